This is an optimization exercise on Yosys and OpenROAD, whose aim is small area, not a production implementation.
Function was checked by simulation only, so behaviour that the tests miss may differ from the original.
Order is by start time. A run may have started before the one above it ended, and the first run may already hold edits.
The series may have gaps, and a smaller design here may also do less where the tests do not look.
Power figures rest on the tool's default switching activity, not on a simulated workload.

`flow/config.mk`:
```
export PLATFORM = sky130hd
export DESIGN_NAME = drc_rx_engine
export DESIGN_NICKNAME = drc_rx_engine
export VERILOG_FILES = /design/flow/design.v
export SDC_FILE = /design/flow/constraint.sdc
export NUM_CORES = 4
export LEC_CHECK = 0
export CAP_MARGIN = 20
export CORE_MARGIN = 2
export CORE_UTILIZATION = 40
export SLEW_MARGIN = 20
```
`flow/constraint.sdc`:
```
create_clock -name core_clock -period 50.0 [get_ports {clk}]
set_input_delay 10.0000 -clock core_clock [delete_from_list [all_inputs] [get_ports {clk}]]
set_output_delay 10.0000 -clock core_clock [all_outputs]
set_load 0.01 [all_outputs]
```
`flow/design.v`:
```
module drc_rx_engine #(
    parameter P_RXMAX = 32                     
) (
    input  wire        clk,
    input  wire        rst,                    
    input  wire        rx_valid,               
    input  wire [7:0]  rx_data,
    output reg         frm_done,               
    output reg  [1:0]  frm_status,             
    output reg  [7:0]  cap_flags,
    output reg  [7:0]  cap_tid,
    output reg  [7:0]  cap_sid,
    output reg  [7:0]  cap_did,
    output reg  [7:0]  cap_cid,
    output reg  [7:0]  cap_seq,
    output reg  [7:0]  cap_err,
    output reg  [4:0]  cap_plen,
    input  wire [4:0]  pl_addr,
    output wire [7:0]  pl_data,
    output reg  [31:0] cnt_ok,
    output reg  [31:0] cnt_cksum,
    output reg  [31:0] cnt_short,
    output reg  [31:0] cnt_ovf,
    output reg  [31:0] cnt_skip
);
    localparam [7:0] SOP   = 8'h8D;
    localparam [7:0] EOP   = 8'hD8;
    localparam [7:0] ESC   = 8'hAB;
    localparam [7:0] XMASK = 8'h88;
    localparam PL_MAX = P_RXMAX - 5;           
    localparam [1:0] S_HUNT = 2'd0;
    localparam [1:0] S_BODY = 2'd1;
    localparam [1:0] S_ESC  = 2'd2;
    localparam [1:0] ST_OK    = 2'd0;
    localparam [1:0] ST_CKSUM = 2'd1;
    localparam [1:0] ST_SHORT = 2'd2;
    localparam [1:0] ST_OVF   = 2'd3;
    reg [1:0] state;
    reg [5:0] len;                             
    reg [7:0] rx_buf [0:P_RXMAX-1];
    reg [7:0] cap_pl [0:PL_MAX-1];
    wire       in_hunt   = (state == S_HUNT);
    wire       in_body   = (state == S_BODY);
    wire       in_esc    = (state == S_ESC);
    wire       got_sop   = rx_valid && in_hunt && (rx_data == SOP);
    wire       got_skip  = rx_valid && in_hunt && (rx_data != SOP);
    wire       got_eop   = rx_valid && in_body && (rx_data == EOP);
    wire       got_esc   = rx_valid && in_body && (rx_data == ESC);
    wire       do_append = rx_valid && (in_esc || (in_body && rx_data != EOP && rx_data != ESC));
    wire [7:0] app_val   = in_esc ? (rx_data ^ XMASK) : rx_data;
    wire       overflow  = do_append && (len == P_RXMAX);
    integer i;
    reg [7:0] sum_all;
    always @* begin
        sum_all = 8'd0;
        for (i = 0; i < P_RXMAX; i = i + 1)
            if (i < len)
                sum_all = sum_all + rx_buf[i];
    end
    wire [7:0] f       = rx_buf[0];
    wire [5:0] blen    = len - 6'd1;                        
    wire [3:0] hlen    = 4'd4 + f[4] + f[5] + f[0];
    wire       empty   = (len == 6'd0);
    wire       cks_ok  = (sum_all == 8'hFF);
    wire       short   = (blen < {2'b00, hlen});
    wire [2:0] p_sid   = 3'd1 + f[4];
    wire [2:0] p_did   = 3'd1 + f[4] + f[5];
    function [7:0] buf_at(input [5:0] idx);
        buf_at = (idx < P_RXMAX) ? rx_buf[idx[4:0]] : 8'd0;
    endfunction
    wire [7:0] h_tid   = f[4] ? rx_buf[1] : 8'd0;
    wire [7:0] h_sid   = f[5] ? rx_buf[p_sid] : 8'd0;
    wire [7:0] h_did   = rx_buf[p_did];
    wire [7:0] h_cid   = rx_buf[p_did + 3'd1];
    wire [7:0] h_seq   = rx_buf[p_did + 3'd2];
    wire [7:0] h_err   = f[0] ? rx_buf[p_did + 3'd3] : 8'd0;
    wire [5:0] h_plen  = blen - {2'b00, hlen};
    wire [1:0] verdict = empty   ? ST_SHORT :
                         !cks_ok ? ST_CKSUM :
                         short   ? ST_SHORT : ST_OK;
    wire       frame_ok = got_eop && (verdict == ST_OK);
    always @(posedge clk) begin
        if (rst) begin
            state      <= S_HUNT;
            len        <= 6'd0;
            frm_done   <= 1'b0;
            frm_status <= ST_OK;
            cap_flags  <= 8'd0;
            cap_tid    <= 8'd0;
            cap_sid    <= 8'd0;
            cap_did    <= 8'd0;
            cap_cid    <= 8'd0;
            cap_seq    <= 8'd0;
            cap_err    <= 8'd0;
            cap_plen   <= 5'd0;
            cnt_ok     <= 32'd0;
            cnt_cksum  <= 32'd0;
            cnt_short  <= 32'd0;
            cnt_ovf    <= 32'd0;
            cnt_skip   <= 32'd0;
        end else begin
            frm_done <= 1'b0;
            if (got_skip)
                cnt_skip <= cnt_skip + 32'd1;
            if (got_sop) begin
                len   <= 6'd0;
                state <= S_BODY;
            end
            if (got_esc)
                state <= S_ESC;
            if (do_append) begin
                if (overflow) begin
                    frm_done   <= 1'b1;
                    frm_status <= ST_OVF;
                    cnt_ovf    <= cnt_ovf + 32'd1;
                    len        <= 6'd0;
                    state      <= S_HUNT;
                end else begin
                    len   <= len + 6'd1;
                    state <= S_BODY;
                end
            end
            if (got_eop) begin
                frm_done   <= 1'b1;
                frm_status <= verdict;
                len        <= 6'd0;
                state      <= S_HUNT;
                case (verdict)
                    ST_OK:    cnt_ok    <= cnt_ok + 32'd1;
                    ST_CKSUM: cnt_cksum <= cnt_cksum + 32'd1;
                    default:  cnt_short <= cnt_short + 32'd1;
                endcase
                if (frame_ok) begin
                    cap_flags <= f;
                    cap_tid   <= h_tid;
                    cap_sid   <= h_sid;
                    cap_did   <= h_did;
                    cap_cid   <= h_cid;
                    cap_seq   <= h_seq;
                    cap_err   <= h_err;
                    cap_plen  <= h_plen[4:0];
                end
            end
        end
    end
    always @(posedge clk) begin
        if (do_append && !overflow)
            rx_buf[len[4:0]] <= app_val;
    end
    integer j;
    always @(posedge clk) begin
        if (!rst && frame_ok)
            for (j = 0; j < PL_MAX; j = j + 1)
                cap_pl[j] <= buf_at({2'b00, hlen} + j[5:0]);
    end
    assign pl_data = (pl_addr < cap_plen) ? cap_pl[pl_addr] : 8'd0;
endmodule
```
`flow/run.sh`:
```
#!/bin/bash
# synth_recipe.tcl (not shown) runs the flow's synth.tcl, then flattens the netlist and writes it again
# the make line also repeats each setting of config.mk as NAME=value (left out here)
make -C /OpenROAD-flow-scripts/flow DESIGN_CONFIG=/design/flow/config.mk WORK_HOME=/design/flow/orfs CLKGATE_MAP_FILE= SYNTH_SCRIPT=/design/flow/synth_recipe.tcl finish
```
==> results.tsv, run 1 <==
stage	metric	value	unit
sta	slew margin rel.	16.4	%
grt	initial antenna violation count	10	
drt	residual DRC count	0	
grt	largest net degree at the start of global routing	183	
yosys	Seq/Total Area, Yosys	39.2	%
run	MaxCap Viol Count	0	
drt	met3 WL	23700	um
yosys	FFs w/ async S/R, synth	0	%
worst_setup_path	critical path depth	163	
sta	Max Slew Vio Count	0	
sta	clock skew	54.7	ps
yosys	Yosys cell types	114	
worst_setup_path	Crit. End Element	flip-flop	
final_layout	Fill cells	11100	
yosys	Syn Area/Cell	10.8	um^2
placed_design	IO buf count	247	
die	Die X	351	um
worst_setup_path	Crit Path Max Fanout	82	
worst_setup_path	Worst Setup Path Type	flip-flop to flip-flop	
grt	GRT overflow	0	
outcome	outcome	finished clean	
die	CORE AREA	119000	um^2
sta	Max Freq	24.5	MHz
sta	TNS Setup	0	ps
yosys	Gate Count Post-Synth	4449	
worst_setup_path	Crit path arrival time	41060	ps
yosys	area share of the largest cell type after synthesis	29.5	%
final_layout	fraction of layout cells with a size suffix above 1	14.1	%
grt	first-pass GRT wire length	267000	um
die	die area	123000	um^2
clock_tree	Root Buffer	clkbuf_16	
clock_tree	Clock Latency Late Sink	720	ps
clock_tree	Num CTS Buffers	86	
placed_design	Placer Congestion	1.00	
worst_setup_path	CP Launch Type	flip-flop	
sta	Fin. Hold Viols	0	
grt	vias in the first global route	36600	
clock_tree	Clock Sinks	704	
worst_setup_path	buffer and inverter count on the worst path	8	
worst_setup_path	worst r2r path cells	163	
drt	met1 WL	77900	um
sta	fin crit share	81.5	%
min_path	worst hold stages	2	
drt	DR pass1 iterations	7	
drt	vias per cell	6.30	
sta	Worst Max-Slew Pin Slew	1240	ps
worst_setup_path	Critical Path Most Common Cell	ha_1	
yosys	Ys Warns	2	
drt	DRT iter0 DRCs	5426	
clock_tree	Post CTS Setup Buffer Count	0	
yosys	EDFF count, synth	472	
drt	routed length on met2	81400	um
die	Site Rows	127	
final_layout	Area Growth Syn to Fin	14.7	%
clock_tree	CTS tree	done	
clock_tree	# H-tree levels	3	
die	Die Y	351	um
drt	Highest Signal Layer	met5	
die	Initial Utilization	40.2	%
yosys	synthesized area	48100	um^2
clock_tree	clock transition at the registers of the reported paths	60	ps
yosys	Top FF cell, synth	edfxtp_1	
worst_setup_path	CP peak stage delay	940	ps
grt	Tot GR Track Use	30.1	%
placed_design	HPWL after DPL	143000	um
sta	Final setup viols	0	
yosys	most frequent cell after synthesis	edfxtp_1	
drt	vias	39800	
sta	crit path time final	40740	ps
worst_setup_path	Critical-path top delay cell	buf_4	
clock_tree	Max Root-Sink Buffers	3	
sta	RSZ-0062 raised after global routing	false	
yosys	leading area contributor after synthesis	edfxtp_1	
clock_tree	Resized Gates After CTS	0	
worst_setup_path	Data required, critical path	50320	ps
final_layout	fin nets	4968	
yosys	Post-synth top cells	472 x edfxtp_1, 432 x nor2_1, 418 x nand2_1, 292 x ha_1, 257 x a21oi_1	
drt	Post-Route WL	189000	um
min_path	min-delay worst type	flip-flop to flip-flop	
drt	routed wire length per instance	30.0	um
drt	Final ANT Viol Nets	0	
worst_setup_path	delay-heaviest family, CP	compound AO/OA/AOI/OAI gates	
die	# IOs	248	
clock_tree	Hold Buf Count CTS	0	
yosys	largest cells by area after synthesis	edfxtp_1 29%, mux4_2 12%, dfxtp_1 9.7%	
yosys	Yosys reg bits	704	
worst reg2reg max path: cells and delay by family (launching register included):
family          cells  cell delay, ps
compound gates     51           12000
flops               1             390
xor+xnor           21            4990
mux                 4            1070
buf+inv             8            3390
simple gates       45            7360
fa+ha+maj          34           11180
layer usage:
layer  GRT usage [%]  up-vias
met4            9.74        2
met1            42.6    19900
met2            43.5     2224
li1                -    17400
met3            9.27      331
met5               0        -
flip-flops by register name (all words and copies together), names as in the netlist:
signal and count:
cap_flags 8, cnt_ok 32, cap_seq 8, cap_plen 5
rx_buf 256, cap_sid 8, cap_tid 8, cnt_cksum 32
cap_err 8, cap_cid 8, cap_pl 216, cap_did 8
cnt_skip 32, cnt_short 32, frm_status 2, len 6
cnt_ovf 32, frm_done 1, state 2
per-stage QoR:
step	worst slack [ps]	cell area, um^2	hold slack, ps	cells	util [%]
after floorplan	7900	48100	476	4451	-
after global placement	10750	52100	442	6151	43.6
after detailed placement	9950	52200	444	6151	43.6
after CTS	9800	55100	453	6313	46.1
after global routing	6480	55100	470	6314	46.1
final	9260	55100	450	6314	46.1
final timing paths:
check | startpoint | to | slack [ps]
min | cap_tid[3] | cap_tid[3] | 450
max | len[0] | cap_pl[26][6] | 9260
max reg2reg | len[0] | cap_pl[26][6] | 9260
min reg2reg | cap_tid[3] | cap_tid[3] | 450
cells in the final DEF (no fill, tap or decap), drive strengths merged, types with 107 or more instances in the layout:
cell type      count
a21oi            263
o21ai            176
edfxtp           472
xnor2            154
mux4             254
clkdlybuf4s50    240
dfxtp            232
nand2            419
clkbuf           108
xor2             119
nand3            146
ha               292
nor2             438
mux2             107
cell type report:
type	instances	area (um^2)	share of cell area, %
clock buffer	108	2340	4.24
sequential	704	18800	34.1
tap	1612	2020	3.66
clock inverter	54	618	1.12
multi-input combinational	3431	28100	50.9
timing repair buffer	305	2900	5.27
inverter	99	372	0.674
antenna	1	2.50	0.00454
cells by family after synthesis:
kind of cell               Yosys count  synth area share (%)
and+or+nand+nor                   1429                  14.2
AOI/OAI and AO/OA                  957                  13.6
DFF                                704                  39.2
muxes                              434                  15.9
adders and majority gates          325                  8.98
buffers and inverters              316                  2.71
xor gates and xnor gates           283                  5.44
other                                1               0.00780
Power of run 1 is not shown: the default activity estimate is doubtful for this run.
==> run 2, diff against run 1 <==
==> flow/design.v (replaced) <==
module drc_rx_engine #(
    parameter P_RXMAX = 32                     
) (
    input  wire        clk,
    input  wire        rst,                    
    input  wire        rx_valid,               
    input  wire [7:0]  rx_data,
    output reg         frm_done,               
    output reg  [1:0]  frm_status,             
    output wire [7:0]  cap_flags,
    output wire [7:0]  cap_tid,
    output wire [7:0]  cap_sid,
    output wire [7:0]  cap_did,
    output wire [7:0]  cap_cid,
    output wire [7:0]  cap_seq,
    output wire [7:0]  cap_err,
    output reg  [4:0]  cap_plen,
    input  wire [4:0]  pl_addr,
    output wire [7:0]  pl_data,
    output reg  [31:0] cnt_ok,
    output reg  [31:0] cnt_cksum,
    output reg  [31:0] cnt_short,
    output reg  [31:0] cnt_ovf,
    output reg  [31:0] cnt_skip
);
    localparam [7:0] SOP   = 8'h8D;
    localparam [7:0] EOP   = 8'hD8;
    localparam [7:0] ESC   = 8'hAB;
    localparam [7:0] XMASK = 8'h88;
    localparam NSLOT = P_RXMAX - 1;            
    localparam [1:0] S_HUNT = 2'd0;
    localparam [1:0] S_BODY = 2'd1;
    localparam [1:0] S_ESC  = 2'd2;
    localparam [1:0] ST_OK    = 2'd0;
    localparam [1:0] ST_CKSUM = 2'd1;
    localparam [1:0] ST_SHORT = 2'd2;
    localparam [1:0] ST_OVF   = 2'd3;
    reg [1:0] state;
    reg [5:0] len;                             
    reg [7:0] sum;                             
    reg [7:0] rx_buf [0:NSLOT-1];
    reg [7:0] cap_buf [0:NSLOT-1];
    wire       in_hunt   = (state == S_HUNT);
    wire       in_body   = (state == S_BODY);
    wire       in_esc    = (state == S_ESC);
    wire       got_sop   = rx_valid && in_hunt && (rx_data == SOP);
    wire       got_skip  = rx_valid && in_hunt && (rx_data != SOP);
    wire       got_eop   = rx_valid && in_body && (rx_data == EOP);
    wire       got_esc   = rx_valid && in_body && (rx_data == ESC);
    wire       do_append = rx_valid && (in_esc || (in_body && rx_data != EOP && rx_data != ESC));
    wire [7:0] app_val   = in_esc ? (rx_data ^ XMASK) : rx_data;
    wire       overflow  = do_append && (len == P_RXMAX);
    wire       append    = do_append && !overflow;
    wire [7:0] f     = rx_buf[0];
    wire [4:0] k     = len[4:0];
    wire [1:0] n45   = {1'b0, f[4]} + {1'b0, f[5]};
    wire [1:0] nopt  = n45 + {1'b0, f[0]};
    wire [3:0] hlen  = 4'd4 + {2'b00, nopt};
    reg  [4:0] waddr;
    reg        wen;
    always @* begin
        wen   = 1'b1;
        waddr = k - {3'b000, nopt};                         
        if (k == 5'd0)
            waddr = 5'd0;                                   
        else if (f[4] && k == 5'd1)
            waddr = 5'd30;                                  
        else if (f[5] && k == 5'd1 + {4'b0000, f[4]})
            waddr = 5'd30 - {4'b0000, f[4]};                
        else if (k == 5'd1 + {3'b000, n45})
            waddr = 5'd1;                                   
        else if (k == 5'd2 + {3'b000, n45})
            waddr = 5'd2;                                   
        else if (k == 5'd3 + {3'b000, n45})
            waddr = 5'd3;                                   
        else if (f[0] && k == 5'd4 + {3'b000, n45})
            waddr = 5'd30 - {3'b000, n45};                  
        else if (k == 5'd31)
            wen = 1'b0;                                     
    end
    wire       empty   = (len == 6'd0);
    wire       cks_ok  = (sum == 8'hFF);
    wire [5:0] blen    = len - 6'd1;
    wire       short   = (blen < {2'b00, hlen});
    wire [1:0] verdict = empty   ? ST_SHORT :
                         !cks_ok ? ST_CKSUM :
                         short   ? ST_SHORT : ST_OK;
    wire       frame_ok = got_eop && (verdict == ST_OK);
    wire [5:0] h_plen  = blen - {2'b00, hlen};
    always @(posedge clk) begin
        if (rst) begin
            state    <= S_HUNT;
            frm_done <= 1'b0;
        end else begin
            frm_done <= got_eop || overflow;
            if (got_sop || got_esc)
                state <= S_ESC ^ {got_sop, got_sop};        
            if (do_append)
                state <= overflow ? S_HUNT : S_BODY;
            if (got_eop)
                state <= S_HUNT;
        end
    end
    always @(posedge clk)
        frm_status <= overflow ? ST_OVF : verdict;
    always @(posedge clk) begin
        if (got_sop) begin
            len <= 6'd0;
            sum <= 8'd0;
        end else if (append) begin
            len <= len + 6'd1;
            sum <= sum + app_val;
        end
    end
    always @(posedge clk) begin
        if (rst) begin
            cnt_ok    <= 32'd0;
            cnt_cksum <= 32'd0;
            cnt_short <= 32'd0;
            cnt_ovf   <= 32'd0;
            cnt_skip  <= 32'd0;
        end else begin
            cnt_skip  <= cnt_skip  + {31'd0, got_skip};
            cnt_ovf   <= cnt_ovf   + {31'd0, overflow};
            cnt_ok    <= cnt_ok    + {31'd0, got_eop && verdict == ST_OK};
            cnt_cksum <= cnt_cksum + {31'd0, got_eop && verdict == ST_CKSUM};
            cnt_short <= cnt_short + {31'd0, got_eop && verdict == ST_SHORT};
        end
    end
    always @(posedge clk) begin
        if (append && wen)
            rx_buf[waddr] <= app_val;
    end
    integer j;
    always @(posedge clk) begin
        if (rst) begin
            for (j = 0; j < 4; j = j + 1)
                cap_buf[j] <= 8'd0;
            cap_plen <= 5'd0;
        end else if (frame_ok) begin
            for (j = 0; j < NSLOT; j = j + 1)
                cap_buf[j] <= rx_buf[j];
            cap_plen <= h_plen[4:0];
        end
    end
    wire [7:0] cf = cap_buf[0];
    assign cap_flags = cf;
    assign cap_did   = cap_buf[1];
    assign cap_cid   = cap_buf[2];
    assign cap_seq   = cap_buf[3];
    assign cap_tid   = cf[4] ? cap_buf[30] : 8'd0;
    assign cap_sid   = cf[5] ? (cf[4] ? cap_buf[29] : cap_buf[30]) : 8'd0;
    assign cap_err   = !cf[0] ? 8'd0 :
                       (cf[4] & cf[5]) ? cap_buf[28] :
                       (cf[4] | cf[5]) ? cap_buf[29] : cap_buf[30];
    wire [4:0] pidx = pl_addr + 5'd4;
    assign pl_data = (pl_addr < cap_plen) ? cap_buf[pidx] : 8'd0;
endmodule
==> results.tsv, run 2 <==
stage	metric	value	unit
yosys	synthesized area	26900	um^2
drt	routed wire length per instance	26.3	um
placed_design	HPWL after DPL	61300	um
pwr	Gate power share	3.2	%
yosys	leading area contributor after synthesis	edfxtp_1	
sta	Worst Max-Slew Pin Slew	1120	ps
sta	slew margin rel.	24.6	%
die	Die Y	263	um
sta	crit path time final	23910	ps
worst_setup_path	CP Launch Type	primary input	
sta	TNS Setup	0	ps
sta	Max Freq	41.8	MHz
outcome	outcome	finished clean	
min_path	min-delay src	rx_buf[27][5]	
final_layout	fraction of layout cells with a size suffix above 1	7.93	%
die	Initial Utilization	40.6	%
min_path	min-delay worst type	flip-flop to flip-flop	
clock_tree	# H-tree levels	3	
min_path	Hold EP	cap_buf[27][5]	
min_path	worst hold stages	0	
pwr	Pint	0.924	mW
die	die area	69200	um^2
clock_tree	Root Buffer	clkbuf_16	
yosys	Seq/Total Area, Yosys	68.0	%
grt	first-pass GRT wire length	123000	um
die	CORE AREA	66100	um^2
yosys	Gate Count Post-Synth	2091	
yosys	Top FF cell, synth	edfxtp_1	
sta	Max Slew Vio Count	0	
drt	DRT iter0 DRCs	1787	
worst_setup_path	Crit Path Max Fanout	27	
sta	RSZ-0062 raised after global routing	false	
worst_setup_path	Reg2Reg Capture Point	cnt_ok[27]	
yosys	FFs w/ async S/R, synth	0	%
pwr	Switch Pwr	0.252	mW
sta	fin crit share	47.8	%
final_layout	fin util	49.5	%
clock_tree	Clock Latency Late Sink	640	ps
worst_setup_path	Crit path arrival time	13910	ps
drt	vias per cell	5.57	
sta	Final WS setup	26090	ps
clock_tree	clock transition at the registers of the reported paths	70	ps
yosys	largest cells by area after synthesis	edfxtp_1 52%, dfxtp_1 16%, nor2_1 3.4%	
clock_tree	Post CTS Setup Buffer Count	0	
final_layout	ANT cells	0	
placed_design	IO buf count	247	
grt	initial antenna violation count	3	
pwr	Leak	10.8	nW
sta	Fin. Hold Viols	0	
yosys	Yosys reg bits	680	
yosys	Post-synth top cells	464 x edfxtp_1, 243 x nor2_1, 216 x dfxtp_1, 175 x nand2_1, 99 x xor2_1	
clock_tree	Resized Gates After CTS	0	
drt	Post-Route WL	86300	um
yosys	area share of the largest cell type after synthesis	51.9	%
die	# IOs	248	
final_layout	Area Growth Syn to Fin	21.8	%
clock_tree	Hold Buf Count CTS	0	
die	Die X	263	um
pwr	worst vdd ir	0.0243	mV
drt	residual DRC count	0	
clock_tree	Clock Sinks	680	
pwr	Sw Ratio	21.5	%
drt	vias	18300	
final_layout	highest-count cells in the layout ignoring fill and taps	464 x edfxtp_1, 243 x clkdlybuf4s50_1, 238 x nor2_1	
worst_setup_path	Worst Setup Path Type	primary input to output port	
grt	vias in the first global route	17500	
run	MaxCap Viol Count	0	
grt	GRT overflow	0	
yosys	most frequent cell after synthesis	edfxtp_1	
pwr	clock power share	45.9	%
worst_setup_path	Data required, critical path	40000	ps
drt	DR pass1 iterations	5	
yosys	Yosys cell types	80	
final_layout	Fill cells	5758	
final_layout	commonest non-fill, non-tap cell in the layout	edfxtp_1	
clock_tree	Num CTS Buffers	74	
drt	Final ANT Viol Nets	0	
grt	largest net degree at the start of global routing	101	
yosys	Ys Warns	2	
die	Site Rows	94	
yosys	Syn Area/Cell	12.8	um^2
final_layout	fin nets	2414	
pwr	sequential power share	50.9	%
placed_design	Placer Congestion	0.921	
grt	Tot GR Track Use	24.5	%
yosys	EDFF count, synth	464	
worst_setup_path	R2R Setup Slk	44830	ps
placed_design	Place WS	25940	ps
pwr	PwrDens	35.9	nW/um^2
clock_tree	Max Root-Sink Buffers	3	
sta	Final setup viols	0	
sta	clock skew	28.6	ps
worst_setup_path	worst r2r path cells	14	
worst_setup_path	Crit. End Element	output port	
sta	Hold Worst Slack	400	ps
worst_setup_path	worst r2r src	len[0]	
clock_tree	CTS tree	done	
-- run 2: cell count changes after synthesis, sizes merged, moves of 43 or more --
cell / delta
ha: -260
mux4: -254
nand2: -244
nor2: -189
a21oi: -173
o21ai: -132
xnor2: -99
clkbuf: -86
mux2: -86
a21o: -72
nand3: -72
inv: -66
buf: -53
a211oi: -43
-- run 2: power groups by stage --
stage          sequential [mW]  combinational (mW)  clock [mW]
4_1_cts                  0.599              0.0378       0.549
5_1_grt                  0.598              0.0407       0.571
6_report                 0.599              0.0381       0.539
3_5_place_dp             0.611              0.0377           0
3_3_place_gp             0.611              0.0374           0
2_1_floorplan            0.610              0.0198           0
-- run 2: per-stage QoR --
| step | area, um^2 | cells | power [mW] |
|---|---|---|---|
| floorplan | 26900 | 2091 | 0.630 |
| global placement | 30300 | 3150 | 0.648 |
| detailed placement | 30300 | 3151 | 0.648 |
| CTS | 32700 | 3285 | 1.19 |
| global route | 32700 | 3285 | 1.21 |
| finish | 32700 | 3285 | 1.18 |
-- run 2: worst max path at each step --
stage | from | end | cells past startpoint
3_3_place_gp | pl_addr[0] | pl_data[1] | 10
2_1_floorplan | pl_addr[1] | pl_data[3] | 9
6_report | pl_addr[0] | pl_data[1] | 10
5_1_grt | pl_addr[0] | pl_data[1] | 10
4_1_cts | pl_addr[1] | pl_data[1] | 9
3_5_place_dp | pl_addr[1] | pl_data[1] | 9
-- run 2: layout make-up --
type / instances / area [um^2] / share of cell area, %
inverter: 33 / 124 / 0.379
tap: 864 / 1080 / 3.30
sequential: 680 / 18300 / 55.8
clock inverter: 41 / 462 / 1.41
multi-input combinational: 1300 / 8190 / 25.0
timing repair buffer: 274 / 2660 / 8.13
clock buffer: 93 / 1940 / 5.94
-- run 2: logic make-up (layout without fill, tap and decap cells) --
logic type / Yosys count / in the layout / synth area share [%]
AO/OA/AOI/OAI: 293 / 293 / 7.46
XOR/XNOR: 154 / 154 / 5.02
adder cells (fa/ha/maj): 35 / 35 / 1.71
buffers and inverters: 111 / 441 / 1.77
flip-flops: 680 / 680 / 68.0
multiplexers: 55 / 55 / 2.15
AND/OR/NAND/NOR: 763 / 763 / 13.9
-- run 2: metal layers --
layer  GRT usage, %  vias up  part of all wire [%]
li1               -     8233                     -
met1           34.4     9223                    44
met3           5.93      130                   8.1
met2           37.1      706                    44
met4           8.23        2                   3.1
met5              0        -                 0.015
-- run 2: worst max-delay path: stages --
cell,delay [ps]
clkdlybuf4s50_1,450
buf_4,350
nand2b_1,560
nor2_1,350
a22o_1,320
a221oi_1,240
nand4_1,130
a2111oi_1,740
a21oi_1,220
clkdlybuf4s50_1,530
==> run 3, diff against run 2 <==
--- a/flow/design.v
+++ b/flow/design.v
@@ -114,16 +114,19 @@
     end
+    function [31:0] count(input [31:0] q, input inc, input clr);
+        integer b;
+        reg t;
+        begin
+            t = inc;
+            for (b = 0; b < 32; b = b + 1) begin
+                count[b] = (q[b] ^ t) & ~clr;
+                t = t & q[b];
+            end
+        end
+    endfunction
     always @(posedge clk) begin
-        if (rst) begin
-            cnt_ok    <= 32'd0;
-            cnt_cksum <= 32'd0;
-            cnt_short <= 32'd0;
-            cnt_ovf   <= 32'd0;
-            cnt_skip  <= 32'd0;
-        end else begin
-            cnt_skip  <= cnt_skip  + {31'd0, got_skip};
-            cnt_ovf   <= cnt_ovf   + {31'd0, overflow};
-            cnt_ok    <= cnt_ok    + {31'd0, got_eop && verdict == ST_OK};
-            cnt_cksum <= cnt_cksum + {31'd0, got_eop && verdict == ST_CKSUM};
-            cnt_short <= cnt_short + {31'd0, got_eop && verdict == ST_SHORT};
-        end
+        cnt_skip  <= count(cnt_skip,  got_skip,                         rst);
+        cnt_ovf   <= count(cnt_ovf,   overflow,                         rst);
+        cnt_ok    <= count(cnt_ok,    got_eop && verdict == ST_OK,      rst);
+        cnt_cksum <= count(cnt_cksum, got_eop && verdict == ST_CKSUM,   rst);
+        cnt_short <= count(cnt_short, got_eop && verdict == ST_SHORT,   rst);
     end
@@ -155,4 +158,11 @@
                        (cf[4] | cf[5]) ? cap_buf[29] : cap_buf[30];
-    wire [4:0] pidx = pl_addr + 5'd4;
-    assign pl_data = (pl_addr < cap_plen) ? cap_buf[pidx] : 8'd0;
+    reg [7:0] pl_sel;
+    integer p;
+    always @* begin
+        pl_sel = 8'd0;
+        for (p = 0; p < NSLOT - 4; p = p + 1)
+            if (pl_addr == p)
+                pl_sel = pl_sel | cap_buf[p + 4];
+    end
+    assign pl_data = (pl_addr < cap_plen) ? pl_sel : 8'd0;
 endmodule
--- a/flow/config.mk
+++ b/flow/config.mk
@@ -10,2 +10,5 @@
 export CORE_UTILIZATION = 40
+export CTS_BUF_LIST = sky130_fd_sc_hd__clkbuf_8
+export CTS_CLUSTER_DIAMETER = 60
+export CTS_CLUSTER_SIZE = 20
 export SLEW_MARGIN = 20
==> results.tsv, run 3 <==
stage	metric	value	unit
placed_design	IO buf count	247	
final_layout	Multi-input gate area	7420	um^2
drt	Post-Route WL	69900	um
sta	clock skew	37.3	ps
run	MaxCap Viol Count	0	
drt	met1 WL	29000	um
drt	residual DRC count	0	
yosys	Syn Area/Cell	14.7	um^2
pwr	sequential power share	60.6	%
final_layout	fraction of layout cells with a size suffix above 1	7.60	%
yosys	Yosys reg bits	680	
grt	GRT overflow	0	
clock_tree	# H-tree levels	2	
drt	routed wire length per instance	23.9	um
die	Die Y	259	um
yosys	largest cells by area after synthesis	edfxtp_1 54%, dfxtp_1 17%, ha_1 8.6%	
sta	TNS Setup	0	ps
die	CORE AREA	64300	um^2
die	die area	67100	um^2
die	Site Rows	93	
clock_tree	Resized Gates After CTS	0	
pwr	clock power share	30.5	%
pwr	worst vdd ir	0.0227	mV
sta	Hold Worst Slack	413	ps
placed_design	HPWL after DPL	49300	um
yosys	EDFF count, synth	464	
pwr	Switch Pwr	0.257	mW
yosys	Gate Count Post-Synth	1765	
final_layout	commonest non-fill, non-tap cell in the layout	edfxtp_1	
yosys	FFs w/ async S/R, synth	0	%
min_path	min-delay worst type	flip-flop to flip-flop	
clock_tree	CTS tree	done	
drt	Highest Signal Layer	met4	
grt	initial antenna violation count	2	
drt	vias per cell	5.15	
yosys	Yosys cell types	77	
final_layout	Fill cells	5635	
sta	RSZ-0062 raised after global routing	false	
placed_design	Post-Place Cells	2832	
grt	Tot GR Track Use	20.7	%
final_layout	Area Growth Syn to Fin	17.5	%
clock_tree	Hold Buf Count CTS	0	
drt	routed length on met2	35700	um
sta	Fin. Hold Viols	0	
final_layout	highest-count cells in the layout ignoring fill and taps	464 x edfxtp_1, 246 x clkdlybuf4s50_1, 215 x dfxtp_1	
yosys	leading area contributor after synthesis	edfxtp_1	
sta	Worst Max-Slew Pin Slew	1110	ps
clock_tree	Num CTS Buffers	49	
die	# IOs	248	
clock_tree	Post CTS Setup Buffer Count	0	
final_layout	Reg area	18300	um^2
drt	DRT iter0 DRCs	1161	
yosys	area share of the largest cell type after synthesis	53.5	%
clock_tree	Clock Latency Late Sink	690	ps
worst_setup_path	Worst Setup Path Type	primary input to output port	
die	Initial Utilization	40.4	%
yosys	synthesized area	26000	um^2
grt	first-pass GRT wire length	102000	um
final_layout	max reg flops	248	
drt	met3 WL	3690	um
clock_tree	Root Buffer	clkbuf_8	
yosys	most frequent cell after synthesis	edfxtp_1	
worst_setup_path	Data required, critical path	40000	ps
outcome	outcome	finished clean	
yosys	Top FF cell, synth	edfxtp_1	
pwr	Gate power share	8.9	%
worst_setup_path	Crit. End Element	output port	
pwr	Leak	11.2	nW
die	Die X	259	um
grt	vias in the first global route	15100	
yosys	Seq/Total Area, Yosys	70.2	%
clock_tree	Clock Sinks	680	
sta	crit path time final	23770	ps
placed_design	Placer Congestion	0.915	
worst_setup_path	Crit Path Max Fanout	19	
sta	fin crit share	47.5	%
yosys	Post-synth top cells	464 x edfxtp_1, 216 x dfxtp_1, 178 x ha_1, 178 x nor2b_1, 123 x nand2_1	
pwr	Pint	0.746	mW
drt	DR pass1 iterations	6	
sta	Final setup viols	0	
drt	Final ANT Viol Nets	0	
final_layout	fin nets	2226	
clock_tree	clock transition at the registers of the reported paths	110	ps
worst_setup_path	R2R Setup Slk	40490	ps
worst_setup_path	Crit path arrival time	13770	ps
sta	Max Slew Vio Count	0	
final_layout	Layout Cells excl Fill	2922	
clock_tree	Max Root-Sink Buffers	3	
sta	Max Freq	42.1	MHz
worst_setup_path	CP Launch Type	primary input	
grt	largest net degree at the start of global routing	192	
pwr	Sw Ratio	25.6	%
drt	vias	15100	
pwr	post-layout total power	1.00	mW
sta	slew margin rel.	26.2	%
pwr	PwrDens	32.8	nW/um^2
final_layout	fin util	47.5	%
yosys	Ys Warns	2	
run 3: cell count changes after synthesis, sizes merged, moves of 26 or more:
| cell | change |
|---|---|
| nor2b | +141 |
| o21ai | -29 |
| xnor2 | -38 |
| nand3 | -59 |
| nor2 | -157 |
| nand2 | -52 |
| and3 | -26 |
| ha | +146 |
| xor2 | -88 |
run 3: layout make-up:
class / instances / area share, %
Tap cell: 855 / 3.50
Inverter: 23 / 0.282
Sequential cell: 680 / 59.7
Antenna cell: 2 / 0.0164
Multi-Input combinational cell: 998 / 24.3
Clock inverter: 39 / 1.20
Timing Repair Buffer: 276 / 8.84
Clock buffer: 49 / 2.20
run 3: final timing paths:
check / startpoint / endpoint / cells after the start
min reg2reg: rx_buf[23][0] / cap_buf[23][0] / 0
max reg2reg: rx_buf[0][4] / cnt_ok[31] / 43
max: pl_addr[2] / pl_data[2] / 8
min: rx_buf[23][0] / cap_buf[23][0] / 0
run 3: power by group through the flow:
stage	Combinational (mW)	Sequential, mW	Clock [mW]
3_3_place_gp	0.0873	0.620	0
5_1_grt	0.0988	0.608	0.334
3_5_place_dp	0.0892	0.620	0
2_1_floorplan	0.0650	0.616	0
4_1_cts	0.0896	0.607	0.316
6_report	0.0894	0.607	0.306
run 3: worst max-delay path: stages:
cell	delay (ps)
clkdlybuf4s50_1	1060
nor2b_1	490
nand2_1	210
nor2_1	610
a221oi_1	200
and4_1	190
a31oi_1	370
clkdlybuf4s50_1	630
run 3: per-stage QoR:
step	instance area (um^2)	setup slack, ps
after floorplan	26000	28460
after global placement	29500	26320
after detailed placement	29500	26210
after CTS	30600	26190
after global routing	30600	26010
final	30600	26230
run 3: logic make-up after synthesis:
kind of cell    share of synthesized area [%]
fa+ha+maj                                8.87
compound gates                           5.66
mux                                      1.84
buf+inv                                  1.53
simple gates                             11.0
flops                                    70.2
xor+xnor                                 1.00
run 3: per-layer routing:
metal,vias to the layer above,track usage [%]
li1,7013,-
met1,7585,25.9
met2,366,36.8
met3,86,3.75
met4,0,5.25
met5,-,0
==> run 4, diff against run 3 <==
==> flow/flow/run.sh (new file) <==
#!/bin/bash
# The standard ORFS layout, with three changes aimed at cell area:
#  - synthesis maps the logic with an area-oriented ABC script (flow/abc_area.script);
#    everything else in synthesis is synth_recipe.tcl unchanged, so the registers are the same
#  - port buffers are sky130_fd_sc_hd__buf_1 instead of the default delay buffer
#  - CTS uses clkbuf_8 with small sink clusters and no dummy loads
set -euo pipefail
here=$(pwd)
cat > "$here/area_synth.tcl" <<EOT
proc abc {args} {
  set i [lsearch \$args -script]
  lset args [expr {\$i + 1}] $here/flow/abc_area.script
  yosys abc {*}\$args
}
source $here/synth_recipe.tcl
EOT
bash standard.sh \
  "SYNTH_SCRIPT=$here/area_synth.tcl" \
  "BUFFER_PORTS_ARGS=-buffer_cell sky130_fd_sc_hd__buf_1" \
  "CTS_ARGS=-sink_clustering_enable -repair_clock_nets -dont_use_dummy_load -buf_list sky130_fd_sc_hd__clkbuf_8 -sink_clustering_size 16 -sink_clustering_max_diameter 50" \
  finish > flow_make.log 2>&1
==> flow/flow/abc_area.script (new file) <==
&get -n
&st
&dc2
&dch -f
&nf -R 1000
&st
&dch -f
&nf -R 1000
&put
topo
==> flow/standard.sh (new file) <==
#!/bin/bash
# synth_recipe.tcl (not shown) runs the flow's synth.tcl, then flattens the netlist and writes it again
# the make line also repeats each setting of config.mk as NAME=value (left out here)
make -C /OpenROAD-flow-scripts/flow DESIGN_CONFIG=/design/flow/config.mk WORK_HOME=/design/flow/orfs CLKGATE_MAP_FILE= SYNTH_SCRIPT=/design/flow/synth_recipe.tcl "${@:-finish}"
--- a/flow/config.mk
+++ b/flow/config.mk
@@ -10,5 +10,2 @@
 export CORE_UTILIZATION = 40
-export CTS_BUF_LIST = sky130_fd_sc_hd__clkbuf_8
-export CTS_CLUSTER_DIAMETER = 60
-export CTS_CLUSTER_SIZE = 20
 export SLEW_MARGIN = 20
removed: flow/run.sh
==> results.tsv, run 4 <==
stage	metric	value	unit
yosys	largest cells by area after synthesis	edfxtp_1 56%, dfxtp_1 17%, ha_1 9.0%	
grt	vias in the first global route	13800	
clock_tree	Max Root-Sink Buffers	3	
sta	slew margin rel.	13.6	%
clock_tree	Clock Sinks	680	
clock_tree	# H-tree levels	3	
yosys	leading area contributor after synthesis	edfxtp_1	
grt	first-pass GRT wire length	99400	um
yosys	FFs w/ async S/R, synth	0	%
die	Die X	253	um
final_layout	fin nets	2147	
final_layout	Area Growth Syn to Fin	12.7	%
clock_tree	Resized Gates After CTS	0	
final_layout	max reg flops	248	
worst_setup_path	Worst Setup Path Type	primary input to output port	
yosys	Gate Count Post-Synth	1610	
pwr	Leak	10.2	nW
yosys	Seq/Total Area, Yosys	73.5	%
final_layout	commonest non-fill, non-tap cell in the layout	edfxtp_1	
worst_setup_path	Crit path arrival time	12750	ps
placed_design	Placed Area	27000	um^2
grt	Tot GR Track Use	22.0	%
sta	RSZ-0062 raised after global routing	false	
final_layout	finished layout cell area	28000	um^2
yosys	Yosys reg bits	680	
sta	Final setup viols	0	
sta	Max Slew Vio Count	0	
sta	crit path time final	22750	ps
yosys	area share of the largest cell type after synthesis	56.1	%
yosys	Yosys cell types	39	
outcome	outcome	finished clean	
final_layout	Reg area	18300	um^2
clock_tree	Clock Latency Late Sink	680	ps
pwr	worst vdd ir	0.0142	mV
die	die area	64100	um^2
clock_tree	clock transition at the registers of the reported paths	100	ps
sta	Hold Worst Slack	357	ps
die	Site Rows	91	
worst_setup_path	Crit Path Max Fanout	8	
worst_setup_path	Crit. End Element	output port	
die	Initial Utilization	40.3	%
clock_tree	Root Buffer	clkbuf_8	
worst_setup_path	R2R Setup Slk	41420	ps
die	# IOs	248	
placed_design	HPWL after DPL	49700	um
placed_design	IO buf count	247	
min_path	min-delay worst type	flip-flop to flip-flop	
sta	Worst Max-Slew Pin Slew	1300	ps
yosys	Ys Warns	2	
grt	largest net degree at the start of global routing	174	
final_layout	highest-count cells in the layout ignoring fill and taps	464 x edfxtp_1, 240 x buf_1, 216 x dfxtp_1	
clock_tree	Num CTS Buffers	71	
final_layout	fraction of layout cells with a size suffix above 1	5.24	%
drt	Post-Route WL	70200	um
die	CORE AREA	61600	um^2
grt	initial antenna violation count	5	
pwr	PwrDens	34.2	nW/um^2
yosys	synthesized area	24800	um^2
yosys	most frequent cell after synthesis	edfxtp_1	
sta	fin crit share	45.5	%
sta	Max Freq	44.0	MHz
placed_design	Placer Congestion	0.906	
sta	TNS Setup	0	ps
drt	routed wire length per instance	25.2	um
clock_tree	CTS tree	done	
drt	DR pass1 iterations	9	
yosys	Syn Area/Cell	15.4	um^2
run	MaxCap Viol Count	0	
drt	DRT iter0 DRCs	1595	
grt	GRT overflow	0	
worst_setup_path	CP Launch Type	primary input	
clock_tree	Hold Buf Count CTS	0	
yosys	Top FF cell, synth	edfxtp_1	
yosys	Post-synth top cells	464 x edfxtp_1, 216 x dfxtp_1, 178 x ha_1, 178 x nor2_1, 161 x nor2b_1	
drt	Final ANT Viol Nets	0	
die	Die Y	253	um
clock_tree	Post CTS Setup Buffer Count	0	
final_layout	Fill cells	5461	
drt	residual DRC count	0	
sta	clock skew	107	ps
final_layout	Multi-input gate area	6520	um^2
sta	Fin. Hold Viols	0	
worst_setup_path	Data required, critical path	40000	ps
yosys	EDFF count, synth	464	
drt	vias	14500	
drt	vias per cell	5.22	
==> run 4: final timing paths <==
check                     start             end  cells past startpoint
hold reg to reg   rx_buf[18][0]  cap_buf[18][0]                      0
hold / removal    rx_buf[18][0]  cap_buf[18][0]                      0
setup reg to reg   rx_buf[0][4]   cnt_short[31]                     40
setup / recovery     pl_addr[3]      pl_data[0]                      8
==> run 4: final cells by class <==
| cell class | instances | share of cell area, % |
|---|---|---|
| well taps | 837 | 3.74 |
| repair buffers | 266 | 3.91 |
| clock buffers | 71 | 3.49 |
| inverters | 21 | 0.282 |
| diodes | 2 | 0.0179 |
| flip-flops and latches | 680 | 65.3 |
| multi-input cells | 909 | 23.3 |
==> run 4: per-layer routing <==
metal,part of all wire (%),vias to the layer above,GRT usage [%]
li1,-,6670,-
met3,6.5,107,4.16
met1,43,7261,29.8
met5,0.053,-,0
met2,48,489,35.8
met4,2.3,6,6.71
==> run 4: power by group <==
group | total (mW) | internal, mW | leakage, nW | switching [mW]
combinational | 0.0549 | 0.0178 | 3.76 | 0.0372
sequential | 0.603 | 0.599 | 5.91 | 0.00384
clock | 0.300 | 0.126 | 0.510 | 0.173
total | 0.958 | 0.744 | 10.2 | 0.214
==> run 4: logic make-up (layout without fill, tap and decap cells) <==
family	Yosys count	after routing	share of synthesized area (%)
XOR/XNOR	25	25	0.882
multiplexers	2	2	0.0806
AND/OR/NAND/NOR	522	522	10.7
adder cells (fa/ha/maj)	182	182	9.29
flip-flops	680	680	73.5
buffers and inverters	21	358	0.317
other	0	2	0
AO/OA/AOI/OAI	178	178	5.26
==> run 4: worst max-delay path, stage by stage <==
cell and delay (ps):
buf_1 200, or2_0 460, nor2_1 350, a222oi_1 410
nand4_1 130, a2111oi_0 710, a41oi_1 290, buf_1 190
==> run 4: per-stage QoR <==
stage	power (mW)	cells	setup WS (ps)	utilization (%)
2_1_floorplan	0.649	1610	28530	-
3_3_place_gp	0.669	2713	27160	43.8
3_5_place_dp	0.671	2713	27210	43.8
4_1_cts	0.968	2784	27210	45.4
5_1_grt	0.994	2785	27010	45.4
6_report	0.958	2786	27250	45.4
==> run 5, diff against run 4 <==
--- a/flow/flow/run.sh
+++ b/flow/flow/run.sh
@@ -19,3 +19,3 @@
   "BUFFER_PORTS_ARGS=-buffer_cell sky130_fd_sc_hd__buf_1" \
-  "CTS_ARGS=-sink_clustering_enable -repair_clock_nets -dont_use_dummy_load -buf_list sky130_fd_sc_hd__clkbuf_8 -sink_clustering_size 16 -sink_clustering_max_diameter 50" \
+  "CTS_ARGS=-sink_clustering_enable -repair_clock_nets -dont_use_dummy_load -buf_list sky130_fd_sc_hd__clkbuf_16 -sink_clustering_size 36 -sink_clustering_max_diameter 80" \
   finish > flow_make.log 2>&1
==> results.tsv, run 5 <==
stage	metric	value	unit
outcome	outcome	finished clean	
yosys	FFs w/ async S/R, synth	0	%
worst_setup_path	Critical Path Most Common Cell	buf_1	
drt	Final ANT Viol Nets	0	
yosys	leading area contributor after synthesis	edfxtp_1	
min_path	min-delay worst type	flip-flop to flip-flop	
sta	slew margin rel.	21.1	%
final_layout	Area Growth Syn to Fin	11.6	%
yosys	Yosys cell types	39	
grt	GRT overflow	0	
yosys	EDFF count, synth	464	
yosys	Seq/Total Area, Yosys	73.5	%
clock_tree	clock transition at the registers of the reported paths	120	ps
clock_tree	Post CTS Setup Buffer Count	0	
die	# IOs	248	
drt	residual DRC count	0	
drt	routed wire length per instance	25.2	um
final_layout	commonest non-fill, non-tap cell in the layout	edfxtp_1	
drt	vias per cell	5.19	
sta	RSZ-0062 raised after global routing	false	
placed_design	Place WS	27210	ps
drt	vias	14200	
grt	GRT busiest layer	met2	
final_layout	fraction of layout cells with a size suffix above 1	3.15	%
sta	crit path time final	22760	ps
die	die area	64100	um^2
yosys	Post-synth top cells	464 x edfxtp_1, 216 x dfxtp_1, 178 x ha_1, 178 x nor2_1, 161 x nor2b_1	
yosys	largest cells by area after synthesis	edfxtp_1 56%, dfxtp_1 17%, ha_1 9.0%	
clock_tree	# H-tree levels	1	
worst_setup_path	CP peak stage delay	710	ps
sta	Worst Max-Slew Pin Slew	1180	ps
grt	Tot GR Track Use	21.4	%
sta	clock skew	78.6	ps
grt	met2 usage	35.8	%
sta	Fin. Hold Viols	0	
yosys	Top FF cell, synth	edfxtp_1	
placed_design	HPWL after DPL	49700	um
final_layout	max reg flops	248	
clock_tree	Max Root-Sink Buffers	3	
final_layout	Fill cells	5481	
yosys	synthesized area	24800	um^2
run	MaxCap Viol Count	0	
grt	largest net degree at the start of global routing	174	
grt	met1 Usage GRT	30.1	%
worst_setup_path	Crit Path Max Fanout	8	
die	Site Rows	91	
grt	first-pass GRT wire length	98100	um
clock_tree	Num CTS Buffers	29	
grt	vias in the first global route	13500	
yosys	most frequent cell after synthesis	edfxtp_1	
pwr	PwrDens	33.2	nW/um^2
die	CORE AREA	61600	um^2
worst_setup_path	Crit path arrival time	12760	ps
yosys	Yosys reg bits	680	
die	Initial Utilization	40.3	%
placed_design	Post-Place Cells	2713	
clock_tree	CTS tree	done	
worst_setup_path	worst path cell trace	buf_1 -> or2_0 -> nor2_1 -> a222oi_1 -> nand4_1 -> a2111oi_0 -> a41oi_1 -> buf_1	
sta	Hold Worst Slack	331	ps
drt	Post-Route WL	69000	um
die	Die Y	253	um
worst_setup_path	CP Launch Type	primary input	
clock_tree	Clock Sinks	680	
die	Die X	253	um
clock_tree	Clock Latency Late Sink	640	ps
sta	Final WS setup	27240	ps
drt	DR pass1 iterations	8	
sta	TNS Setup	0	ps
clock_tree	Root Buffer	clkbuf_16	
placed_design	Placer Congestion	0.906	
grt	met3 Use GR	2.71	%
final_layout	Layout Cells excl Fill	2743	
worst_setup_path	Worst Setup Path Type	primary input to output port	
sta	fin crit share	45.5	%
sta	Max Slew Vio Count	0	
final_layout	highest-count cells in the layout ignoring fill and taps	464 x edfxtp_1, 240 x buf_1, 216 x dfxtp_1	
pwr	Leak	10.0	nW
sta	Max Freq	43.9	MHz
worst_setup_path	buffer and inverter count on the worst path	2	
placed_design	IO buf count	247	
clock_tree	Hold Buf Count CTS	0	
worst_setup_path	delay-heaviest family, CP	compound AO/OA/AOI/OAI gates	
sta	Final setup viols	0	
yosys	area share of the largest cell type after synthesis	56.1	%
placed_design	Placed Area	27000	um^2
worst_setup_path	Crit. End Element	output port	
grt	initial antenna violation count	4	
worst_setup_path	Data required, critical path	40000	ps
yosys	Ys Warns	2	
final_layout	fin nets	2105	
pwr	worst vdd ir	0.0351	mV
drt	DRT iter0 DRCs	1632	
clock_tree	Resized Gates After CTS	0	
yosys	Syn Area/Cell	15.4	um^2
final_layout	finished layout cell area	27700	um^2
worst_setup_path	Critical-path top delay cell	a2111oi_0	
yosys	Gate Count Post-Synth	1610	
## run 5: cell counts after synthesis
No cell type changed its count.
## run 5: report_power, final
| group | leakage (nW) | internal (mW) | switching, mW | total (mW) |
|---|---|---|---|---|
| Combinational | 3.76 | 0.0178 | 0.0372 | 0.0550 |
| Clock | 0.357 | 0.104 | 0.160 | 0.263 |
| Sequential | 5.91 | 0.599 | 0.00385 | 0.603 |
| Total | 10.0 | 0.721 | 0.201 | 0.921 |
## run 5: final timing paths
kind / cells after the start / slack, ps / start / to
setup / recovery: 8 / 27240 / pl_addr[2] / pl_data[0]
hold / removal: 0 / 330 / rx_buf[18][0] / cap_buf[18][0]
setup reg to reg: 40 / 41370 / rx_buf[0][0] / cnt_short[31]
hold reg to reg: 0 / 330 / rx_buf[18][0] / cap_buf[18][0]
## run 5: metal layers
metal / share of wire [%] / vias to the layer above
met5: 0.051 / -
met4: 1.7 / 6
met1: 45 / 7162
met3: 5.5 / 68
met2: 48 / 407
li1: - / 6598
## run 5: cell families after synthesis
kind of cell / Yosys count / synth area share (%)
flip-flops: 680 / 73.5
AND/OR/NAND/NOR: 522 / 10.7
adder cells (fa/ha/maj): 182 / 9.29
AO/OA/AOI/OAI: 178 / 5.26
XOR/XNOR: 25 / 0.882
buffers and inverters: 21 / 0.317
multiplexers: 2 / 0.0806
## run 5: metrics by stage
stage | power, mW | utilization (%)
after global routing | 0.955 | 45.0
after floorplan | 0.649 | -
after global placement | 0.669 | 43.8
after CTS | 0.930 | 45.0
final | 0.921 | 45.0
after detailed placement | 0.671 | 43.8
## run 5: layout make-up
class                      count  area, um^2  area share [%]
clock buffer                  29         726            2.62
sequential                   680       18300            65.9
antenna                        1        2.50         0.00903
multi-input combinational    909        6520            23.5
tap                          837        1050            3.78
timing repair buffer         266        1090            3.94
inverter                      21        78.8           0.284
## run 5: worst register-to-register path, delay by kind of cell, from the launching register on
kind	cells	cell delay, ps
DFF	1	570
xor gates and xnor gates	1	170
and+or+nand+nor	4	520
adders and majority gates	34	6990
AOI/OAI and AO/OA	1	280
==> run 6, diff against run 5 <==
==> flow/flow/run.sh (replaced) <==
#!/bin/bash
# The standard ORFS layout, with three changes aimed at cell area:
#  - synthesis maps the logic with an area-oriented ABC script (flow/abc_area.script);
#    and leaves adders to ABC too (no ADDER_MAP_FILE); everything else in synthesis is
#    synth_recipe.tcl unchanged, so the registers are the same
#  - port buffers are sky130_fd_sc_hd__buf_1 instead of the default delay buffer
#  - CTS uses clkbuf_16 with sink clusters of up to 30 and no dummy loads
set -euo pipefail
here=$(pwd)
cat > "$here/area_synth.tcl" <<EOT
proc abc {args} {
  set i [lsearch \$args -script]
  lset args [expr {\$i + 1}] $here/flow/abc_area.script
  yosys abc {*}\$args
}
source $here/synth_recipe.tcl
EOT
bash standard.sh \
  "SYNTH_SCRIPT=$here/area_synth.tcl" \
  "ADDER_MAP_FILE=" \
  "BUFFER_PORTS_ARGS=-buffer_cell sky130_fd_sc_hd__buf_1" \
  "CTS_ARGS=-sink_clustering_enable -repair_clock_nets -dont_use_dummy_load -buf_list sky130_fd_sc_hd__clkbuf_16 -sink_clustering_size 30 -sink_clustering_max_diameter 80" \
  finish > flow_make.log 2>&1
==> results.tsv, run 6 <==
stage	metric	value	unit
outcome	outcome	finished clean	
die	Site Rows	89	
worst_setup_path	worst r2r src	rx_buf[0][4]	
sta	Final WS setup	27350	ps
sta	TNS Setup	0	ps
pwr	Sw Ratio	21.4	%
sta	clock skew	105	ps
die	Die Y	248	um
grt	initial antenna violation count	3	
final_layout	commonest non-fill, non-tap cell in the layout	edfxtp_1	
sta	Final setup viols	0	
sta	Max Freq	44.1	MHz
yosys	EDFF count, synth	464	
clock_tree	Post CTS Setup Buffer Count	0	
grt	GRT busiest layer	met2	
die	CORE AREA	59000	um^2
sta	fin crit share	45.3	%
yosys	synthesized area	23800	um^2
worst_setup_path	Crit Path Max Fanout	9	
placed_design	IO buf count	247	
yosys	largest cells by area after synthesis	edfxtp_1 58%, dfxtp_1 18%, a21oi_1 3.3%	
final_layout	max reg flops	248	
min_path	min-delay worst type	flip-flop to flip-flop	
drt	Final ANT Viol Nets	0	
drt	vias per cell	5.43	
grt	first-pass GRT wire length	95400	um
pwr	post-layout total power	0.924	mW
pwr	Leak	8.69	nW
pwr	Switch Pwr	0.198	mW
clock_tree	Clock Sinks	680	
drt	DR pass1 iterations	7	
final_layout	fraction of layout cells with a size suffix above 1	3.19	%
worst_setup_path	Crit. End Element	output port	
pwr	worst vdd ir	0.0257	mV
yosys	area share of the largest cell type after synthesis	58.4	%
yosys	leading area contributor after synthesis	edfxtp_1	
grt	met3 Use GR	4.09	%
final_layout	Area Growth Syn to Fin	12.0	%
pwr	clock power share	29.5	%
yosys	Syn Area/Cell	14.2	um^2
yosys	Gate Count Post-Synth	1679	
die	Initial Utilization	40.4	%
final_layout	highest-count cells in the layout ignoring fill and taps	464 x edfxtp_1, 240 x buf_1, 216 x dfxtp_1	
sta	Worst Max-Slew Pin Slew	1160	ps
pwr	Pint	0.726	mW
yosys	Yosys cell types	42	
drt	residual DRC count	0	
clock_tree	Resized Gates After CTS	0	
sta	Max Slew Vio Count	0	
clock_tree	Clock Latency Late Sink	660	ps
worst_setup_path	Setup crit start	pl_addr[1]	
yosys	FFs w/ async S/R, synth	0	%
drt	routed wire length per instance	24.3	um
sta	slew margin rel.	22.2	%
pwr	PwrDens	34.6	nW/um^2
sta	RSZ-0062 raised after global routing	false	
die	Die X	248	um
worst_setup_path	Crit path arrival time	12650	ps
clock_tree	clock transition at the registers of the reported paths	100	ps
drt	DRT iter0 DRCs	1272	
die	die area	61600	um^2
pwr	Gate power share	5.1	%
clock_tree	CTS tree	done	
sta	Fin. Hold Viols	0	
pwr	sequential power share	65.4	%
clock_tree	Num CTS Buffers	31	
min_path	min-delay src	rx_buf[13][5]	
grt	met2 usage	36.5	%
yosys	Ys Warns	2	
yosys	Post-synth top cells	464 x edfxtp_1, 216 x dfxtp_1, 166 x nor2_1, 157 x a21oi_1, 116 x nor3_1	
clock_tree	Hold Buf Count CTS	0	
clock_tree	Max Root-Sink Buffers	3	
placed_design	HPWL after DPL	47300	um
drt	Post-Route WL	66900	um
placed_design	Placer Congestion	0.890	
clock_tree	# H-tree levels	1	
clock_tree	Root Buffer	clkbuf_16	
sta	crit path time final	22650	ps
yosys	Seq/Total Area, Yosys	76.6	%
yosys	most frequent cell after synthesis	edfxtp_1	
run	MaxCap Viol Count	0	
worst_setup_path	Data required, critical path	40000	ps
grt	met1 Usage GRT	27.8	%
yosys	Top FF cell, synth	edfxtp_1	
drt	vias	15000	
grt	GRT overflow	0	
final_layout	fin nets	1995	
grt	largest net degree at the start of global routing	88	
yosys	Yosys reg bits	680	
die	# IOs	248	
worst_setup_path	Worst Setup Path Type	primary input to output port	
worst_setup_path	CP Launch Type	primary input	
grt	vias in the first global route	14300	
grt	Tot GR Track Use	21.3	%
placed_design	Place WS	27460	ps
## run 6: changes by cell type after synthesis, moves of 9 or more
cell      delta
and2_0      +44
nor2_1      -12
nor3_1      +70
o21bai_1    +49
nor2b_1    -154
ha_1       -178
nand4_1      -9
and3_1      +56
nand2_1     +63
a21oi_1    +129
## run 6: power groups by stage
stage	sequential [mW]	combinational, mW	clock (mW)
2_1_floorplan	0.616	0.0289	0
3_3_place_gp	0.617	0.0466	0
3_5_place_dp	0.617	0.0475	0
4_1_cts	0.604	0.0478	0.278
5_1_grt	0.605	0.0525	0.295
6_report	0.604	0.0474	0.272
## run 6: worst paths after layout
check	depth (start not counted)	slack, ps	to
max	8	27350	pl_data[7]
min	0	350	cap_buf[13][5]
max reg2reg	32	42020	cnt_ok[31]
min reg2reg	0	350	cap_buf[13][5]
## run 6: logic make-up (layout without fill, tap and decap cells)
kind of cell	after synthesis	count (layout)	share of synthesized area (%)
muxes	1	1	0.0420
and+or+nand+nor	584	584	11.8
xor gates and xnor gates	31	31	1.14
other	0	3	0
DFF	680	680	76.6
adders and majority gates	8	8	0.336
AOI/OAI and AO/OA	360	360	9.87
buffers and inverters	15	313	0.236
## run 6: critical path, cell delays in order
cell       delay [ps]
buf_1             160
or3_1             460
nor2_1            880
a222oi_1          300
nand4_1           270
a2111oi_0         110
a41oi_1           270
buf_1             190
## run 6: metrics by stage
step	instances	hold slack, ps	utilization, %	cell area [um^2]
after detailed placement	2719	405	43.9	25900
after floorplan	1679	400	-	23800
after CTS	2750	354	45.2	26700
after global routing	2750	367	45.3	26700
after global placement	2719	400	43.9	25900
final	2753	350	45.3	26700
## run 6: metal layers
metal / wire [um] / part of all wire, % / up-vias
li1: - / - / 7013
met1: 28100 / 42 / 7447
met2: 33100 / 49 / 410
met3: 3940 / 5.9 / 79
met4: 1810 / 2.7 / 2
met5: 13 / 0.019 / -
## run 6: final cells by class
type / count / area [um^2]
fillers: 5358 / 32300
repair buffers: 267 / 1090
clock buffers: 31 / 776
well taps: 773 / 967
flip-flops and latches: 680 / 18300
inverters: 15 / 56.3
diodes: 3 / 7.51
multi-input cells: 984 / 5560
==> run 7, diff against run 6 <==
--- a/flow/flow/run.sh
+++ b/flow/flow/run.sh
@@ -2,3 +2,3 @@
 # The standard ORFS layout, with three changes aimed at cell area:
-#  - synthesis maps the logic with an area-oriented ABC script (flow/abc_area.script);
+#  - synthesis maps the logic with an area-oriented ABC script (flow/abc_area.script)
 #    and leaves adders to ABC too (no ADDER_MAP_FILE); everything else in synthesis is
==> results.tsv, run 7 <==
stage	metric	value	unit
grt	GRT overflow	0	
pwr	Pint	0.726	mW
final_layout	finished layout cell area	26700	um^2
yosys	synthesized area	23800	um^2
placed_design	Placed Area	25900	um^2
pwr	Leak	8.69	nW
yosys	largest cells by area after synthesis	edfxtp_1 58%, dfxtp_1 18%, a21oi_1 3.3%	
clock_tree	CTS tree	done	
placed_design	IO buf count	247	
die	Initial Utilization	40.4	%
grt	first-pass GRT wire length	95400	um
final_layout	fraction of layout cells with a size suffix above 1	3.19	%
die	Site Rows	89	
grt	GRT busiest layer	met2	
worst_setup_path	Crit path arrival time	12650	ps
sta	crit path time final	22650	ps
final_layout	fin util	45.3	%
grt	met2 usage	36.5	%
yosys	area share of the largest cell type after synthesis	58.4	%
yosys	leading area contributor after synthesis	edfxtp_1	
die	CORE AREA	59000	um^2
worst_setup_path	Crit. End Element	output port	
drt	DR pass1 iterations	7	
worst_setup_path	Data required, critical path	40000	ps
clock_tree	Num CTS Buffers	31	
pwr	clock power share	29.5	%
sta	Hold Worst Slack	350	ps
grt	initial antenna violation count	3	
placed_design	Placer Congestion	0.890	
clock_tree	Clock Sinks	680	
yosys	FFs w/ async S/R, synth	0	%
yosys	most frequent cell after synthesis	edfxtp_1	
pwr	post-layout total power	0.924	mW
clock_tree	clock transition at the registers of the reported paths	100	ps
pwr	Switch Pwr	0.198	mW
min_path	min-delay src	rx_buf[13][5]	
sta	RSZ-0062 raised after global routing	false	
grt	met1 Usage GRT	27.8	%
die	die area	61600	um^2
pwr	worst vdd ir	0.0257	mV
worst_setup_path	Setup crit start	pl_addr[1]	
yosys	Yosys cell types	42	
yosys	Post-synth top cells	464 x edfxtp_1, 216 x dfxtp_1, 166 x nor2_1, 157 x a21oi_1, 116 x nor3_1	
sta	clock skew	105	ps
yosys	EDFF count, synth	464	
final_layout	highest-count cells in the layout ignoring fill and taps	464 x edfxtp_1, 240 x buf_1, 216 x dfxtp_1	
final_layout	max reg flops	248	
worst_setup_path	Crit Path Max Fanout	9	
sta	Final setup viols	0	
pwr	sequential power share	65.4	%
yosys	Gate Count Post-Synth	1679	
yosys	Yosys reg bits	680	
clock_tree	Max Root-Sink Buffers	3	
drt	Final ANT Viol Nets	0	
placed_design	HPWL after DPL	47300	um
sta	Fin. Hold Viols	0	
sta	fin crit share	45.3	%
pwr	Sw Ratio	21.4	%
sta	TNS Setup	0	ps
clock_tree	# H-tree levels	1	
drt	vias per cell	5.43	
die	# IOs	248	
final_layout	fin nets	1995	
grt	Tot GR Track Use	21.3	%
worst_setup_path	CP Launch Type	primary input	
drt	residual DRC count	0	
min_path	min-delay worst type	flip-flop to flip-flop	
clock_tree	Resized Gates After CTS	0	
yosys	Seq/Total Area, Yosys	76.6	%
drt	vias	15000	
clock_tree	Post CTS Setup Buffer Count	0	
sta	Max Slew Vio Count	0	
run	MaxCap Viol Count	0	
sta	slew margin rel.	22.2	%
drt	routed wire length per instance	24.3	um
final_layout	Fill cells	5358	
outcome	outcome	finished clean	
yosys	Top FF cell, synth	edfxtp_1	
clock_tree	Root Buffer	clkbuf_16	
worst_setup_path	Worst Setup Path Type	primary input to output port	
worst_setup_path	worst r2r src	rx_buf[0][4]	
pwr	Gate power share	5.1	%
drt	Post-Route WL	66900	um
final_layout	Area Growth Syn to Fin	12.0	%
die	Die Y	248	um
grt	largest net degree at the start of global routing	88	
die	Die X	248	um
grt	vias in the first global route	14300	
sta	Worst Max-Slew Pin Slew	1160	ps
drt	DRT iter0 DRCs	1272	
yosys	Syn Area/Cell	14.2	um^2
pwr	PwrDens	34.6	nW/um^2
clock_tree	Clock Latency Late Sink	660	ps
final_layout	commonest non-fill, non-tap cell in the layout	edfxtp_1	
grt	met3 Use GR	4.09	%
clock_tree	Hold Buf Count CTS	0	
sta	Max Freq	44.1	MHz
yosys	Ys Warns	2	
==> run 7: layout make-up <==
class	count	area, um^2	share of cell area [%]
Sequential cell	680	18300	68.3
Multi-Input combinational cell	984	5560	20.8
Timing Repair Buffer	267	1090	4.09
Tap cell	773	967	3.62
Clock buffer	31	776	2.90
Inverter	15	56.3	0.211
Antenna cell	3	7.51	0.0281
==> run 7: final timing paths <==
path | to | slack (ps) | cells after the start
setup / recovery | pl_data[7] | 27350 | 8
hold / removal | cap_buf[13][5] | 350 | 0
setup reg to reg | cnt_ok[31] | 42020 | 32
hold reg to reg | cap_buf[13][5] | 350 | 0
==> run 7: per-stage QoR <==
step	instances	setup slack, ps
2_1_floorplan	1679	28510
3_3_place_gp	2719	27500
3_5_place_dp	2719	27460
4_1_cts	2750	27450
5_1_grt	2750	27280
6_report	2753	27350
==> run 7: per-layer routing <==
metal | vias to the layer above | part of all wire [%] | wire, um
met5 | - | 0.019 | 13
met4 | 2 | 2.7 | 1810
met3 | 79 | 5.9 | 3940
met2 | 410 | 49 | 33100
met1 | 7447 | 42 | 28100
li1 | 7013 | - | -
==> run 7: logic make-up (layout without fill, tap and decap cells) <==
logic type | after synthesis | after routing | share of synthesized area, %
DFF | 680 | 680 | 76.6
and+or+nand+nor | 584 | 584 | 11.8
AOI/OAI and AO/OA | 360 | 360 | 9.87
xor gates and xnor gates | 31 | 31 | 1.14
buffers and inverters | 15 | 313 | 0.236
adders and majority gates | 8 | 8 | 0.336
muxes | 1 | 1 | 0.0420
other | 0 | 3 | 0
==> run 7: critical path, stage by stage <==
cell and delay, ps:
buf_1 160, or3_1 460, nor2_1 880, a222oi_1 300, nand4_1 270, a2111oi_0 110
a41oi_1 270, buf_1 190
==> run 7: power groups by stage <==
stage	clock, mW	sequential, mW	combinational [mW]
finish	0.272	0.604	0.0474
floorplan	0	0.616	0.0289
global route	0.295	0.605	0.0525
CTS	0.278	0.604	0.0478
detailed placement	0	0.617	0.0475
global placement	0	0.617	0.0466
==> run 8, diff against run 7 <==
--- a/flow/config.mk
+++ b/flow/config.mk
@@ -9,3 +9,4 @@
 export CORE_MARGIN = 2
-export CORE_UTILIZATION = 40
+export CORE_UTILIZATION = 65
+export PLACE_DENSITY = 0.75
 export SLEW_MARGIN = 20
==> results.tsv, run 8 <==
stage	metric	value	unit
outcome	outcome	finished clean	
die	Die Y	196	um
clock_tree	Post CTS Setup Buffer Count	0	
yosys	xor/xnor cell area share of the yosys netlist	1.14	%
worst_setup_path	Worst Setup Path Type	primary input to output port	
placed_design	Placer Congestion	0.906	
final_layout	ANT cells	0	
sta	TNS Setup	0	ps
grt	initial antenna violation count	2	
worst_setup_path	Critical-path top delay cell	nor2_1	
clock_tree	Hold Buf Count CTS	0	
worst_setup_path	Crit Path Max Fanout	9	
drt	Post-Route WL	61000	um
drt	DR pass1 iterations	6	
final_layout	commonest non-fill, non-tap cell in the layout	edfxtp_1	
placed_design	HPWL after DPL	41700	um
yosys	leading area contributor after synthesis	edfxtp_1	
drt	routed wire length per instance	25.0	um
clock_tree	clock transition at the registers of the reported paths	110	ps
final_layout	fraction of layout cells with a size suffix above 1	2.99	%
die	Initial Utilization	65.6	%
yosys	EDFF count, synth	464	
sta	RSZ-0062 raised after global routing	false	
die	CORE AREA	36300	um^2
final_layout	highest-count cells in the layout ignoring fill and taps	464 x edfxtp_1, 240 x buf_1, 216 x dfxtp_1	
pwr	Gate power share	5.2	%
sta	fin crit share	45.1	%
yosys	Seq/Total Area, Yosys	76.6	%
yosys	synthesized area	23800	um^2
sta	crit path time final	22530	ps
clock_tree	Num CTS Buffers	29	
grt	met3 Use GR	5.22	%
yosys	Post-synth top cells	464 x edfxtp_1, 216 x dfxtp_1, 166 x nor2_1, 157 x a21oi_1, 116 x nor3_1	
sta	Max Slew Vio Count	0	
pwr	Leak	8.65	nW
run	MaxCap Viol Count	0	
pwr	Sw Ratio	20.9	%
yosys	Yosys reg bits	680	
pwr	PwrDens	34.6	nW/um^2
yosys	Top FF cell, synth	edfxtp_1	
clock_tree	Clock Latency Late Sink	610	ps
clock_tree	Resized Gates After CTS	0	
grt	GRT overflow	0	
worst_setup_path	R2R Setup Slk	41840	ps
pwr	worst vdd ir	0.0247	mV
clock_tree	# H-tree levels	1	
yosys	Simple-Gate Fraction of Synth Area	11.8	%
yosys	Ys Warns	2	
die	# IOs	248	
die	die area	38200	um^2
drt	residual DRC count	0	
sta	Final WS setup	27470	ps
final_layout	Area Growth Syn to Fin	10.2	%
yosys	largest cells by area after synthesis	edfxtp_1 58%, dfxtp_1 18%, a21oi_1 3.3%	
yosys	main combinational cell family by area after synthesis	simple AND/OR/NAND/NOR gates	
final_layout	max reg flops	248	
yosys	FFs w/ async S/R, synth	0	%
grt	met1 Usage GRT	44.1	%
clock_tree	CTS tree	done	
sta	clock skew	62.5	ps
grt	Tot GR Track Use	31.9	%
clock_tree	Max Root-Sink Buffers	3	
yosys	compound-cell area share of the yosys netlist	9.87	%
worst_setup_path	Crit. End Element	output port	
yosys	post-synthesis mux area share	0.0420	%
grt	vias in the first global route	14400	
pwr	sequential power share	66.5	%
placed_design	Place WS	27540	ps
yosys	Syn Area/Cell	14.2	um^2
sta	Worst Max-Slew Pin Slew	1170	ps
pwr	Pint	0.719	mW
grt	first-pass GRT wire length	89500	um
grt	GRT busiest layer	met2	
drt	vias	15300	
clock_tree	Clock Sinks	680	
yosys	area share of the largest cell type after synthesis	58.4	%
die	Site Rows	70	
pwr	post-layout total power	0.909	mW
worst_setup_path	Critical Path Most Common Cell	buf_1	
worst_setup_path	Data required, critical path	40000	ps
grt	met2 usage	52.9	%
final_layout	Fill cells	2352	
drt	Final ANT Viol Nets	0	
pwr	clock power share	28.4	%
sta	slew margin rel.	21.6	%
die	Die X	196	um
placed_design	IO buf count	247	
sta	Final setup viols	0	
worst_setup_path	worst path cell trace	buf_1 -> or3_1 -> nor2_1 -> a222oi_1 -> nand4_1 -> a2111oi_0 -> a41oi_1 -> buf_1	
grt	largest net degree at the start of global routing	154	
sta	Fin. Hold Viols	0	
min_path	min-delay worst type	flip-flop to flip-flop	
worst_setup_path	CP peak stage delay	750	ps
yosys	adder-cell share of the synthesized area	0.336	%
yosys	most frequent cell after synthesis	edfxtp_1	
pwr	Switch Pwr	0.190	mW
worst_setup_path	CP Launch Type	primary input	
yosys	Gate Count Post-Synth	1679	
yosys	Yosys cell types	42	
worst_setup_path	Crit path arrival time	12530	ps
drt	vias per cell	6.28	
drt	DRT iter0 DRCs	1720	
sta	Hold Worst Slack	393	ps
final_layout	fin nets	1990	
clock_tree	Root Buffer	clkbuf_16	
sta	Max Freq	44.4	MHz
-- run 8: cell counts after synthesis --
No cell type changed its count.
-- run 8: final cells by class --
| type | count | area, um^2 | area share (%) |
|---|---|---|---|
| Sequential cell | 680 | 18300 | 69.5 |
| Tap cell | 468 | 586 | 2.23 |
| Timing Repair Buffer | 264 | 1080 | 4.11 |
| Clock buffer | 29 | 726 | 2.76 |
| Multi-Input combinational cell | 984 | 5560 | 21.2 |
| Inverter | 15 | 56.3 | 0.214 |
-- run 8: final timing paths --
check          startpoint             to  cells after the start
max reg2reg  rx_buf[0][4]     cnt_ok[31]                     32
min reg2reg  rx_buf[7][6]  cap_buf[7][6]                      0
min          rx_buf[7][6]  cap_buf[7][6]                      0
max            pl_addr[1]     pl_data[7]                      8
-- run 8: metrics by stage --
step	cell area, um^2	util (%)	cells
3_5_place_dp	25500	70.2	2411
4_1_cts	26300	72.2	2440
6_report	26300	72.3	2440
5_1_grt	26300	72.3	2440
2_1_floorplan	23800	-	1679
3_3_place_gp	25500	70.2	2411
-- run 8: power groups by stage --
stage	clock network, mW	registers [mW]	logic (mW)
detailed placement	0	0.617	0.0460
finish	0.258	0.604	0.0468
CTS	0.260	0.604	0.0462
floorplan	0	0.616	0.0289
global placement	0	0.616	0.0442
global route	0.276	0.605	0.0511
-- run 8: cells by family (layout without fill, tap and decap cells) --
family | count (synthesis) | count (layout)
flip-flops | 680 | 680
buffers and inverters | 15 | 308
XOR/XNOR | 31 | 31
AO/OA/AOI/OAI | 360 | 360
multiplexers | 1 | 1
AND/OR/NAND/NOR | 584 | 584
adder cells (fa/ha/maj) | 8 | 8
-- run 8: worst max-delay path: cells and delay by family --
| kind | cells | cell delay [ps] |
|---|---|---|
| AO/OA/AOI/OAI | 3 | 670 |
| buffers and inverters | 2 | 400 |
| AND/OR/NAND/NOR | 3 | 1460 |
-- run 8: routing by layer --
layer | part of all wire [%] | vias up | wire length (um)
met5 | 0 | - | 0
li1 | - | 6978 | -
met4 | 3.0 | 0 | 1860
met1 | 40 | 7440 | 24200
met3 | 9.3 | 95 | 5650
met2 | 48 | 804 | 29300
==> run 9, diff against run 8 <==
--- a/flow/design.v
+++ b/flow/design.v
@@ -82,4 +82,4 @@
     wire       cks_ok  = (sum == 8'hFF);
-    wire [5:0] blen    = len - 6'd1;
-    wire       short   = (blen < {2'b00, hlen});
+    wire [6:0] rem     = {1'b0, len} - 7'd1 - {3'b000, hlen};
+    wire       short   = rem[6];
     wire [1:0] verdict = empty   ? ST_SHORT :
@@ -88,3 +88,3 @@
     wire       frame_ok = got_eop && (verdict == ST_OK);
-    wire [5:0] h_plen  = blen - {2'b00, hlen};
+    wire [5:0] h_plen  = rem[5:0];
     always @(posedge clk) begin
--- a/flow/flow/run.sh
+++ b/flow/flow/run.sh
@@ -21,3 +21,3 @@
   "BUFFER_PORTS_ARGS=-buffer_cell sky130_fd_sc_hd__buf_1" \
-  "CTS_ARGS=-sink_clustering_enable -repair_clock_nets -dont_use_dummy_load -buf_list sky130_fd_sc_hd__clkbuf_16 -sink_clustering_size 30 -sink_clustering_max_diameter 80" \
+  "CTS_ARGS=-sink_clustering_enable -repair_clock_nets -dont_use_dummy_load -buf_list sky130_fd_sc_hd__clkbuf_16 -sink_clustering_size 40 -sink_clustering_max_diameter 60" \
   finish > flow_make.log 2>&1
==> results.tsv, run 9 <==
stage	metric	value	unit
worst_setup_path	worst path cell trace	buf_1 -> clkinv_1 -> or3_1 -> nor2_1 -> a22oi_1 -> nand3_1 -> a2111oi_0 -> a41oi_1 -> buf_1	
worst_setup_path	worst r2r src	rx_buf[0][4]	
sta	TNS Setup	0	ps
clock_tree	CTS tree	done	
sta	Final WS setup	27590	ps
sta	crit path time final	22410	ps
clock_tree	Clock Latency Late Sink	570	ps
worst_setup_path	Critical Path Most Common Cell	buf_1	
drt	DRT iter0 DRCs	1945	
sta	RSZ-0062 raised after global routing	false	
worst_setup_path	Data required, critical path	40000	ps
pwr	worst vdd ir	0.0278	mV
clock_tree	Root Buffer	clkbuf_16	
pwr	PwrDens	35.5	nW/um^2
sta	Max Slew Vio Count	0	
die	Initial Utilization	65.4	%
drt	Post-Route WL	60800	um
yosys	Syn Area/Cell	14.3	um^2
yosys	leading area contributor after synthesis	edfxtp_1	
placed_design	Placer Congestion	0.964	
yosys	Gate Count Post-Synth	1666	
yosys	Ys Warns	2	
final_layout	fin util	72.4	%
final_layout	ANT cells	0	
yosys	EDFF count, synth	464	
placed_design	Place WS	27700	ps
sta	Worst Max-Slew Pin Slew	1170	ps
clock_tree	clock transition at the registers of the reported paths	120	ps
worst_setup_path	Crit. End Element	output port	
grt	initial antenna violation count	0	
worst_setup_path	CP Launch Type	primary input	
placed_design	IO buf count	247	
worst_setup_path	Setup crit start	pl_addr[4]	
grt	first-pass GRT wire length	90000	um
worst_setup_path	Worst Setup Path Type	primary input to output port	
yosys	Top FF cell, synth	edfxtp_1	
sta	slew margin rel.	21.7	%
final_layout	fin nets	1980	
die	die area	38100	um^2
grt	largest net degree at the start of global routing	90	
worst_setup_path	worst r2r path cells	29	
worst_setup_path	Crit path arrival time	12410	ps
placed_design	HPWL after DPL	42100	um
drt	vias per cell	6.34	
die	Die Y	195	um
clock_tree	Resized Gates After CTS	0	
min_path	min-delay worst type	flip-flop to flip-flop	
clock_tree	Num CTS Buffers	36	
clock_tree	Hold Buf Count CTS	0	
run	MaxCap Viol Count	0	
sta	Fin. Hold Viols	0	
die	# IOs	248	
die	CORE AREA	36300	um^2
yosys	largest cells by area after synthesis	edfxtp_1 59%, dfxtp_1 18%, a21oi_1 3.3%	
yosys	Yosys reg bits	680	
drt	Final ANT Viol Nets	0	
worst_setup_path	Crit Path Max Fanout	8	
yosys	Yosys cell types	46	
die	Die X	195	um
drt	DR pass1 iterations	6	
sta	fin crit share	44.8	%
yosys	FFs w/ async S/R, synth	0	%
clock_tree	# H-tree levels	2	
sta	Final setup viols	0	
sta	clock skew	71.7	ps
worst_setup_path	CP peak stage delay	680	ps
final_layout	fraction of layout cells with a size suffix above 1	3.01	%
grt	GRT overflow	0	
worst_setup_path	Reg2Reg Capture Point	cnt_short[31]	
drt	residual DRC count	0	
yosys	synthesized area	23800	um^2
clock_tree	Max Root-Sink Buffers	3	
clock_tree	Clock Sinks	680	
yosys	most frequent cell after synthesis	edfxtp_1	
pwr	Leak	8.74	nW
final_layout	highest-count cells in the layout ignoring fill and taps	464 x edfxtp_1, 240 x buf_1, 216 x dfxtp_1	
drt	routed wire length per instance	25.0	um
sta	Max Freq	44.6	MHz
final_layout	commonest non-fill, non-tap cell in the layout	edfxtp_1	
die	Site Rows	70	
yosys	Seq/Total Area, Yosys	76.8	%
final_layout	max reg flops	248	
worst_setup_path	R2R Setup Slk	42150	ps
final_layout	Area Growth Syn to Fin	10.7	%
drt	vias	15400	
outcome	outcome	finished clean	
yosys	Post-synth top cells	464 x edfxtp_1, 216 x dfxtp_1, 170 x nor2_1, 156 x a21oi_1, 118 x nor3_1	
grt	vias in the first global route	14600	
clock_tree	Post CTS Setup Buffer Count	0	
final_layout	Fill cells	2349	
worst_setup_path	Critical-path top delay cell	nor2_1	
yosys	area share of the largest cell type after synthesis	58.6	%
grt	Tot GR Track Use	32.1	%
worst_setup_path	Worst Setup EP	pl_data[6]	
[run 9: changes by cell type after synthesis, moves of 5 or more]
cell      delta
o21ai_0      -5
nand3_1      +6
nor2b_1      -5
xnor2_1      -6
nand2_1     -10
clkinv_1     -5
[run 9: logic make-up after synthesis]
logic type	after synthesis	synth area share, %
compound gates	368	10.2
xor+xnor	25	0.921
fa+ha+maj	7	0.295
buf+inv	10	0.158
flops	680	76.8
mux	1	0.0421
simple gates	575	11.6
[run 9: worst min-delay path by stage]
stage / startpoint / to / slack (ps) / depth (start not counted)
final: rx_buf[6][3] / cap_buf[6][3] / 380 / 0
after global routing: rx_buf[6][3] / cap_buf[6][3] / 380 / 0
after CTS: rx_buf[6][3] / cap_buf[6][3] / 380 / 0
after detailed placement: rx_buf[10][3] / cap_buf[10][3] / 400 / 0
after global placement: rx_buf[30][4] / cap_buf[30][4] / 400 / 0
after floorplan: rx_buf[10][0] / cap_buf[10][0] / 400 / 0
[run 9: critical path: cells and delay by family]
kind | cells | cell delay [ps]
and+or+nand+nor | 3 | 1210
AOI/OAI and AO/OA | 3 | 610
buffers and inverters | 3 | 570
[run 9: metal layers]
metal	up-vias	track usage, %	wire [um]
met2	741	53.5	29600
met4	0	11.2	2010
met5	-	0	0
met3	103	4.92	4910
met1	7582	43.7	24300
li1	6977	-	-
[run 9: layout make-up]
type | instances | area [um^2] | area share, %
tap | 468 | 586 | 2.22
clock buffer | 36 | 901 | 3.42
inverter | 10 | 37.5 | 0.143
timing repair buffer | 260 | 1040 | 3.94
sequential | 680 | 18300 | 69.4
multi-input combinational | 976 | 5510 | 20.9
[run 9: report_power, final]
| part | leakage (nW) | total [mW] | internal (mW) | switching [mW] |
|---|---|---|---|---|
| logic | 2.38 | 0.0425 | 0.0140 | 0.0284 |
| registers | 5.91 | 0.604 | 0.599 | 0.00465 |
| clock network | 0.444 | 0.287 | 0.129 | 0.159 |
| total | 8.74 | 0.934 | 0.742 | 0.192 |
[run 9: stage by stage]
step | area [um^2] | total power, mW | hold WS (ps) | std cells
final | 26300 | 0.934 | 385 | 2430
after global routing | 26300 | 0.960 | 380 | 2430
after CTS | 26300 | 0.937 | 382 | 2430
after detailed placement | 25400 | 0.658 | 405 | 2394
after global placement | 25400 | 0.656 | 401 | 2394
after floorplan | 23800 | 0.642 | 400 | 1666
==> run 10, diff against run 9 <==
--- a/flow/flow/run.sh
+++ b/flow/flow/run.sh
@@ -21,3 +21,3 @@
   "BUFFER_PORTS_ARGS=-buffer_cell sky130_fd_sc_hd__buf_1" \
-  "CTS_ARGS=-sink_clustering_enable -repair_clock_nets -dont_use_dummy_load -buf_list sky130_fd_sc_hd__clkbuf_16 -sink_clustering_size 40 -sink_clustering_max_diameter 60" \
+  "CTS_ARGS=-sink_clustering_enable -repair_clock_nets -dont_use_dummy_load -buf_list sky130_fd_sc_hd__clkbuf_8 -sink_clustering_size 20 -sink_clustering_max_diameter 45" \
   finish > flow_make.log 2>&1
==> results.tsv, run 10 <==
stage	metric	value	unit
drt	vias per cell	6.30	
sta	Final setup viols	0	
final_layout	ANT cells	0	
yosys	Yosys cell types	46	
die	Die X	195	um
clock_tree	Num CTS Buffers	53	
yosys	xor/xnor cell area share of the yosys netlist	0.921	%
drt	DR pass1 iterations	6	
worst_setup_path	buffer and inverter count on the worst path	3	
yosys	area share of the largest cell type after synthesis	58.6	%
worst_setup_path	Worst Setup Path Type	primary input to output port	
drt	Final ANT Viol Nets	0	
pwr	Leak	8.68	nW
yosys	most frequent cell after synthesis	edfxtp_1	
clock_tree	CTS tree	done	
yosys	leading area contributor after synthesis	edfxtp_1	
die	Initial Utilization	65.4	%
worst_setup_path	Crit. End Element	output port	
yosys	synthesized area	23800	um^2
final_layout	commonest non-fill, non-tap cell in the layout	edfxtp_1	
sta	clock skew	111	ps
yosys	Ys Warns	2	
worst_setup_path	Data required, critical path	40000	ps
run	MaxCap Viol Count	0	
yosys	Post-synth top cells	464 x edfxtp_1, 216 x dfxtp_1, 170 x nor2_1, 156 x a21oi_1, 118 x nor3_1	
outcome	outcome	finished clean	
worst_setup_path	Crit path arrival time	12400	ps
worst_setup_path	CP peak stage delay	660	ps
drt	residual DRC count	0	
die	Die Y	195	um
sta	Worst Max-Slew Pin Slew	1190	ps
sta	fin crit share	44.8	%
yosys	Seq/Total Area, Yosys	76.8	%
placed_design	HPWL after DPL	42100	um
placed_design	IO buf count	247	
yosys	FFs w/ async S/R, synth	0	%
final_layout	fin nets	1997	
grt	Tot GR Track Use	32.3	%
sta	Max Slew Vio Count	0	
die	die area	38100	um^2
clock_tree	Max Root-Sink Buffers	3	
final_layout	highest-count cells in the layout ignoring fill and taps	464 x edfxtp_1, 240 x buf_1, 216 x dfxtp_1	
placed_design	Placer Congestion	0.964	
grt	vias in the first global route	14800	
sta	Final WS setup	27600	ps
sta	RSZ-0062 raised after global routing	false	
clock_tree	Clock Latency Late Sink	670	ps
clock_tree	Hold Buf Count CTS	0	
min_path	min-delay worst type	flip-flop to flip-flop	
yosys	Top FF cell, synth	edfxtp_1	
yosys	largest cells by area after synthesis	edfxtp_1 59%, dfxtp_1 18%, a21oi_1 3.3%	
sta	Max Freq	44.6	MHz
yosys	adder-cell share of the synthesized area	0.295	%
yosys	Syn Area/Cell	14.3	um^2
drt	DRT iter0 DRCs	1757	
clock_tree	Post CTS Setup Buffer Count	0	
final_layout	fraction of layout cells with a size suffix above 1	3.84	%
worst_setup_path	Critical-path top delay cell	nor2_1	
sta	crit path time final	22400	ps
yosys	Gate Count Post-Synth	1666	
drt	routed wire length per instance	25.0	um
clock_tree	Resized Gates After CTS	0	
grt	first-pass GRT wire length	90600	um
pwr	worst vdd ir	0.0247	mV
pwr	PwrDens	34.4	nW/um^2
grt	initial antenna violation count	0	
sta	Fin. Hold Viols	0	
grt	largest net degree at the start of global routing	90	
worst_setup_path	CP Launch Type	primary input	
clock_tree	Root Buffer	clkbuf_8	
clock_tree	# H-tree levels	2	
clock_tree	clock transition at the registers of the reported paths	90	ps
grt	GRT overflow	0	
clock_tree	Clock Sinks	680	
worst_setup_path	worst path cell trace	buf_1 -> clkinv_1 -> or3_1 -> nor2_1 -> a22oi_1 -> nand4_1 -> nor2_1 -> a31oi_1 -> buf_1	
drt	Post-Route WL	61100	um
die	Site Rows	70	
die	CORE AREA	36300	um^2
sta	TNS Setup	0	ps
final_layout	max reg flops	248	
yosys	compound-cell area share of the yosys netlist	10.2	%
yosys	EDFF count, synth	464	
yosys	main combinational cell family by area after synthesis	simple AND/OR/NAND/NOR gates	
yosys	post-synthesis mux area share	0.0421	%
die	# IOs	248	
worst_setup_path	delay-heaviest family, CP	simple AND/OR/NAND/NOR gates	
yosys	Yosys reg bits	680	
sta	slew margin rel.	20.5	%
yosys	Simple-Gate Fraction of Synth Area	11.6	%
drt	vias	15400	
final_layout	Area Growth Syn to Fin	9.98	%
placed_design	Place WS	27700	ps
worst_setup_path	Crit Path Max Fanout	8	
run 10: cell families after synthesis:
family	count (synthesis)
AOI/OAI and AO/OA	368
xor gates and xnor gates	25
adders and majority gates	7
buffers and inverters	10
DFF	680
muxes	1
and+or+nand+nor	575
run 10: worst reg2reg max path, delay by kind of cell (launching register included):
kind / cells / cell delay [ps]
simple gates: 27 / 6540
compound gates: 2 / 660
flops: 1 / 530
run 10: power by group:
part / internal (mW) / switching (mW)
Sequential: 0.599 / 0.00465
Combinational: 0.0140 / 0.0285
Clock: 0.0946 / 0.158
run 10: area by class of cell:
type,instances,area [um^2]
tap,468,586
sequential,680,18300
multi-input combinational,976,5510
timing repair buffer,260,1040
clock buffer,53,729
inverter,10,37.5
fill,2357,10200
run 10: final timing paths:
check | from | end | slack (ps) | depth (start not counted)
setup / recovery | pl_addr[4] | pl_data[1] | 27600 | 9
hold / removal | rx_buf[15][5] | cap_buf[15][5] | 380 | 0
setup reg to reg | rx_buf[0][4] | cnt_short[31] | 42080 | 29
hold reg to reg | rx_buf[15][5] | cap_buf[15][5] | 380 | 0
run 10: routing by layer:
layer	wire (um)	share of wire, %	vias to the layer above	track usage [%]
li1	-	-	7014	-
met1	24600	40	7525	43.5
met3	4910	8.0	121	5.44
met4	2210	3.6	0	12.4
met2	29400	48	744	53.4
met5	0	0	-	0
run 10: stage by stage:
stage	hold slack [ps]	power [mW]	utilization, %	std cells	instance area [um^2]
finish	378	0.899	72.0	2447	26200
global route	378	0.926	72.0	2447	26200
CTS	382	0.902	72.0	2447	26200
detailed placement	405	0.658	70.0	2394	25400
global placement	401	0.656	70.0	2394	25400
floorplan	400	0.642	-	1666	23800
==> run 11, diff against run 10 <==
--- a/flow/flow/run.sh
+++ b/flow/flow/run.sh
@@ -6,3 +6,3 @@
 #  - port buffers are sky130_fd_sc_hd__buf_1 instead of the default delay buffer
-#  - CTS uses clkbuf_16 with sink clusters of up to 30 and no dummy loads
+#  - CTS uses clkbuf_8 with sink clusters of up to 20 and no dummy loads
 set -euo pipefail
==> results.tsv, run 11 <==
stage	metric	value	unit
sta	Max Freq	44.6	MHz
die	CORE AREA	36300	um^2
worst_setup_path	Data required, critical path	40000	ps
yosys	EDFF count, synth	464	
clock_tree	Clock Sinks	680	
outcome	outcome	finished clean	
die	# IOs	248	
sta	Fin. Hold Viols	0	
min_path	worst hold stages	0	
worst_setup_path	Crit Path Max Fanout	8	
drt	vias	15400	
pwr	post-layout total power	0.899	mW
yosys	Yosys cell types	46	
die	die area	38100	um^2
pwr	Switch Pwr	0.191	mW
yosys	Post-synth top cells	464 x edfxtp_1, 216 x dfxtp_1, 170 x nor2_1, 156 x a21oi_1, 118 x nor3_1	
clock_tree	Hold Buf Count CTS	0	
yosys	Syn Area/Cell	14.3	um^2
drt	DRT iter0 DRCs	1757	
sta	Hold Worst Slack	378	ps
final_layout	commonest non-fill, non-tap cell in the layout	edfxtp_1	
grt	GRT overflow	0	
sta	fin crit share	44.8	%
yosys	Ys Warns	2	
final_layout	Area Growth Syn to Fin	9.98	%
drt	residual DRC count	0	
drt	met1 WL	24600	um
grt	initial antenna violation count	0	
sta	Max Slew Vio Count	0	
grt	largest net degree at the start of global routing	90	
yosys	area share of the largest cell type after synthesis	58.6	%
die	Die Y	195	um
yosys	Top FF cell, synth	edfxtp_1	
sta	clock skew	111	ps
clock_tree	Max Root-Sink Buffers	3	
drt	Final ANT Viol Nets	0	
pwr	sequential power share	67.2	%
min_path	min-delay worst type	flip-flop to flip-flop	
worst_setup_path	CP peak stage delay	660	ps
drt	Highest Signal Layer	met4	
worst_setup_path	Crit. End Element	output port	
yosys	Seq/Total Area, Yosys	76.8	%
grt	Tot GR Track Use	32.3	%
pwr	clock power share	28.1	%
final_layout	ANT cells	0	
clock_tree	clock transition at the registers of the reported paths	90	ps
yosys	synthesized area	23800	um^2
final_layout	Fill cells	2357	
placed_design	Placer Congestion	0.964	
final_layout	highest-count cells in the layout ignoring fill and taps	464 x edfxtp_1, 240 x buf_1, 216 x dfxtp_1	
pwr	Pint	0.708	mW
final_layout	fin nets	1997	
sta	crit path time final	22400	ps
clock_tree	Num CTS Buffers	53	
worst_setup_path	Crit path arrival time	12400	ps
yosys	Yosys reg bits	680	
worst_setup_path	worst path cell trace	buf_1 -> clkinv_1 -> or3_1 -> nor2_1 -> a22oi_1 -> nand4_1 -> nor2_1 -> a31oi_1 -> buf_1	
placed_design	HPWL after DPL	42100	um
drt	Post-Route WL	61100	um
final_layout	max reg flops	248	
yosys	Gate Count Post-Synth	1666	
worst_setup_path	CP Launch Type	primary input	
clock_tree	CTS tree	done	
drt	routed length on met2	29400	um
final_layout	fraction of layout cells with a size suffix above 1	3.84	%
placed_design	IO buf count	247	
sta	TNS Setup	0	ps
clock_tree	Clock Latency Late Sink	670	ps
clock_tree	Root Buffer	clkbuf_8	
grt	vias in the first global route	14800	
worst_setup_path	Critical-path top delay cell	nor2_1	
yosys	FFs w/ async S/R, synth	0	%
pwr	PwrDens	34.4	nW/um^2
sta	Worst Max-Slew Pin Slew	1190	ps
drt	DR pass1 iterations	6	
sta	slew margin rel.	20.5	%
grt	first-pass GRT wire length	90600	um
die	Site Rows	70	
clock_tree	Post CTS Setup Buffer Count	0	
drt	met3 WL	4910	um
run	MaxCap Viol Count	0	
sta	RSZ-0062 raised after global routing	false	
pwr	Gate power share	4.7	%
pwr	worst vdd ir	0.0247	mV
worst_setup_path	worst r2r path cells	29	
die	Die X	195	um
yosys	most frequent cell after synthesis	edfxtp_1	
worst_setup_path	Worst Setup Path Type	primary input to output port	
drt	routed wire length per instance	25.0	um
clock_tree	Resized Gates After CTS	0	
die	Initial Utilization	65.4	%
pwr	Sw Ratio	21.3	%
drt	vias per cell	6.30	
clock_tree	# H-tree levels	2	
yosys	largest cells by area after synthesis	edfxtp_1 59%, dfxtp_1 18%, a21oi_1 3.3%	
sta	Final setup viols	0	
yosys	leading area contributor after synthesis	edfxtp_1	
pwr	Leak	8.68	nW
## run 11: cell counts after synthesis
Identical to the previous run, type by type.
## run 11: worst paths after layout
path | from | end | slack, ps
max reg2reg | rx_buf[0][4] | cnt_short[31] | 42080
max | pl_addr[4] | pl_data[1] | 27600
min | rx_buf[15][5] | cap_buf[15][5] | 380
min reg2reg | rx_buf[15][5] | cap_buf[15][5] | 380
## run 11: power groups by stage
stage | clock, mW | sequential (mW) | combinational, mW
floorplan | 0 | 0.616 | 0.0255
global placement | 0 | 0.616 | 0.0398
global route | 0.275 | 0.605 | 0.0460
detailed placement | 0 | 0.617 | 0.0417
CTS | 0.256 | 0.604 | 0.0420
finish | 0.253 | 0.604 | 0.0425
## run 11: final cells by class
type	count	area, um^2	area share [%]
tap	468	586	2.24
multi-input combinational	976	5510	21.1
clock buffer	53	729	2.79
inverter	10	37.5	0.144
sequential	680	18300	69.8
timing repair buffer	260	1040	3.96
## run 11: logic make-up (layout without fill, tap and decap cells)
family	after synthesis	after routing	synth area share [%]
fa+ha+maj	7	7	0.295
compound gates	368	368	10.2
mux	1	1	0.0421
flops	680	680	76.8
simple gates	575	575	11.6
buf+inv	10	323	0.158
xor+xnor	25	25	0.921
## run 11: worst max-delay path: cells and delay by family
family | cells | cell delay, ps
AOI/OAI and AO/OA | 2 | 510
buffers and inverters | 3 | 580
and+or+nand+nor | 4 | 1300
## run 11: metal layers
layer  vias up  track usage [%]
li1       7014                -
met1      7525             43.5
met2       744             53.4
met3       121             5.44
met4         0             12.4
met5         -                0
## run 11: stage by stage
stage	setup WS [ps]	instance area [um^2]	cells	util (%)
final	27600	26200	2447	72.0
after detailed placement	27700	25400	2394	70.0
after global routing	27410	26200	2447	72.0
after floorplan	28370	23800	1666	-
after CTS	27690	26200	2447	72.0
after global placement	27700	25400	2394	70.0
==> run 12, diff against run 11 <==
--- a/flow/flow/run.sh
+++ b/flow/flow/run.sh
@@ -21,3 +21,3 @@
   "BUFFER_PORTS_ARGS=-buffer_cell sky130_fd_sc_hd__buf_1" \
-  "CTS_ARGS=-sink_clustering_enable -repair_clock_nets -dont_use_dummy_load -buf_list sky130_fd_sc_hd__clkbuf_8 -sink_clustering_size 20 -sink_clustering_max_diameter 45" \
+  "CTS_ARGS=-sink_clustering_enable -repair_clock_nets -dont_use_dummy_load -buf_list sky130_fd_sc_hd__clkbuf_8 -sink_clustering_size 20 -sink_clustering_max_diameter 60" \
   finish > flow_make.log 2>&1
==> results.tsv, run 12 <==
stage	metric	value	unit
outcome	outcome	finished clean	
grt	initial antenna violation count	0	
die	CORE AREA	36300	um^2
die	# IOs	248	
worst_setup_path	worst r2r path cells	29	
drt	residual DRC count	0	
grt	first-pass GRT wire length	90200	um
final_layout	commonest non-fill, non-tap cell in the layout	edfxtp_1	
drt	Post-Route WL	61200	um
worst_setup_path	CP Launch Type	primary input	
drt	vias	15400	
clock_tree	Hold Buf Count CTS	0	
yosys	most frequent cell after synthesis	edfxtp_1	
worst_setup_path	Reg2Reg Capture Point	cnt_short[31]	
worst_setup_path	Worst Setup Path Type	primary input to output port	
grt	vias in the first global route	14600	
yosys	Yosys cell types	46	
die	Die X	195	um
drt	Final ANT Viol Nets	0	
worst_setup_path	Crit path arrival time	12410	ps
final_layout	Area Growth Syn to Fin	9.34	%
clock_tree	CTS tree	done	
drt	DR pass1 iterations	6	
placed_design	Placer Congestion	0.964	
final_layout	fraction of layout cells with a size suffix above 1	3.30	%
sta	slew margin rel.	19.8	%
yosys	Syn Area/Cell	14.3	um^2
placed_design	Place WS	27700	ps
final_layout	max reg flops	248	
yosys	Ys Warns	2	
sta	Hold Worst Slack	380	ps
yosys	Gate Count Post-Synth	1666	
yosys	largest cells by area after synthesis	edfxtp_1 59%, dfxtp_1 18%, a21oi_1 3.3%	
pwr	worst vdd ir	0.0239	mV
worst_setup_path	Data required, critical path	40000	ps
yosys	Seq/Total Area, Yosys	76.8	%
yosys	leading area contributor after synthesis	edfxtp_1	
placed_design	IO buf count	247	
clock_tree	Resized Gates After CTS	0	
final_layout	ANT cells	0	
pwr	post-layout total power	0.877	mW
worst_setup_path	R2R Setup Slk	42010	ps
worst_setup_path	Worst Setup EP	pl_data[6]	
die	Site Rows	70	
clock_tree	Clock Sinks	680	
worst_setup_path	Crit. End Element	output port	
clock_tree	Clock Latency Late Sink	650	ps
clock_tree	Root Buffer	clkbuf_8	
pwr	PwrDens	33.7	nW/um^2
sta	Max Slew Vio Count	0	
drt	routed wire length per instance	25.1	um
grt	GRT overflow	0	
final_layout	Layout Cells excl Fill	2436	
die	Initial Utilization	65.4	%
yosys	synthesized area	23800	um^2
sta	crit path time final	22410	ps
clock_tree	# H-tree levels	2	
grt	Tot GR Track Use	32.2	%
sta	Fin. Hold Viols	0	
sta	Final WS setup	27590	ps
drt	vias per cell	6.33	
final_layout	highest-count cells in the layout ignoring fill and taps	464 x edfxtp_1, 240 x buf_1, 216 x dfxtp_1	
sta	Final setup viols	0	
drt	DRT iter0 DRCs	1753	
yosys	FFs w/ async S/R, synth	0	%
grt	largest net degree at the start of global routing	90	
clock_tree	Num CTS Buffers	42	
die	die area	38100	um^2
pwr	Leak	8.60	nW
sta	RSZ-0062 raised after global routing	false	
placed_design	Post-Place Cells	2394	
final_layout	fin nets	1986	
sta	Worst Max-Slew Pin Slew	1170	ps
yosys	Post-synth top cells	464 x edfxtp_1, 216 x dfxtp_1, 170 x nor2_1, 156 x a21oi_1, 118 x nor3_1	
yosys	EDFF count, synth	464	
worst_setup_path	Crit Path Max Fanout	8	
run	MaxCap Viol Count	0	
clock_tree	Max Root-Sink Buffers	3	
clock_tree	clock transition at the registers of the reported paths	110	ps
placed_design	HPWL after DPL	42100	um
yosys	Top FF cell, synth	edfxtp_1	
min_path	min-delay worst type	flip-flop to flip-flop	
sta	Max Freq	44.6	MHz
die	Die Y	195	um
sta	fin crit share	44.8	%
clock_tree	Post CTS Setup Buffer Count	0	
sta	TNS Setup	0	ps
worst_setup_path	Setup crit start	pl_addr[4]	
worst_setup_path	worst r2r src	rx_buf[0][4]	
yosys	area share of the largest cell type after synthesis	58.6	%
yosys	Yosys reg bits	680	
sta	clock skew	86.8	ps
[run 12: cell counts after synthesis]
No cell type changed its count.
[run 12: worst min-delay path by stage]
stage | from | endpoint | slack, ps | cells past startpoint
2_1_floorplan | rx_buf[10][0] | cap_buf[10][0] | 400 | 0
3_3_place_gp | rx_buf[30][4] | cap_buf[30][4] | 400 | 0
3_5_place_dp | rx_buf[10][3] | cap_buf[10][3] | 400 | 0
4_1_cts | rx_buf[27][6] | cap_buf[27][6] | 380 | 0
5_1_grt | rx_buf[27][6] | cap_buf[27][6] | 370 | 0
6_report | rx_buf[27][6] | cap_buf[27][6] | 380 | 0
[run 12: cells by family (layout without fill, tap and decap cells)]
kind of cell	Yosys count	in the layout	share of synthesized area [%]
xor gates and xnor gates	25	25	0.921
and+or+nand+nor	575	575	11.6
AOI/OAI and AO/OA	368	368	10.2
muxes	1	1	0.0421
adders and majority gates	7	7	0.295
buffers and inverters	10	312	0.158
DFF	680	680	76.8
[run 12: stage by stage]
step | util [%] | area [um^2]
2_1_floorplan | - | 23800
3_3_place_gp | 70.0 | 25400
3_5_place_dp | 70.0 | 25400
4_1_cts | 71.5 | 26000
5_1_grt | 71.5 | 26000
6_report | 71.5 | 26000
[run 12: area by class of cell]
class / instances / area [um^2]
well taps: 468 / 586
repair buffers: 260 / 1040
multi-input cells: 976 / 5510
fillers: 2372 / 10300
flip-flops and latches: 680 / 18300
inverters: 10 / 37.5
clock buffers: 42 / 578
[run 12: layer usage]
metal	GRT usage, %	vias to the layer above	wire length [um]
met1	43.5	7571	24600
met2	54.0	741	29800
met3	5.11	115	4750
li1	-	6987	-
met4	11.3	0	2070
met5	0	-	0
[run 12: critical path, cell delays in order]
cell	delay, ps
buf_1	190
clkinv_1	200
or3_1	400
nor2_1	660
a22oi_1	210
nand3_1	130
a2111oi_0	70
a41oi_1	340
buf_1	200
[run 12: power by group]
part	internal (mW)	switching [mW]	total, mW	leakage [nW]
Clock	0.0761	0.154	0.230	0.302
Sequential	0.600	0.00469	0.604	5.91
Combinational	0.0140	0.0284	0.0425	2.38
==> run 13, diff against run 12 <==
--- a/flow/flow/run.sh
+++ b/flow/flow/run.sh
@@ -21,3 +21,3 @@
   "BUFFER_PORTS_ARGS=-buffer_cell sky130_fd_sc_hd__buf_1" \
-  "CTS_ARGS=-sink_clustering_enable -repair_clock_nets -dont_use_dummy_load -buf_list sky130_fd_sc_hd__clkbuf_8 -sink_clustering_size 20 -sink_clustering_max_diameter 60" \
+  "CTS_ARGS=-sink_clustering_enable -repair_clock_nets -dont_use_dummy_load -buf_list sky130_fd_sc_hd__clkbuf_8 -sink_clustering_size 18 -sink_clustering_max_diameter 70" \
   finish > flow_make.log 2>&1
==> results.tsv, run 13 <==
stage	metric	value	unit
sta	fin crit share	44.8	%
clock_tree	clock transition at the registers of the reported paths	100	ps
drt	routed wire length per instance	25.0	um
drt	DRT iter0 DRCs	1785	
die	CORE AREA	36300	um^2
clock_tree	CTS tree	done	
worst_setup_path	CP Launch Type	primary input	
final_layout	max reg flops	248	
min_path	min-delay worst type	flip-flop to flip-flop	
grt	largest net degree at the start of global routing	90	
die	die area	38100	um^2
sta	Fin. Hold Viols	0	
yosys	Yosys cell types	46	
die	# IOs	248	
clock_tree	Hold Buf Count CTS	0	
sta	clock skew	79.4	ps
worst_setup_path	worst path cell trace	buf_1 -> clkinv_1 -> or3_1 -> nor2_1 -> a22oi_1 -> nand3_1 -> a2111oi_0 -> a41oi_1 -> buf_1	
yosys	area share of the largest cell type after synthesis	58.6	%
worst_setup_path	Crit Path Max Fanout	8	
sta	Worst Max-Slew Pin Slew	1180	ps
sta	crit path time final	22390	ps
drt	Final ANT Viol Nets	0	
run	MaxCap Viol Count	0	
sta	TNS Setup	0	ps
sta	RSZ-0062 raised after global routing	false	
clock_tree	# H-tree levels	2	
worst_setup_path	CP peak stage delay	670	ps
min_path	worst hold stages	0	
clock_tree	Post CTS Setup Buffer Count	0	
outcome	outcome	finished clean	
drt	residual DRC count	0	
yosys	Seq/Total Area, Yosys	76.8	%
placed_design	Placer Congestion	0.964	
yosys	Syn Area/Cell	14.3	um^2
grt	Tot GR Track Use	32.2	%
clock_tree	Max Root-Sink Buffers	3	
drt	Post-Route WL	61000	um
clock_tree	Root Buffer	clkbuf_8	
worst_setup_path	Worst Setup Path Type	primary input to output port	
worst_setup_path	Crit path arrival time	12390	ps
worst_setup_path	Critical-path top delay cell	nor2_1	
drt	DR pass1 iterations	8	
die	Die X	195	um
worst_setup_path	Data required, critical path	40000	ps
grt	initial antenna violation count	0	
grt	GRT overflow	0	
sta	Max Slew Vio Count	0	
final_layout	Area Growth Syn to Fin	9.52	%
yosys	most frequent cell after synthesis	edfxtp_1	
clock_tree	Resized Gates After CTS	0	
yosys	Top FF cell, synth	edfxtp_1	
final_layout	ANT cells	0	
placed_design	IO buf count	247	
yosys	Post-synth top cells	464 x edfxtp_1, 216 x dfxtp_1, 170 x nor2_1, 156 x a21oi_1, 118 x nor3_1	
sta	Final setup viols	0	
grt	first-pass GRT wire length	90300	um
yosys	Gate Count Post-Synth	1666	
die	Site Rows	70	
sta	Final WS setup	27610	ps
final_layout	fraction of layout cells with a size suffix above 1	3.45	%
final_layout	fin nets	1989	
yosys	EDFF count, synth	464	
clock_tree	Num CTS Buffers	45	
sta	slew margin rel.	21.6	%
yosys	Ys Warns	2	
drt	vias per cell	6.27	
worst_setup_path	worst r2r path cells	29	
pwr	Leak	8.62	nW
worst_setup_path	Crit. End Element	output port	
yosys	leading area contributor after synthesis	edfxtp_1	
placed_design	HPWL after DPL	42100	um
sta	Max Freq	44.7	MHz
clock_tree	Clock Latency Late Sink	660	ps
grt	vias in the first global route	14700	
yosys	largest cells by area after synthesis	edfxtp_1 59%, dfxtp_1 18%, a21oi_1 3.3%	
yosys	synthesized area	23800	um^2
die	Initial Utilization	65.4	%
final_layout	highest-count cells in the layout ignoring fill and taps	464 x edfxtp_1, 240 x buf_1, 216 x dfxtp_1	
final_layout	Fill cells	2360	
worst_setup_path	Critical Path Most Common Cell	buf_1	
final_layout	commonest non-fill, non-tap cell in the layout	edfxtp_1	
die	Die Y	195	um
yosys	Yosys reg bits	680	
pwr	worst vdd ir	0.0235	mV
drt	vias	15300	
yosys	FFs w/ async S/R, synth	0	%
sta	Hold Worst Slack	374	ps
clock_tree	Clock Sinks	680	
placed_design	Place WS	27700	ps
pwr	PwrDens	33.9	nW/um^2
==> run 13: changes by cell type in the layout (fill, tap and decap cells not counted), sizes merged <==
cell | previous run | this run
clkbuf | 49 | 52
==> run 13: through the flow <==
step	total power [mW]	area [um^2]	instances	utilization [%]
3_5_place_dp	0.658	25400	2394	70.0
4_1_cts	0.887	26000	2439	71.7
2_1_floorplan	0.642	23800	1666	-
3_3_place_gp	0.656	25400	2394	70.0
5_1_grt	0.909	26000	2439	71.7
6_report	0.884	26000	2439	71.7
==> run 13: area by class of cell <==
cell class,instances,area (um^2),share of cell area [%]
clock buffers,45,619,2.38
multi-input cells,976,5510,21.2
repair buffers,260,1040,3.98
well taps,468,586,2.25
flip-flops and latches,680,18300,70.1
inverters,10,37.5,0.144
==> run 13: cells by family after synthesis <==
logic type	Yosys count	share of synthesized area, %
buffers and inverters	10	0.158
xor gates and xnor gates	25	0.921
DFF	680	76.8
and+or+nand+nor	575	11.6
muxes	1	0.0421
adders and majority gates	7	0.295
AOI/OAI and AO/OA	368	10.2
==> run 13: layer usage <==
metal  GRT usage (%)  wire (um)  vias to the layer above
met3            6.17       4720                      106
met4            10.9       1940                        0
met1            43.3      24700                     7493
met2            53.5      29600                      699
li1                -          -                     6993
met5               0          0                        -
==> run 13: critical path, delay by kind of cell <==
family,cells,cell delay (ps)
buffers and inverters,3,580
and+or+nand+nor,3,1200
AOI/OAI and AO/OA,3,610
==> run 13: final timing paths <==
path                                     from             end  slack [ps]
worst max-delay path               pl_addr[4]      pl_data[6]       27610
worst min-delay path            rx_buf[15][2]  cap_buf[15][2]         370
worst max register to register   rx_buf[0][4]   cnt_short[31]       42150
worst min register to register  rx_buf[15][2]  cap_buf[15][2]         370
==> run 13: where the power goes <==
| group | total (mW) | internal (mW) | switching, mW |
|---|---|---|---|
| logic | 0.0424 | 0.0140 | 0.0284 |
| clock network | 0.237 | 0.0811 | 0.156 |
| registers | 0.604 | 0.600 | 0.00467 |
==> run 14, diff against run 13 <==
--- a/flow/flow/run.sh
+++ b/flow/flow/run.sh
@@ -6,3 +6,3 @@
 #  - port buffers are sky130_fd_sc_hd__buf_1 instead of the default delay buffer
-#  - CTS uses clkbuf_8 with sink clusters of up to 20 and no dummy loads
+#  - CTS uses clkbuf_8 with sink clusters of up to 18 and no dummy loads
 set -euo pipefail
==> results.tsv, run 14 <==
stage	metric	value	unit
outcome	outcome	finished clean	
clock_tree	Post CTS Setup Buffer Count	0	
yosys	Post-synth top cells	464 x edfxtp_1, 216 x dfxtp_1, 170 x nor2_1, 156 x a21oi_1, 118 x nor3_1	
sta	Hold Worst Slack	374	ps
die	Initial Utilization	65.4	%
yosys	synthesized area	23800	um^2
drt	residual DRC count	0	
die	Die X	195	um
clock_tree	Num CTS Buffers	45	
yosys	leading area contributor after synthesis	edfxtp_1	
worst_setup_path	buffer and inverter count on the worst path	3	
clock_tree	clock transition at the registers of the reported paths	100	ps
grt	Tot GR Track Use	32.2	%
worst_setup_path	critical path depth	9	
drt	DR pass1 iterations	8	
die	Die Y	195	um
sta	Fin. Hold Viols	0	
grt	largest net degree at the start of global routing	90	
worst_setup_path	Critical Path Most Common Cell	buf_1	
clock_tree	CTS tree	done	
placed_design	Placed Area	25400	um^2
worst_setup_path	worst path cell trace	buf_1 -> clkinv_1 -> or3_1 -> nor2_1 -> a22oi_1 -> nand3_1 -> a2111oi_0 -> a41oi_1 -> buf_1	
die	die area	38100	um^2
drt	vias	15300	
sta	TNS Setup	0	ps
drt	Post-Route WL	61000	um
drt	Final ANT Viol Nets	0	
final_layout	Area Growth Syn to Fin	9.52	%
worst_setup_path	worst r2r src	rx_buf[0][4]	
clock_tree	Hold Buf Count CTS	0	
final_layout	max reg flops	248	
clock_tree	Clock Latency Late Sink	660	ps
grt	initial antenna violation count	0	
drt	vias per cell	6.27	
pwr	worst vdd ir	0.0235	mV
placed_design	HPWL after DPL	42100	um
clock_tree	Resized Gates After CTS	0	
pwr	post-layout total power	0.884	mW
drt	routed wire length per instance	25.0	um
clock_tree	Max Root-Sink Buffers	3	
worst_setup_path	R2R Setup Slk	42150	ps
yosys	FFs w/ async S/R, synth	0	%
worst_setup_path	delay-heaviest family, CP	simple AND/OR/NAND/NOR gates	
final_layout	ANT cells	0	
placed_design	IO buf count	247	
pwr	PwrDens	33.9	nW/um^2
clock_tree	Root Buffer	clkbuf_8	
die	Site Rows	70	
yosys	Top FF cell, synth	edfxtp_1	
sta	crit path time final	22390	ps
yosys	Seq/Total Area, Yosys	76.8	%
sta	clock skew	79.4	ps
yosys	Yosys cell types	46	
sta	slew margin rel.	21.6	%
final_layout	commonest non-fill, non-tap cell in the layout	edfxtp_1	
sta	Max Slew Vio Count	0	
worst_setup_path	worst r2r path cells	29	
worst_setup_path	CP peak stage delay	670	ps
final_layout	fraction of layout cells with a size suffix above 1	3.45	%
final_layout	fin nets	1989	
sta	fin crit share	44.8	%
die	CORE AREA	36300	um^2
drt	DRT iter0 DRCs	1785	
yosys	area share of the largest cell type after synthesis	58.6	%
pwr	Leak	8.62	nW
run	MaxCap Viol Count	0	
grt	first-pass GRT wire length	90300	um
yosys	EDFF count, synth	464	
sta	Final WS setup	27610	ps
yosys	Yosys reg bits	680	
die	# IOs	248	
sta	Final setup viols	0	
worst_setup_path	Setup crit start	pl_addr[4]	
worst_setup_path	Worst Setup EP	pl_data[6]	
yosys	Gate Count Post-Synth	1666	
yosys	most frequent cell after synthesis	edfxtp_1	
grt	GRT overflow	0	
sta	RSZ-0062 raised after global routing	false	
worst_setup_path	Critical-path top delay cell	nor2_1	
final_layout	highest-count cells in the layout ignoring fill and taps	464 x edfxtp_1, 240 x buf_1, 216 x dfxtp_1	
worst_setup_path	Crit. End Element	output port	
clock_tree	Clock Sinks	680	
worst_setup_path	Worst Setup Path Type	primary input to output port	
sta	Worst Max-Slew Pin Slew	1180	ps
grt	vias in the first global route	14700	
worst_setup_path	Reg2Reg Capture Point	cnt_short[31]	
yosys	largest cells by area after synthesis	edfxtp_1 59%, dfxtp_1 18%, a21oi_1 3.3%	
placed_design	Place WS	27700	ps
yosys	Ys Warns	2	
clock_tree	# H-tree levels	2	
yosys	Syn Area/Cell	14.3	um^2
sta	Max Freq	44.7	MHz
worst_setup_path	CP Launch Type	primary input	
min_path	min-delay worst type	flip-flop to flip-flop	
worst_setup_path	Crit path arrival time	12390	ps
final_layout	finished layout cell area	26000	um^2
worst_setup_path	Data required, critical path	40000	ps
worst_setup_path	Crit Path Max Fanout	8	
placed_design	Placer Congestion	0.964	
-- run 14: cell counts in the layout (fill, tap and decap cells not counted) --
No cell type changed its count.
-- run 14: worst min-delay path by stage --
stage,slack [ps],start,to,depth (start not counted)
floorplan,400,rx_buf[10][0],cap_buf[10][0],0
global placement,400,rx_buf[30][4],cap_buf[30][4],0
detailed placement,400,rx_buf[10][3],cap_buf[10][3],0
CTS,380,rx_buf[15][2],cap_buf[15][2],0
global route,380,rx_buf[24][1],cap_buf[24][1],0
finish,370,rx_buf[15][2],cap_buf[15][2],0
-- run 14: logic make-up (layout without fill, tap and decap cells) --
group,Yosys count,in the layout,share of synthesized area [%]
DFF,680,680,76.8
xor gates and xnor gates,25,25,0.921
buffers and inverters,10,315,0.158
AOI/OAI and AO/OA,368,368,10.2
adders and majority gates,7,7,0.295
and+or+nand+nor,575,575,11.6
muxes,1,1,0.0421
-- run 14: per-layer routing --
metal	share of wire (%)	vias up	track usage (%)
met4	3.2	0	10.9
met5	0	-	0
met2	49	699	53.5
li1	-	6993	-
met3	7.7	106	6.17
met1	41	7493	43.3
-- run 14: power by group --
| group | switching, mW | leakage (nW) | internal [mW] |
|---|---|---|---|
| combinational | 0.0284 | 2.38 | 0.0140 |
| sequential | 0.00467 | 5.91 | 0.600 |
| clock | 0.156 | 0.324 | 0.0811 |
-- run 14: layout make-up --
cell class / instances / area [um^2]
Sequential cell: 680 / 18300
Fill cell: 2360 / 10300
Multi-Input combinational cell: 976 / 5510
Timing Repair Buffer: 260 / 1040
Clock buffer: 45 / 619
Tap cell: 468 / 586
Inverter: 10 / 37.5
-- run 14: per-stage QoR --
| stage | util [%] | std cells |
|---|---|---|
| 6_report | 71.7 | 2439 |
| 5_1_grt | 71.7 | 2439 |
| 4_1_cts | 71.7 | 2439 |
| 3_5_place_dp | 70.0 | 2394 |
| 3_3_place_gp | 70.0 | 2394 |
| 2_1_floorplan | - | 1666 |

-- re-timing with driven ports --
The results above use ideal ports. As a check the final layouts listed here were re-extracted and re-timed, cells and wires unchanged. Step 1: set_driving_cell puts a clkbuf_16 on clk and a buf_2 on each other input, an assumption about the parent block. Step 2, shift: input delay + t, output delay - t, t = (earliest + latest rising clock arrival at the registers) / 2. This alone moves slack from input paths to output paths. a / b / c = ideal ports / drivers / drivers and shift; a / b = the first two.
run	t (ns)	slack for setup (ns)	worst setup path after step 2	latest minus earliest clock arrival (ns)
run 1	0.765	9.260 / 9.260 / 9.260	register to register	0.056 / 0.056
run 2	0.688	26.091 / 26.061 / 26.061	input to output	0.032 / 0.032
run 3	0.732	26.226 / 26.200 / 26.200	input to output	0.051 / 0.051
run 4	0.694	27.252 / 27.159 / 27.159	input to output	0.128 / 0.128
run 5	0.642	27.242 / 27.140 / 27.140	input to output	0.109 / 0.108
run 6	0.671	27.348 / 27.321 / 27.321	input to output	0.104 / 0.104
run 7	0.671	27.348 / 27.321 / 27.321	input to output	0.104 / 0.104
run 8	0.635	27.471 / 27.428 / 27.428	input to output	0.063 / 0.063
run 9	0.596	27.595 / 27.554 / 27.554	input to output	0.084 / 0.084
run 10	0.675	27.602 / 27.563 / 27.563	input to output	0.122 / 0.122
run 11	0.675	27.602 / 27.563 / 27.563	input to output	0.122 / 0.122
run 12	0.658	27.592 / 27.553 / 27.553	input to output	0.087 / 0.087
run 13	0.674	27.609 / 27.571 / 27.571	input to output	0.079 / 0.080
run 14	0.674	27.609 / 27.571 / 27.571	input to output	0.079 / 0.080
After both steps setup and hold are still met in every run listed. The setup slack of run 5, which loses most, moves by -0.102 ns with the drivers and by -0.102 ns with both steps.
